From an optimization exercise on the open Yosys and OpenROAD flow, aimed at small area; shortcuts taken in it are not production practice. In this exercise RTL edits were held to simulation tests only and were not proved equivalent to the original. Order is by start time. A run may have started before the one above it ended, and the first run may already hold edits. Not every run is shown, and edits may drop behaviour that the tests do not exercise. Power is estimated from default activity; no workload was simulated.

## design/flow/config.mk

```make
export PLATFORM = sky130hd
export DESIGN_NAME = rs30x_cmd
export DESIGN_NICKNAME = rs30x_cmd
export VERILOG_FILES = /design/flow/design.v
export SDC_FILE = /design/flow/constraint.sdc
export NUM_CORES = 4
export LEC_CHECK = 0
export CAP_MARGIN = 20
export CORE_MARGIN = 2
export CORE_UTILIZATION = 25
export PLACE_DENSITY = 0.35
export SLEW_MARGIN = 20
```

## design/flow/constraint.sdc

```tcl
create_clock -name core_clock -period 10.0 [get_ports {clk}]
set_input_delay 2.0000 -clock core_clock [delete_from_list [all_inputs] [get_ports {clk}]]
set_output_delay 2.0000 -clock core_clock [all_outputs]
set_load 0.01 [all_outputs]
```

## design/flow/design.v

```verilog
module rs30x_cmd #(
    parameter MAX_PAYLOAD = 64
) (
    input  wire        clk,
    input  wire        rst,
    input  wire        dat_we,
    input  wire [5:0]  dat_idx,
    input  wire [7:0]  dat_wdata,
    input  wire        cmd_valid,
    input  wire [3:0]  cmd_op,
    input  wire [7:0]  cmd_id,
    input  wire [7:0]  cmd_addr,
    input  wire [7:0]  cmd_len,
    input  wire [15:0] cmd_arg,
    input  wire [15:0] cmd_time,
    output reg         busy,
    output reg         dir,
    output wire        tx_valid,
    output wire [7:0]  tx_data,
    input  wire        tx_ready,
    input  wire        drained,
    input  wire        rx_valid,
    input  wire [7:0]  rx_data,
    output wire        rx_ready,
    input  wire        rx_timeout,
    output reg         err_cs,
    output reg         err_to,
    output reg         err_cmd,
    output reg  [2:0]  lasterr_code,
    output reg  [7:0]  lasterr_info,
    output reg         rd_valid,
    output reg  [7:0]  rd_id,
    output reg  [7:0]  rd_flags,
    output reg  [7:0]  rd_addr,
    output reg  [7:0]  rd_len,
    output reg  [7:0]  rd_count,
    input  wire [5:0]  rd_sel,
    output wire [7:0]  rd_byte
);
    localparam TXBUF_BYTES = 7 + MAX_PAYLOAD + 1;
    localparam RXBUF_BYTES = 5 + MAX_PAYLOAD + 1;
    localparam OP_READ      = 4'd0;
    localparam OP_WRITE     = 4'd1;
    localparam OP_ROMCOMMIT = 4'd2;
    localparam OP_REBOOT    = 4'd3;
    localparam OP_FRESET    = 4'd4;
    localparam OP_SETID     = 4'd5;
    localparam OP_SETREV    = 4'd6;
    localparam OP_SETBAUD   = 4'd7;
    localparam OP_SETDELAY  = 4'd8;
    localparam OP_TORQUE    = 4'd9;
    localparam OP_MOVE      = 4'd10;
    localparam OP_RDSTAT    = 4'd11;
    localparam OP_RDANGLE   = 4'd12;
    localparam F_WRITE  = 8'h00;
    localparam F_READ   = 8'h0F;
    localparam F_RESET  = 8'h10;
    localparam F_REBOOT = 8'h20;
    localparam F_ROM    = 8'h40;
    localparam RESET_LEN = 8'hFF;
    localparam L_IDLE  = 3'd0;
    localparam L_TX    = 3'd1;
    localparam L_DRAIN = 3'd2;
    localparam L_HUNT1 = 3'd3;
    localparam L_HUNT2 = 3'd4;
    localparam L_BODY  = 3'd5;
    localparam L_CHECK = 3'd6;
    localparam E_CS  = 3'd1;
    localparam E_TO  = 3'd2;
    localparam E_CMD = 3'd5;
    reg [7:0]  cmd_data [0:MAX_PAYLOAD-1];    
    reg [7:0]  cmd_len_r;                     
    reg        cmd_is_read;
    reg [2:0]  lst;
    reg [8:0]  txi, txn;
    reg [8:0]  rxi, rxn;
    reg [7:0]  txbuf [0:TXBUF_BYTES-1];
    reg [7:0]  rxbuf [0:RXBUF_BYTES-1];
    reg [7:0]  rd_data [0:MAX_PAYLOAD-1];
    integer k, kd, ks;
    reg [7:0] f_flags, f_addr, f_len, f_count;
    reg [7:0] f_pl [0:3];       
    reg [8:0] f_plen;           
    reg       f_from_data;      
    reg       f_read;
    reg       op_bad;
    always @(*) begin
        f_flags     = F_WRITE;
        f_addr      = cmd_addr;
        f_len       = cmd_len;
        f_count     = 8'h01;
        f_plen      = 9'd0;
        f_from_data = 1'b0;
        f_read      = 1'b0;
        op_bad      = 1'b0;
        f_pl[0]     = cmd_arg[7:0];
        f_pl[1]     = 8'h00;
        f_pl[2]     = 8'h00;
        f_pl[3]     = 8'h00;
        case (cmd_op)
            OP_READ: begin
                f_flags = F_READ; f_count = 8'h00; f_read = 1'b1;
                op_bad  = (cmd_len > MAX_PAYLOAD);
            end
            OP_WRITE: begin
                f_plen = {1'b0, cmd_len}; f_from_data = 1'b1;
                op_bad = (cmd_len > MAX_PAYLOAD);
            end
            OP_ROMCOMMIT: begin
                f_flags = F_ROM; f_addr = 8'hFF; f_len = 8'h00; f_count = 8'h00;
            end
            OP_REBOOT: begin
                f_flags = F_REBOOT; f_addr = 8'hFF; f_len = 8'h00; f_count = 8'h00;
            end
            OP_FRESET: begin
                f_flags = F_RESET; f_addr = 8'hFF; f_len = RESET_LEN; f_count = 8'h00;
            end
            OP_SETID: begin
                f_addr = 8'h04; f_len = 8'h01; f_plen = 9'd1;
                op_bad = (cmd_arg[7:0] == 8'd0) || (cmd_arg[7:0] > 8'd127);
            end
            OP_SETREV: begin
                f_addr = 8'h05; f_len = 8'h01; f_plen = 9'd1;
                op_bad = (cmd_arg[7:0] > 8'd1);
            end
            OP_SETBAUD: begin
                f_addr = 8'h06; f_len = 8'h01; f_plen = 9'd1;
                op_bad = (cmd_arg[7:0] > 8'd11);
            end
            OP_SETDELAY: begin
                f_addr = 8'h07; f_len = 8'h01; f_plen = 9'd1;
                op_bad = (cmd_arg[7:0] > 8'd127);
            end
            OP_TORQUE: begin
                f_addr = 8'h24; f_len = 8'h01; f_plen = 9'd1;
                op_bad = (cmd_arg[7:0] > 8'd1);
            end
            OP_MOVE: begin
                f_addr = 8'h1E; f_len = 8'h04; f_plen = 9'd4;
                f_pl[1] = cmd_arg[15:8];
                f_pl[2] = cmd_time[7:0];
                f_pl[3] = cmd_time[15:8];
            end
            OP_RDSTAT: begin
                f_flags = F_READ; f_addr = 8'h04; f_len = 8'h04; f_count = 8'h00;
                f_read = 1'b1;
            end
            OP_RDANGLE: begin
                f_flags = F_READ; f_addr = 8'h2A; f_len = 8'h02; f_count = 8'h00;
                f_read = 1'b1;
            end
            default: op_bad = 1'b1;
        endcase
    end
    wire id_ok = ((cmd_id >= 8'd1) && (cmd_id <= 8'd127)) || (cmd_id == 8'd255);
    reg [7:0] enc_pl [0:MAX_PAYLOAD-1];
    reg [7:0] enc_cs;
    reg [7:0] enc_frame [0:TXBUF_BYTES-1];
    always @(*) begin
        for (k = 0; k < MAX_PAYLOAD; k = k + 1) begin
            if (f_from_data)
                enc_pl[k] = cmd_data[k];
            else if (k < 4)
                enc_pl[k] = f_pl[k];
            else
                enc_pl[k] = 8'h00;
        end
        enc_cs = cmd_id ^ f_flags ^ f_addr ^ f_len ^ f_count;
        for (k = 0; k < MAX_PAYLOAD; k = k + 1)
            if (k < {23'd0, f_plen})
                enc_cs = enc_cs ^ enc_pl[k];
        enc_frame[0] = 8'hFA;
        enc_frame[1] = 8'hAF;
        enc_frame[2] = cmd_id;
        enc_frame[3] = f_flags;
        enc_frame[4] = f_addr;
        enc_frame[5] = f_len;
        enc_frame[6] = f_count;
        for (k = 0; k <= MAX_PAYLOAD; k = k + 1) begin
            if (k < {23'd0, f_plen})
                enc_frame[7+k] = enc_pl[k];
            else if (k == {23'd0, f_plen})
                enc_frame[7+k] = enc_cs;
            else
                enc_frame[7+k] = 8'h00;
        end
    end
    reg [7:0] dec_xor;
    always @(*) begin
        dec_xor = 8'h00;
        for (kd = 0; kd < RXBUF_BYTES; kd = kd + 1)
            if (kd < {23'd0, rxn})
                dec_xor = dec_xor ^ rxbuf[kd];
    end
    wire dec_ok = (dec_xor == 8'h00);
    assign tx_valid = (lst == L_TX);
    assign tx_data  = txbuf[txi[6:0]];
    assign rx_ready = (lst == L_HUNT1) || (lst == L_HUNT2) || (lst == L_BODY);
    wire tx_fire = tx_valid && tx_ready;
    wire rx_fire = rx_ready && rx_valid;
    wire cmd_accept = cmd_valid && !busy && id_ok && !op_bad;
    always @(posedge clk) begin
        if (dat_we && !busy && !cmd_valid)
            cmd_data[dat_idx] <= dat_wdata;
    end
    always @(posedge clk) begin
        if (rst) begin
            busy         <= 1'b0;
            dir          <= 1'b0;
            lst          <= L_IDLE;
            txi          <= 9'd0;
            txn          <= 9'd0;
            rxi          <= 9'd0;
            rxn          <= 9'd0;
            err_cs       <= 1'b0;
            err_to       <= 1'b0;
            err_cmd      <= 1'b0;
            lasterr_code <= 3'd0;
            lasterr_info <= 8'd0;
            rd_valid     <= 1'b0;
        end else begin
            if (cmd_valid) begin
                if (busy) begin
                    err_cmd <= 1'b1; lasterr_code <= E_CMD; lasterr_info <= 8'd1;
                end else if (!id_ok) begin
                    err_cmd <= 1'b1; lasterr_code <= E_CMD; lasterr_info <= 8'd2;
                end else if (op_bad) begin
                    err_cmd <= 1'b1; lasterr_code <= E_CMD; lasterr_info <= 8'd3;
                end
            end
            case (lst)
                L_IDLE: begin
                    if (cmd_accept) begin
                        cmd_len_r   <= f_len;
                        cmd_is_read <= f_read;
                        for (ks = 0; ks < TXBUF_BYTES; ks = ks + 1)
                            txbuf[ks] <= enc_frame[ks];
                        txn  <= 9'd8 + f_plen;
                        txi  <= 9'd0;
                        busy <= 1'b1;
                        dir  <= 1'b1;
                        lst  <= L_TX;
                        if (f_read)
                            rd_valid <= 1'b0;
                    end
                end
                L_TX: begin
                    if (tx_fire) begin
                        txi <= txi + 9'd1;
                        if (txi == txn - 9'd1)
                            lst <= L_DRAIN;
                    end
                end
                L_DRAIN: begin
                    if (drained) begin
                        dir <= 1'b0;
                        if (cmd_is_read) begin
                            rxn <= 9'd6 + {1'b0, cmd_len_r};
                            rxi <= 9'd0;
                            lst <= L_HUNT1;
                        end else begin
                            busy <= 1'b0;
                            lst  <= L_IDLE;
                        end
                    end
                end
                L_HUNT1, L_HUNT2, L_BODY: begin
                    if (rx_fire) begin
                        case (lst)
                            L_HUNT1: if (rx_data == 8'hFD) lst <= L_HUNT2;
                            L_HUNT2: begin
                                if (rx_data == 8'hDF) begin
                                    lst <= L_BODY;
                                    rxi <= 9'd0;
                                end else if (rx_data != 8'hFD) begin
                                    lst <= L_HUNT1;
                                end
                            end
                            default: begin
                                rxbuf[rxi[6:0]] <= rx_data;
                                rxi <= rxi + 9'd1;
                                if (rxi == rxn - 9'd1)
                                    lst <= L_CHECK;
                            end
                        endcase
                    end else if (rx_timeout) begin
                        err_to       <= 1'b1;
                        lasterr_code <= E_TO;
                        lasterr_info <= (lst == L_BODY) ? 8'd1 : 8'd0;
                        busy         <= 1'b0;
                        lst          <= L_IDLE;
                    end
                end
                L_CHECK: begin
                    if (dec_ok) begin
                        rd_id    <= rxbuf[0];
                        rd_flags <= rxbuf[1];
                        rd_addr  <= rxbuf[2];
                        rd_len   <= rxbuf[3];
                        rd_count <= rxbuf[4];
                        for (ks = 0; ks < MAX_PAYLOAD; ks = ks + 1)
                            if (ks < {24'd0, cmd_len_r})
                                rd_data[ks] <= rxbuf[5+ks];
                        rd_valid <= 1'b1;
                        busy     <= 1'b0;
                        lst      <= L_IDLE;
                    end else begin
                        err_cs       <= 1'b1;
                        lasterr_code <= E_CS;
                        lasterr_info <= 8'd0;
                        lst          <= L_HUNT1;
                    end
                end
                default: lst <= L_IDLE;
            endcase
        end
    end
    assign rd_byte = rd_data[rd_sel];
endmodule
```

## design/flow/run.sh

```bash
#!/bin/bash
# synth_recipe.tcl (not shown) runs the flow's synth.tcl, then flattens the netlist and writes it again
# the make line also repeats each setting of config.mk as NAME=value (left out here)
make -C /OpenROAD-flow-scripts/flow DESIGN_CONFIG=/design/flow/config.mk WORK_HOME=/design/flow/orfs CLKGATE_MAP_FILE= SYNTH_SCRIPT=/design/flow/synth_recipe.tcl finish
```

==> out/results.txt, run 1 <==
status -> finished clean
Post-synth EDFFs -> 2,174
row count -> 231
final net count -> 8,454
total global-route track usage -> 39.2%
Die ar. -> 402,000 um2
library cells used by synthesis -> 113
reg2reg end -> rd_data[16][3]
P&R area growth vs syn -> 22.5%
crit start category -> input port
yosys warns -> 6
Commonest cells post-synth -> edfxtp_1 (2,174), nand2_1 (1,059), o21ai_0 (659)
Mapped Cells -> 7,577
share of cells above drive strength 1 -> 15.8%
chip height -> 634 um
Avg Cell Area, Syn -> 13.1 um2
Power, Total -> 26.7 mW
Setup TNS Final -> 0 ns
Synth Cell Area -> 99,200 um2
Tmin final -> 9.24 ns
Setup violations, final -> 0
Final Hold Vio Count -> 0
total gr overflow -> 0
gp weighted congestion -> 1.08
PostCTS Resize Cnt -> 0
crit path from -> cmd_op[0]
Most Crowded Layer GR -> met2
DR vias -> 79,022
DR WL/cell -> 57.8 um
via-per-instance ratio -> 5.70
worst-skew pair later-pin latency -> 1.02 ns
pwr dens -> 220 nW/um2
Layout Skew -> 0.0623 ns
Die W -> 634 um
CP Data Arrival Time -> 9.89 ns
Synth top area share -> 65.8%
top-count cell post-synth -> edfxtp_1
H-tree levels -> 5
Max clock buf depth -> 4
peak supply drop -> 0.000245 V
Final Core Density -> 30.7%
Hold-fix buffers, CTS -> 0
Synth area leader -> edfxtp_1
reg2reg start -> rxn[8]
Seq/Total Area, Yosys -> 66.9%
Post-Route WL -> 802,000 um
Critical Path End Type -> flop
met1 Usage GRT -> 43.1%
DRT iter0 DRCs -> 11,895
DRT Pass-1 Iters -> 6
critical path's slowest cell -> xnor2_1
pin count of the biggest net entering global routing -> 97
period utilisation layout -> 92.4%
Layout Cells excl Fill -> 13,859
vias in the first global route -> 74,562
Final ANT Viol Nets -> 0
GRT met2 Usage -> 63.1%
DPL Wire Length -> 629,000 um
core area -> 396,000 um2
DR DRC count -> 0
async set-reset flop share out of synthesis -> 0%
placed cells -> 13,291
IO Port Bufs -> 170
Synth Flop Type -> edfxtp_1
WP data required -> 10.65 ns
crit path cell chain -> clkdlybuf4s50_1 -> buf_4 -> nor4b_4 -> nand2_1 -> inv_1 -> ha_1 -> a21boi_0 -> o21ai_0 -> and2_1 -> nand2_1 -> xor2_1 -> xnor2_1 -> xnor2_1 -> xnor2_1 -> xnor2_1 -> xnor2_1 -> xnor3_1 -> xnor2_2 -> buf_12 -> o21ai_0
CP endpoint -> txbuf[41][1]
CTS root buf -> clkbuf_16
fmax -> 0.108 GHz
setup ws final -> 0.758 ns
RSZ-0062 raised after global routing -> false
Multi-input gate area -> 32,300 um2
CP max stage delay -> 1.08 ns
Crit Path Category -> input port to flop
Worst-path clk slew -> 0.07 ns
Slew HR -> 11.0%
Seq cells post-synth -> 2,230
max_cap viols -> 0
synth top area cells -> edfxtp_1 (66%), xnor2_1 (5.6%), nand2_1 (4.0%)
pins over their slew limit -> 0
# IOs -> 171
HP Class -> flop to flop
clk sinks -> 2,230
Worst-Margin Slew -> 1.32 ns
CTS tree -> done
Starting Density -> 25.1%
filler cell count -> 39,953
CTS Buf Count -> 285
Setup Buffers After CTS -> 0
R2R Setup Slk -> 1.81 ns
first-pass GRT wire length -> 974,000 um
initial antenna violation count -> 128
Worst R2R Path Depth -> 17
Crit Path Max Fanout -> 28
GR met3 Demand/Resource -> 5.93%
Pleak -> 38.9 nW
area of all sequential standard cells -> 66,400 um2
most used cell, CP -> xnor2_1
worst slack, placed -> 0.0750 ns
==> flip-flops by register name (all words and copies together), names as in the netlist, 3 cells and up <==
name          cells
txbuf           541
txn               9
lasterr_code      3
rd_data         512
rxi               9
rd_flags          8
rd_len            8
rd_count          8
cmd_data        512
rd_addr           8
rd_id             8
txi               9
lst               3
rxbuf           560
cmd_len_r         8
lasterr_info      8
rxn               9
==> layer usage <==
layer	up-vias	wire [um]	share of wire, %
met5	-	134	0.017
met1	41927	283000	35
met4	18	102000	13
li1	30327	-	-
met3	1662	46900	5.9
met2	5088	369000	46
==> power breakdown <==
| part | switching (mW) | total [mW] | internal, mW |
|---|---|---|---|
| Sequential | 0.172 | 10.5 | 10.3 |
| Clock | 4.54 | 10.6 | 6.02 |
| Combinational | 4.17 | 5.67 | 1.50 |
| Total | 8.88 | 26.7 | 17.8 |
==> metrics by stage <==
step                hold slack (ns)  area (um2)
finish                        0.437      122000
global route                  0.436      121000
CTS                           0.420      121000
detailed placement            0.427      112000
global placement              0.428      112000
floorplan                     0.416       99300
==> area by class of cell <==
class | count | area share (%)
flip-flops and latches | 2230 | 54.6
multi-input cells | 4986 | 26.6
clock buffers | 360 | 6.31
repair buffers | 796 | 5.62
well taps | 5242 | 5.40
clock inverters | 148 | 1.20
inverters | 45 | 0.139
diodes | 52 | 0.107
==> cell usage in the layout (no fill, tap or decap), types with 38 or more instances in the layout <==
cell	Yosys	routed
xnor2_1	629	610
clkdlybuf4s50_1	0	152
nor3_1	54	47
dfxtp_1	56	50
nor2_2	2	110
nand2_1	1059	1054
nand4_1	96	96
a22o_1	161	161
xor2_1	209	208
edfxtp_1	2174	2174
a31oi_1	47	44
a21oi_1	155	146
nand3_1	231	229
mux2i_1	72	69
o21ai_0	659	640
xnor3_1	55	55
o21ai_1	43	58
buf_4	2	595
a22oi_1	221	221
clkinv_1	1	58
clkbuf_16	0	294
inv_1	43	41
o22ai_1	38	38
a221oi_1	161	158
diode_2	0	52
nor2_1	509	381
clkbuf_1	188	60
==> worst max-delay path: cells and delay by family <==
kind                     cells  cell delay (ns)
XOR/XNOR                     8             3.52
AO/OA/AOI/OAI                3             1.73
AND/OR/NAND/NOR              4             1.14
buffers and inverters        4             1.13
adder cells (fa/ha/maj)      1             0.29
==> worst min path at each step <==
| stage | from | to | cells past startpoint |
|---|---|---|---|
| floorplan | rxbuf[19][2] | rd_data[14][2] | 0 |
| global placement | rxbuf[17][2] | rd_data[12][2] | 0 |
| detailed placement | rxbuf[49][3] | rd_data[44][3] | 0 |
| CTS | rxbuf[17][4] | rd_data[12][4] | 0 |
| global route | rxbuf[60][1] | rd_data[55][1] | 0 |
| finish | rxbuf[7][7] | rd_data[2][7] | 0 |
==> logic make-up after synthesis <==
kind of cell / after synthesis / synth area share, %
flip-flops: 2230 / 66.9
AND/OR/NAND/NOR: 2216 / 9.88
AO/OA/AOI/OAI: 1767 / 11.8
XOR/XNOR: 900 / 8.79
buffers and inverters: 361 / 1.55
multiplexers: 73 / 0.738
adder cells (fa/ha/maj): 30 / 0.338
==> inputs of run 2 (changes only) <==
==> design/flow/design.v (replaced) <==
module rs30x_cmd #(
    parameter MAX_PAYLOAD = 64
) (
    input  wire        clk,
    input  wire        rst,
    input  wire        dat_we,
    input  wire [5:0]  dat_idx,
    input  wire [7:0]  dat_wdata,
    input  wire        cmd_valid,
    input  wire [3:0]  cmd_op,
    input  wire [7:0]  cmd_id,
    input  wire [7:0]  cmd_addr,
    input  wire [7:0]  cmd_len,
    input  wire [15:0] cmd_arg,
    input  wire [15:0] cmd_time,
    output reg         busy,
    output reg         dir,
    output wire        tx_valid,
    output reg  [7:0]  tx_data,
    input  wire        tx_ready,
    input  wire        drained,
    input  wire        rx_valid,
    input  wire [7:0]  rx_data,
    output wire        rx_ready,
    input  wire        rx_timeout,
    output reg         err_cs,
    output reg         err_to,
    output reg         err_cmd,
    output reg  [2:0]  lasterr_code,
    output wire [7:0]  lasterr_info,
    output reg         rd_valid,
    output reg  [7:0]  rd_id,
    output reg  [7:0]  rd_flags,
    output reg  [7:0]  rd_addr,
    output reg  [7:0]  rd_len,
    output reg  [7:0]  rd_count,
    input  wire [5:0]  rd_sel,
    output reg  [7:0]  rd_byte
);
    localparam OP_READ      = 4'd0;
    localparam OP_WRITE     = 4'd1;
    localparam OP_ROMCOMMIT = 4'd2;
    localparam OP_REBOOT    = 4'd3;
    localparam OP_FRESET    = 4'd4;
    localparam OP_SETID     = 4'd5;
    localparam OP_SETREV    = 4'd6;
    localparam OP_SETBAUD   = 4'd7;
    localparam OP_SETDELAY  = 4'd8;
    localparam OP_TORQUE    = 4'd9;
    localparam OP_MOVE      = 4'd10;
    localparam OP_RDSTAT    = 4'd11;
    localparam OP_RDANGLE   = 4'd12;
    localparam P_HUNT1 = 2'd0;
    localparam P_HUNT2 = 2'd1;
    localparam P_BODY  = 2'd2;
    localparam E_CS  = 3'd1;
    localparam E_TO  = 3'd2;
    localparam E_CMD = 3'd5;
    reg [7:0]  dbuf  [0:MAX_PAYLOAD-1];    
    reg [7:0]  rdata [0:MAX_PAYLOAD-1];    
    reg [1:0]  ph;
    reg [6:0]  cnt;
    reg [7:0]  cs;
    reg [1:0]  info;
    reg [3:0]  op;
    reg [7:0]  id;
    reg [7:0]  p0, p1, p2, p3;
    assign lasterr_info = {6'd0, info};
    wire id_ok = ((cmd_id >= 8'd1) && (cmd_id <= 8'd127)) || (cmd_id == 8'd255);
    reg op_bad;
    always @(*) begin
        case (cmd_op)
            OP_READ, OP_WRITE: op_bad = (cmd_len > MAX_PAYLOAD);
            OP_SETID:          op_bad = (cmd_arg[7:0] == 8'd0) || cmd_arg[7];
            OP_SETREV:         op_bad = (cmd_arg[7:0] > 8'd1);
            OP_SETBAUD:        op_bad = (cmd_arg[7:0] > 8'd11);
            OP_SETDELAY:       op_bad = cmd_arg[7];
            OP_TORQUE:         op_bad = (cmd_arg[7:0] > 8'd1);
            OP_ROMCOMMIT, OP_REBOOT, OP_FRESET, OP_MOVE,
            OP_RDSTAT, OP_RDANGLE: op_bad = 1'b0;
            default:           op_bad = 1'b1;
        endcase
    end
    wire cmd_accept = cmd_valid && !busy && id_ok && !op_bad;
    wire cmd_rw     = (cmd_op[3:1] == 3'd0);
    wire cmd_read   = (cmd_op == OP_READ) || (cmd_op == OP_RDSTAT) || (cmd_op == OP_RDANGLE);
    wire is_rw    = (op[3:1] == 3'd0);
    wire is_write = (op == OP_WRITE);
    wire is_read  = (op == OP_READ) || (op == OP_RDSTAT) || (op == OP_RDANGLE);
    reg [7:0] f_flags, f_addr, f_len, f_count;
    reg [6:0] f_n;         
    always @(*) begin
        f_flags = 8'h00;
        f_addr  = p0;
        f_len   = p1;
        f_count = 8'h01;
        f_n     = 7'd0;
        case (op)
            OP_READ:      begin f_flags = 8'h0F; f_count = 8'h00; f_n = p1[6:0]; end
            OP_WRITE:     begin f_n = p1[6:0]; end
            OP_ROMCOMMIT: begin f_flags = 8'h40; f_addr = 8'hFF; f_len = 8'h00; f_count = 8'h00; end
            OP_REBOOT:    begin f_flags = 8'h20; f_addr = 8'hFF; f_len = 8'h00; f_count = 8'h00; end
            OP_FRESET:    begin f_flags = 8'h10; f_addr = 8'hFF; f_len = 8'hFF; f_count = 8'h00; end
            OP_SETID:     begin f_addr = 8'h04; f_len = 8'h01; f_n = 7'd1; end
            OP_SETREV:    begin f_addr = 8'h05; f_len = 8'h01; f_n = 7'd1; end
            OP_SETBAUD:   begin f_addr = 8'h06; f_len = 8'h01; f_n = 7'd1; end
            OP_SETDELAY:  begin f_addr = 8'h07; f_len = 8'h01; f_n = 7'd1; end
            OP_TORQUE:    begin f_addr = 8'h24; f_len = 8'h01; f_n = 7'd1; end
            OP_MOVE:      begin f_addr = 8'h1E; f_len = 8'h04; f_n = 7'd4; end
            OP_RDSTAT:    begin f_flags = 8'h0F; f_addr = 8'h04; f_len = 8'h04; f_count = 8'h00; f_n = 7'd4; end
            OP_RDANGLE:   begin f_flags = 8'h0F; f_addr = 8'h2A; f_len = 8'h02; f_count = 8'h00; f_n = 7'd2; end
            default:      ;
        endcase
    end
    wire at_end = (cnt == ((dir && is_read) ? 7'd0 : f_n));
    wire [5:0] widx = busy ? cnt[5:0] : dat_idx;
    wire [5:0] ridx = busy ? cnt[5:0] : rd_sel;
    reg [7:0] buf_q, rd_q;
    integer j;
    always @(*) begin
        buf_q = 8'h00;
        rd_q  = 8'h00;
        for (j = 0; j < MAX_PAYLOAD; j = j + 1) begin
            if (ridx == j) begin
                buf_q = buf_q | dbuf[j];
                rd_q  = rd_q  | rdata[j];
            end
        end
    end
    always @(*) rd_byte = rd_q;
    wire sending = dir && (ph == 2'd0);
    assign tx_valid = busy && sending;
    assign rx_ready = busy && !dir;
    wire tx_fire = tx_valid && tx_ready;
    wire rx_fire = rx_ready && rx_valid;
    wire in_body = (ph == P_BODY);
    always @(*) begin
        if (cnt[6:3] == 4'hF) begin
            case (cnt[2:0])
                3'd1:    tx_data = 8'hFA;
                3'd2:    tx_data = 8'hAF;
                3'd3:    tx_data = id;
                3'd4:    tx_data = f_flags;
                3'd5:    tx_data = f_addr;
                3'd6:    tx_data = f_len;
                default: tx_data = f_count;
            endcase
        end else if (at_end)
            tx_data = cs;
        else if (is_write)
            tx_data = buf_q;
        else begin
            case (cnt[1:0])
                2'd0:    tx_data = p0;
                2'd1:    tx_data = p1;
                2'd2:    tx_data = p2;
                default: tx_data = p3;
            endcase
        end
    end
    wire buf_we = dat_we && !busy && !cmd_valid;
    wire rd_we  = rx_fire && in_body && !cnt[6];
    genvar g;
    generate
        for (g = 0; g < MAX_PAYLOAD; g = g + 1) begin : g_mem
            always @(posedge clk) begin
                if (buf_we && widx == g)
                    dbuf[g] <= dat_wdata;
                if (rd_we && widx == g)
                    rdata[g] <= rx_data;
            end
        end
    endgenerate
    always @(posedge clk) begin
        if (!busy) begin
            op <= cmd_op;
            id <= cmd_id;
            p0 <= cmd_rw ? cmd_addr : cmd_arg[7:0];
            p1 <= cmd_rw ? cmd_len  : cmd_arg[15:8];
            p2 <= cmd_time[7:0];
            p3 <= cmd_time[15:8];
        end
    end
    always @(posedge clk) begin
        if (!busy) begin
            cnt <= 7'h79;                  
            cs  <= 8'h55;                  
        end else if (tx_fire) begin
            cnt <= cnt + 7'd1;
            cs  <= cs ^ tx_data;
        end else if (rx_fire) begin
            if (in_body) begin
                cnt <= cnt + 7'd1;
                cs  <= cs ^ rx_data;
            end else begin
                cnt <= 7'h7B;              
                cs  <= 8'h00;
            end
        end
    end
    wire hdr_we = rx_fire && in_body && cnt[6];
    always @(posedge clk) begin
        if (hdr_we && cnt[2:0] == 3'd3) rd_id    <= rx_data;
        if (hdr_we && cnt[2:0] == 3'd4) rd_flags <= rx_data;
        if (hdr_we && cnt[2:0] == 3'd5) rd_addr  <= rx_data;
        if (hdr_we && cnt[2:0] == 3'd6) rd_len   <= rx_data;
        if (hdr_we && cnt[2:0] == 3'd7) rd_count <= rx_data;
    end
    always @(posedge clk) begin
        if (rst) begin
            busy         <= 1'b0;
            dir          <= 1'b0;
            ph           <= 2'd0;
            err_cs       <= 1'b0;
            err_to       <= 1'b0;
            err_cmd      <= 1'b0;
            lasterr_code <= 3'd0;
            info         <= 2'd0;
            rd_valid     <= 1'b0;
        end else begin
            if (cmd_valid) begin
                if (busy) begin
                    err_cmd <= 1'b1; lasterr_code <= E_CMD; info <= 2'd1;
                end else if (!id_ok) begin
                    err_cmd <= 1'b1; lasterr_code <= E_CMD; info <= 2'd2;
                end else if (op_bad) begin
                    err_cmd <= 1'b1; lasterr_code <= E_CMD; info <= 2'd3;
                end
            end
            if (!busy) begin
                ph <= 2'd0;
                if (cmd_accept) begin
                    busy <= 1'b1;
                    dir  <= 1'b1;
                    if (cmd_read)
                        rd_valid <= 1'b0;
                end
            end else if (dir) begin
                if (ph == 2'd0) begin
                    if (tx_fire && at_end)
                        ph <= 2'd1;
                end else if (drained) begin
                    dir <= 1'b0;
                    ph  <= P_HUNT1;
                    if (!is_read)
                        busy <= 1'b0;
                end
            end else if (rx_fire) begin
                case (ph)
                    P_HUNT1: if (rx_data == 8'hFD) ph <= P_HUNT2;
                    P_HUNT2: begin
                        if (rx_data == 8'hDF)
                            ph <= P_BODY;
                        else if (rx_data != 8'hFD)
                            ph <= P_HUNT1;
                    end
                    default: begin
                        if (at_end) begin
                            if (cs == rx_data) begin
                                rd_valid <= 1'b1;
                                busy     <= 1'b0;
                            end else begin
                                err_cs       <= 1'b1;
                                lasterr_code <= E_CS;
                                info         <= 2'd0;
                                ph           <= P_HUNT1;
                            end
                        end
                    end
                endcase
            end else if (rx_timeout) begin
                err_to       <= 1'b1;
                lasterr_code <= E_TO;
                info         <= {1'b0, in_body};
                busy         <= 1'b0;
            end
        end
    end
endmodule
==> run 2 against run 1 <==
- sequential share of layout area rose by 6.8 points
- die area is 54% lower
- synthesized cell count is 63% lower
- core utilization increased by 0.11 points
- clock power shrank 52%
- global-route usage down 14 points
- critical endpoint is now tx_data[7]
- register-to-register slack better by 2.4 ns
- via count shrank 59%
- hold slack better by 0.021 ns
- largest cell class unchanged
==> out/results.txt, run 2 <==
status -> finished clean
DR WL/cell -> 42.9 um (-26%)
period utilisation layout -> 95.5% (+3.1 points)
CP Data Arrival Time -> 7.55 ns (-2.34 ns)
async set-reset flop share out of synthesis -> 0% (unchanged)
sw power -> 2.55 mW (-71%)
Final ANT Viol Nets -> 0 (unchanged)
R2R Setup Slk -> 4.17 ns (+2.36 ns)
row count -> 155 (-33%)
pins over their slew limit -> 0 (unchanged)
IO Port Bufs -> 164 (-3.5%)
Die ar. -> 183,000 um2 (-54%)
top-count cell post-synth -> edfxtp_1
Worst-path clk slew -> 0.06 ns (about the same)
Worst-Margin Slew -> 1.33 ns (+0.00782 ns)
Synth Flop Type -> edfxtp_1
Hold-fix buffers, CTS -> 0 (unchanged)
reg2reg end -> cs[1]
filler cell count -> 17,447 (-56%)
DRT Pass-1 Iters -> 17 (+11)
Simple-Gate Fraction of Synth Area -> 6.65% (-3.2 points)
Compound-Gate Fraction of Synth Area -> 15.1% (+3.3 points)
Pleak -> 17.0 nW (-56%)
WP data required -> 8.00 ns (-2.65 ns)
setup ws final -> 0.446 ns (-0.312 ns)
Combinational Power Share -> 5.3% (-16 points)
Tmin final -> 9.55 ns (+0.312 ns)
CTS Buf Count -> 133 (-53%)
reg2reg start -> cnt[5]
yosys warns -> 3 (-3)
clk sinks -> 1,136 (-49%)
crit path from -> rd_sel[5]
# IOs -> 171 (unchanged)
HP Class -> flop to flop
main combinational cell family by area after synthesis -> compound AO/OA/AOI/OAI gates
CTS root buf -> clkbuf_16
synth top area cells -> edfxtp_1 (74%), a22o_1 (3.5%), a221oi_1 (3.0%)
RSZ-0062 raised after global routing -> false
Worst R2R Path Depth -> 9 (-8)
Hold Crit Start -> err_cs
Post-synth EDFFs -> 1,108 (-49%)
initial antenna violation count -> 12 (-91%)
Synth area leader -> edfxtp_1
adder-cell share of the synthesized area -> 0.167% (-0.17 points)
total global-route track usage -> 25.5% (-14 points)
worst-skew pair later-pin latency -> 0.80 ns (-0.22 ns)
placed cells -> 5,362 (-60%)
DR vias -> 32,068 (-59%)
chip height -> 428 um (-32%)
Hold Crit Depth -> 2 (+2)
Max clock buf depth -> 3 (-1)
Seq/Total Area, Yosys -> 75.2% (+8.3 points)
peak supply drop -> 0.000162 V (-34%)
Crit Path Category -> input port to primary output
final net count -> 3,245 (-62%)
gp weighted congestion -> 0.909 (-16%)
Clk pwr share -> 46.6% (+7.1 points)
P&R area growth vs syn -> 22.5% (about the same)
total gr overflow -> 0 (unchanged)
PostCTS Resize Cnt -> 0 (unchanged)
Final Hold Vio Count -> 0 (unchanged)
DR DRC count -> 0 (unchanged)
CTS tree -> done
switching share of total power -> 23.2% (-10 points)
Final Core Density -> 30.8% (+0.11 points)
Critical Path End Type -> primary output
design area -> 55,100 um2 (-55%)
Area after DPL -> 50,600 um2 (-55%)
Power, Total -> 10.9 mW (-59%)
Post-Route WL -> 240,000 um (-70%)
internal power -> 8.40 mW (-53%)
hold endpoint -> err_cs
Crit Path Max Fanout -> 17 (-39%)
Mapped Cells -> 2,815 (-63%)
max_cap viols -> 0 (unchanged)
Avg Cell Area, Syn -> 16.0 um2 (+22%)
Layout Skew -> 0.0285 ns (-0.0337 ns)
share of cells above drive strength 1 -> 17.8% (+2.0 points)
Die W -> 428 um (-32%)
pin count of the biggest net entering global routing -> 65 (-33%)
DRT iter0 DRCs -> 5,619 (-53%)
Setup violations, final -> 0 (unchanged)
xor and xnor fraction of the mapped netlist area -> 0.370% (-8.4 points)
Setup Buffers After CTS -> 0 (unchanged)
most common cell after layout, fill and taps aside -> edfxtp_1
H-tree levels -> 4 (-1)
Synth Cell Area -> 45,000 um2 (-55%)
Layout Cells excl Fill -> 5,608 (-60%)
vias in the first global route -> 30,252 (-59%)
Starting Density -> 25.2% (+0.098 points)
Slew HR -> 11.2% (+0.11 points)
WHS -> 0.458 ns (+0.0211 ns)
crit start category -> input port
Reg power frac -> 48.1% (+8.8 points)
most frequent cells in the layout -> edfxtp_1 (1,108), buf_4 (209), a22o_1 (179)
Setup TNS Final -> 0 ns (unchanged)
core area -> 179,000 um2 (-55%)
Synth top area share -> 74.0% (+8.2 points)
via-per-instance ratio -> 5.72 (+0.29%)
Seq cells post-synth -> 1,136 (-49%)
post-synthesis mux area share -> 0.445% (-0.29 points)
fmax -> 0.105 GHz (-3.3%)
worst slack, placed -> 0.716 ns (+0.641 ns)
first-pass GRT wire length -> 311,000 um (-68%)
DPL Wire Length -> 164,000 um (-74%)
Commonest cells post-synth -> edfxtp_1 (1,108), nor2_1 (218), a22o_1 (179)
library cells used by synthesis -> 89 (-21%)
pwr dens -> 199 nW/um2 (-9.6%)
## run 2: changes by cell type after synthesis, moves of 205 or more
| cell | before | now |
|---|---|---|
| nand2_1 | 1059 | 94 |
| edfxtp_1 | 2174 | 1108 |
| nor2_1 | 509 | 218 |
| xor2_1 | 209 | 4 |
| o21ai_0 | 659 | 99 |
| xnor2_1 | 629 | 15 |
## run 2: layout make-up
| type | instances | area [um2] | area share [%] |
|---|---|---|---|
| Antenna cell | 3 | 7.51 | 0.0136 |
| Multi-Input combinational cell | 1484 | 10600 | 19.2 |
| Tap cell | 2355 | 2950 | 5.35 |
| Sequential cell | 1136 | 33800 | 61.4 |
| Inverter | 16 | 60.1 | 0.109 |
| Timing Repair Buffer | 372 | 3170 | 5.76 |
| Clock inverter | 82 | 946 | 1.72 |
| Clock buffer | 160 | 3540 | 6.44 |
## run 2: power groups by stage
| stage | Sequential, mW | Combinational (mW) | Clock (mW) |
|---|---|---|---|
| after CTS | 5.27 | 0.566 | 5.17 |
| after floorplan | 5.36 | 0.201 | 0 |
| after detailed placement | 5.37 | 0.564 | 0 |
| after global routing | 5.27 | 0.589 | 5.32 |
| final | 5.27 | 0.577 | 5.10 |
| after global placement | 5.37 | 0.564 | 0 |
## run 2: worst max path at each step
stage	to	slack (ns)	cells after the start
2_1_floorplan	tx_data[7]	3.81	11
5_1_grt	tx_data[4]	0.43	11
6_report	tx_data[7]	0.45	11
3_5_place_dp	tx_data[4]	0.72	11
4_1_cts	tx_data[4]	0.69	11
3_3_place_gp	tx_data[4]	0.26	11
## run 2: logic make-up (layout without fill, tap and decap cells)
logic type / after synthesis / in the layout
adders and majority gates: 6 / 6
DFF: 1136 / 1136
buffers and inverters: 200 / 630
muxes: 18 / 18
xor gates and xnor gates: 19 / 19
and+or+nand+nor: 580 / 580
other: 1 / 9
AOI/OAI and AO/OA: 855 / 855
## run 2: worst max-delay path, stage by stage
cell,delay (ns)
clkdlybuf4s50_1,0.71
or3b_1,0.60
nand2_1,0.70
a22o_1,0.45
a32oi_1,0.52
o221ai_1,0.55
nor4_1,0.80
a211oi_1,0.19
buf_4,0.20
or2_2,0.32
clkdlybuf4s50_1,0.49
## run 2: layer usage
metal / GRT usage [%] / routed length, um / vias to the layer above
met5: 0 / 0 / -
met4: 7.71 / 7560 / 0
met3: 6.02 / 21500 / 330
met2: 39.6 / 109000 / 2115
met1: 35.3 / 103000 / 17146
li1: - / - / 12477
==> inputs of run 3 (changes only) <==
--- a/design/flow/design.v
+++ b/design/flow/design.v
@@ -26,7 +26,7 @@
     output reg         err_cs,
     output reg         err_to,
     output reg         err_cmd,
-    output reg  [2:0]  lasterr_code,
+    output wire [2:0]  lasterr_code,
     output wire [7:0]  lasterr_info,
     output reg         rd_valid,
     output reg  [7:0]  rd_id,
@@ -53,19 +53,20 @@
     localparam P_HUNT1 = 2'd0;
     localparam P_HUNT2 = 2'd1;
     localparam P_BODY  = 2'd2;
-    localparam E_CS  = 3'd1;
-    localparam E_TO  = 3'd2;
-    localparam E_CMD = 3'd5;
+    localparam E_CS  = 2'd1;
+    localparam E_TO  = 2'd2;
+    localparam E_CMD = 2'd3;      
     reg [7:0]  dbuf  [0:MAX_PAYLOAD-1];    
     reg [7:0]  rdata [0:MAX_PAYLOAD-1];    
     reg [1:0]  ph;
     reg [6:0]  cnt;
     reg [7:0]  cs;
     reg [1:0]  info;
+    reg [1:0]  code;       
     reg [3:0]  op;
-    reg [7:0]  id;
     reg [7:0]  p0, p1, p2, p3;
     assign lasterr_info = {6'd0, info};
+    assign lasterr_code = {code[1] & code[0], code[1] & ~code[0], code[0]};
     wire id_ok = ((cmd_id >= 8'd1) && (cmd_id <= 8'd127)) || (cmd_id == 8'd255);
     reg op_bad;
     always @(*) begin
@@ -115,18 +116,8 @@
     wire at_end = (cnt == ((dir && is_read) ? 7'd0 : f_n));
     wire [5:0] widx = busy ? cnt[5:0] : dat_idx;
     wire [5:0] ridx = busy ? cnt[5:0] : rd_sel;
-    reg [7:0] buf_q, rd_q;
-    integer j;
-    always @(*) begin
-        buf_q = 8'h00;
-        rd_q  = 8'h00;
-        for (j = 0; j < MAX_PAYLOAD; j = j + 1) begin
-            if (ridx == j) begin
-                buf_q = buf_q | dbuf[j];
-                rd_q  = rd_q  | rdata[j];
-            end
-        end
-    end
+    wire [7:0] buf_q = dbuf[ridx];
+    wire [7:0] rd_q  = rdata[ridx];
     always @(*) rd_byte = rd_q;
     wire sending = dir && (ph == 2'd0);
     assign tx_valid = busy && sending;
@@ -139,7 +130,7 @@
             case (cnt[2:0])
                 3'd1:    tx_data = 8'hFA;
                 3'd2:    tx_data = 8'hAF;
-                3'd3:    tx_data = id;
+                3'd3:    tx_data = cs;
                 3'd4:    tx_data = f_flags;
                 3'd5:    tx_data = f_addr;
                 3'd6:    tx_data = f_len;
@@ -174,20 +165,21 @@
     always @(posedge clk) begin
         if (!busy) begin
             op <= cmd_op;
-            id <= cmd_id;
             p0 <= cmd_rw ? cmd_addr : cmd_arg[7:0];
             p1 <= cmd_rw ? cmd_len  : cmd_arg[15:8];
             p2 <= cmd_time[7:0];
             p3 <= cmd_time[15:8];
         end
     end
+    wire cs_hold = (cnt[6:2] == 5'h1E) && (cnt[1:0] != 2'd0);
     always @(posedge clk) begin
         if (!busy) begin
             cnt <= 7'h79;                  
-            cs  <= 8'h55;                  
+            cs  <= cmd_id;                 
         end else if (tx_fire) begin
             cnt <= cnt + 7'd1;
-            cs  <= cs ^ tx_data;
+            if (!cs_hold)
+                cs <= cs ^ tx_data;
         end else if (rx_fire) begin
             if (in_body) begin
                 cnt <= cnt + 7'd1;
@@ -214,17 +206,17 @@
             err_cs       <= 1'b0;
             err_to       <= 1'b0;
             err_cmd      <= 1'b0;
-            lasterr_code <= 3'd0;
+            code         <= 2'd0;
             info         <= 2'd0;
             rd_valid     <= 1'b0;
         end else begin
             if (cmd_valid) begin
                 if (busy) begin
-                    err_cmd <= 1'b1; lasterr_code <= E_CMD; info <= 2'd1;
+                    err_cmd <= 1'b1; code <= E_CMD; info <= 2'd1;
                 end else if (!id_ok) begin
-                    err_cmd <= 1'b1; lasterr_code <= E_CMD; info <= 2'd2;
+                    err_cmd <= 1'b1; code <= E_CMD; info <= 2'd2;
                 end else if (op_bad) begin
-                    err_cmd <= 1'b1; lasterr_code <= E_CMD; info <= 2'd3;
+                    err_cmd <= 1'b1; code <= E_CMD; info <= 2'd3;
                 end
             end
             if (!busy) begin
@@ -261,7 +253,7 @@
                                 busy     <= 1'b0;
                             end else begin
                                 err_cs       <= 1'b1;
-                                lasterr_code <= E_CS;
+                                code <= E_CS;
                                 info         <= 2'd0;
                                 ph           <= P_HUNT1;
                             end
@@ -270,7 +262,7 @@
                 endcase
             end else if (rx_timeout) begin
                 err_to       <= 1'b1;
-                lasterr_code <= E_TO;
+                code <= E_TO;
                 info         <= {1'b0, in_body};
                 busy         <= 1'b0;
             end
==> design/flow/flow/run.sh (new file) <==
#!/bin/bash
set -euo pipefail
export BUFFER_PORTS_ARGS="-buffer_cell sky130_fd_sc_hd__buf_1"
export CTS_ARGS="-sink_clustering_enable -repair_clock_nets -dont_use_dummy_load -sink_clustering_size 16 -sink_clustering_max_diameter 70 -root_buf sky130_fd_sc_hd__clkbuf_16 -buf_list {sky130_fd_sc_hd__clkbuf_8}"
bash standard.sh "${@:-finish}" > standard.log 2>&1
==> design/flow/standard.sh (new file) <==
#!/bin/bash
# synth_recipe.tcl (not shown) runs the flow's synth.tcl, then flattens the netlist and writes it again
# the make line also repeats each setting of config.mk as NAME=value (left out here)
make -C /OpenROAD-flow-scripts/flow DESIGN_CONFIG=/design/flow/config.mk WORK_HOME=/design/flow/orfs CLKGATE_MAP_FILE= SYNTH_SCRIPT=/design/flow/synth_recipe.tcl "${@:-finish}"
--- a/design/flow/config.mk
+++ b/design/flow/config.mk
@@ -7,6 +7,6 @@
 export LEC_CHECK = 0
 export CAP_MARGIN = 20
 export CORE_MARGIN = 2
-export CORE_UTILIZATION = 25
-export PLACE_DENSITY = 0.35
+export CORE_UTILIZATION = 60
+export PLACE_DENSITY = 0.7
 export SLEW_MARGIN = 20
removed: design/flow/run.sh
==> run 3 against run 2 <==
- register-to-register slack better by 0.40 ns
- sequential power hardly changed
- clock skew up 0.039 ns
- combinational power grew 11%
- still clean
- worst setup slack improved by 1.2 ns
==> out/results.txt, run 3 <==
Synth Flop Type -> edfxtp_1
crit start category -> input port
pin count of the biggest net entering global routing -> 74 (+14%)
status -> finished clean
Power, Total -> 8.15 mW (-26%)
most common cell after layout, fill and taps aside -> edfxtp_1
Tmin final -> 8.32 ns (-1.23 ns)
row count -> 100 (-35%)
total global-route track usage -> 47.9% (+22 points)
Seq cells post-synth -> 1,127 (-0.79%)
Post-Route WL -> 187,000 um (-22%)
async set-reset flop share out of synthesis -> 0% (unchanged)
Critical Path End Type -> primary output
top-count cell post-synth -> edfxtp_1
PostCTS Resize Cnt -> 0 (unchanged)
Crit Path Category -> input port to primary output
max_cap viols -> 0 (unchanged)
fmax -> 0.120 GHz (+15%)
filler cell count -> 5,191 (-70%)
Slew HR -> 15.8% (+4.7 points)
Layout Cells excl Fill -> 4,124 (-26%)
setup ws final -> 1.68 ns (+1.23 ns)
placed cells -> 4,031 (-25%)
pins over their slew limit -> 0 (unchanged)
Final Core Density -> 65.8% (+35 points)
Final ANT Viol Nets -> 0 (unchanged)
reg2reg start -> busy
yosys warns -> 3 (unchanged)
synth top area cells -> edfxtp_1 (74%), a22oi_1 (4.4%), a22o_1 (1.9%)
WP data required -> 8.00 ns (about the same)
core area -> 74,300 um2 (-58%)
area of all sequential standard cells -> 33,700 um2 (-0.53%)
CTS root buf -> clkbuf_16
DR vias -> 33,222 (+3.6%)
Hold-fix buffers, CTS -> 0 (unchanged)
CTS Buf Count -> 82 (-38%)
total gr overflow -> 0 (unchanged)
DRT iter0 DRCs -> 7,764 (+38%)
DRT Pass-1 Iters -> 15 (-2)
Crit Path Max Fanout -> 12 (-5)
Die W -> 278 um (-35%)
Mapped Cells -> 2,892 (+2.7%)
worst slack, placed -> 1.92 ns (+1.20 ns)
Avg Cell Area, Syn -> 15.5 um2 (-2.7%)
Setup violations, final -> 0 (unchanged)
Synth Cell Area -> 44,900 um2 (about the same)
P&R area growth vs syn -> 8.79%
peak supply drop -> 0.000177 V (+9.2%)
Multi-input gate area -> 10,700 um2 (+1.3%)
Worst-Margin Slew -> 1.26 ns (-0.0716 ns)
Setup Buffers After CTS -> 0 (unchanged)
Seq/Total Area, Yosys -> 74.9% (-0.35 points)
IO Port Bufs -> 164 (unchanged)
gp weighted congestion -> 1.05 (+16%)
Final Hold Vio Count -> 0 (unchanged)
via-per-instance ratio -> 8.06 (+41%)
DR WL/cell -> 45.4 um (+5.8%)
Setup TNS Final -> 0 ns (unchanged)
RSZ-0062 raised after global routing -> false
worst-skew pair later-pin latency -> 0.66 ns (-0.14 ns)
first-pass GRT wire length -> 249,000 um (-20%)
DR DRC count -> 0 (unchanged)
clk sinks -> 1,127 (-0.79%)
Max clock buf depth -> 3 (unchanged)
CP Data Arrival Time -> 6.32 ns (-1.23 ns)
pwr dens -> 167 nW/um2 (-16%)
most frequent cells in the layout -> edfxtp_1 (1,108), a22oi_1 (266), buf_4 (176)
Layout Skew -> 0.0672 ns (+0.0387 ns)
Hold Crit Start -> err_cmd
Worst-path clk slew -> 0.09 ns (+0.03 ns)
Die ar. -> 77,100 um2 (-58%)
chip height -> 278 um (-35%)
Post-synth EDFFs -> 1,108 (unchanged)
final net count -> 3,250 (+0.15%)
initial antenna violation count -> 12 (unchanged)
CTS tree -> done
share of cells above drive strength 1 -> 12.6% (-5.1 points)
Commonest cells post-synth -> edfxtp_1 (1,108), a22oi_1 (266), nor2_1 (212)
Pleak -> 15.0 nW (-12%)
H-tree levels -> 3 (-1)
HP Class -> flop to flop
Synth area leader -> edfxtp_1
period utilisation layout -> 83.2% (-12 points)
library cells used by synthesis -> 87 (-2.2%)
DPL Wire Length -> 122,000 um (-26%)
crit path from -> rd_sel[4]
# IOs -> 171 (unchanged)
Synth top area share -> 74.0% (about the same)
Starting Density -> 60.5% (+35 points)
vias in the first global route -> 30,141 (-0.37%)
==> run 3: cell types whose count changed in the layout (fill, tap and decap cells not counted), sizes merged, moves of 22 or more <==
cell           previous run  this run
clkdlybuf4s50           148         0
nand3                    34        65
a221oi                  155        80
nand2                    95       117
a22o                    179        97
a22oi                   107       266
buf                     223       327
clkinv                   48         0
clkbuf                  160        98
==> run 3: area by class of cell <==
class / count / area share (%)
multi-input combinational: 1571 / 21.9
antenna: 9 / 0.0461
timing repair buffer: 343 / 4.07
tap: 969 / 2.48
clock buffer: 82 / 2.52
sequential: 1127 / 68.8
inverter: 23 / 0.177
==> run 3: metrics by stage <==
stage | instance area [um2] | hold slack, ns
2_1_floorplan | 45000 | 0.459
3_3_place_gp | 47500 | 0.455
3_5_place_dp | 47600 | 0.472
4_1_cts | 48800 | 0.493
5_1_grt | 48900 | 0.523
6_report | 48900 | 0.484
==> run 3: cell families (layout without fill, tap and decap cells) <==
kind of cell	count (synthesis)	in the layout	share of synthesized area, %
mux	21	21	0.515
compound gates	839	839	14.3
xor+xnor	17	17	0.331
fa+ha+maj	6	6	0.167
simple gates	682	682	7.85
other cells	1	15	0.00834
flops	1127	1127	74.9
buf+inv	199	448	1.92
==> run 3: path summary, 6_finish.rpt <==
kind | endpoint | slack (ns) | depth (start not counted)
setup / recovery | tx_data[2] | 1.68 | 11
hold / removal | err_cmd | 0.48 | 2
setup reg to reg | cs[2] | 4.57 | 11
hold reg to reg | err_cmd | 0.48 | 2
==> run 3: worst max-delay path, stage by stage <==
cell	delay, ns
buf_1	0.35
nor3b_1	0.22
nor2_2	1.02
nor3_2	0.13
buf_4	0.27
a22oi_1	0.30
nand4_1	0.12
or4_1	0.68
o31ai_1	0.78
nand2_1	0.23
buf_1	0.18
==> run 3: power by group <==
group	internal (mW)	switching (mW)	total (mW)
sequential	5.21	0.0446	5.25
clock	0.823	1.43	2.25
combinational	0.159	0.478	0.638
total	6.19	1.95	8.15
==> run 3: routing by layer <==
layer,global-route usage [%],vias to the layer above,wire (um)
met5,4.82,-,563
met4,24.4,18,13200
met3,24.9,800,37000
met2,65.1,3945,75000
met1,62.3,16061,61400
li1,-,12398,-
==> inputs of run 4 (changes only) <==
==> design/flow/run.sh (new file) <==
#!/bin/bash
# synth_recipe.tcl (not shown) runs the flow's synth.tcl, then flattens the netlist and writes it again
# the make line also repeats each setting of config.mk as NAME=value (left out here)
make -C /OpenROAD-flow-scripts/flow DESIGN_CONFIG=/design/flow/config.mk WORK_HOME=/design/flow/orfs CLKGATE_MAP_FILE= SYNTH_SCRIPT=/design/flow/synth_recipe.tcl finish
--- a/design/flow/config.mk
+++ b/design/flow/config.mk
@@ -7,6 +7,9 @@
 export LEC_CHECK = 0
 export CAP_MARGIN = 20
 export CORE_MARGIN = 2
-export CORE_UTILIZATION = 60
-export PLACE_DENSITY = 0.7
+export CORE_UTILIZATION = 45
+export CTS_BUF_LIST = sky130_fd_sc_hd__clkbuf_8
+export CTS_CLUSTER_DIAMETER = 70
+export CTS_CLUSTER_SIZE = 16
+export PLACE_DENSITY = 0.55
 export SLEW_MARGIN = 20
removed: design/flow/flow/run.sh
removed: design/flow/standard.sh
==> run 4 against run 3 <==
- clock power is 11% higher
- critical path depth is 1 lower
- sequential cell count stayed put
- routed wire length is 7.1% higher
- critical endpoint is now tx_data[6]
- total power is 3.3% higher
- hold slack hardly changed
- count of clock-buffer cells in the layout is 7 higher
- sequential share of layout area is 2.2 points lower
- synthesized cell count stayed put
- non-clock buffer count is 5 higher
- worst setup slack worse by 0.97 ns
==> out/results.txt, run 4 <==
total global-route track usage -> 38.6% (-9.3 points)
Seq cells post-synth -> 1,127 (unchanged)
Crit Path Max Fanout -> 10 (-2)
Critical Path End Type -> primary output
P&R area growth vs syn -> 12.4%
status -> finished clean
crit start category -> input port
Final ANT Viol Nets -> 0 (unchanged)
# IOs -> 171 (unchanged)
met3 WL post-DR -> 31,300 um (-15%)
yosys warns -> 3 (unchanged)
RSZ-0062 raised after global routing -> false
Final Hold Vio Count -> 0 (unchanged)
H-tree levels -> 3 (unchanged)
core area -> 98,700 um2 (+33%)
Starting Density -> 45.5% (-15 points)
Synth top area share -> 74.0% (unchanged)
CTS tree -> done
Die W -> 320 um (+15%)
CTS Buf Count -> 87 (+6.1%)
PostCTS Resize Cnt -> 0 (unchanged)
DPL Wire Length -> 134,000 um (+9.6%)
total gr overflow -> 0 (unchanged)
Setup Buffers After CTS -> 0 (unchanged)
clk sinks -> 1,127 (unchanged)
Area after DPL -> 49,000 um2 (+2.9%)
library cells used by synthesis -> 87 (unchanged)
synth top area cells -> edfxtp_1 (74%), a22oi_1 (4.4%), a22o_1 (1.9%)
Commonest cells post-synth -> edfxtp_1 (1,108), a22oi_1 (266), nor2_1 (212)
first-pass GRT wire length -> 266,000 um (+6.7%)
CP Data Arrival Time -> 7.29 ns (+0.97 ns)
share of cells above drive strength 1 -> 13.7% (+1.1 points)
Worst-path clk slew -> 0.10 ns (about the same)
fmax -> 0.108 GHz (-10%)
top sig layer -> met5
peak supply drop -> 0.0000964 V (-46%)
Slew HR -> 14.7% (-1.1 points)
CTS root buf -> clkbuf_8
WP data required -> 8.00 ns (about the same)
design area -> 50,500 um2 (+3.3%)
pins over their slew limit -> 0 (unchanged)
DR vias -> 32,600 (-1.9%)
worst-skew pair later-pin latency -> 0.83 ns (+0.17 ns)
Power, Total -> 8.42 mW (+3.3%)
DR WL/cell -> 44.7 um (-1.5%)
async set-reset flop share out of synthesis -> 0% (unchanged)
Post-Route WL -> 200,000 um (+7.1%)
most frequent cells in the layout -> edfxtp_1 (1,108), a22oi_1 (266), buf_4 (180)
HP Class -> flop to flop
Setup violations, final -> 0 (unchanged)
Layout Skew -> 0.0773 ns (+0.0100 ns)
Die ar. -> 102,000 um2 (+33%)
M1 wire length -> 72,200 um (+18%)
gp weighted congestion -> 1.04 (-1.3%)
final net count -> 3,260 (+0.31%)
Synth Flop Type -> edfxtp_1
Worst-Margin Slew -> 1.28 ns (+0.0171 ns)
met2 routed WL -> 86,300 um (+15%)
period utilisation layout -> 92.9% (+9.7 points)
most common cell after layout, fill and taps aside -> edfxtp_1
Crit Path Category -> input port to primary output
initial antenna violation count -> 7 (-5)
top-count cell post-synth -> edfxtp_1
Hold-fix buffers, CTS -> 0 (unchanged)
Max clock buf depth -> 3 (unchanged)
IO Port Bufs -> 164 (unchanged)
Post-synth EDFFs -> 1,108 (unchanged)
Synth area leader -> edfxtp_1
DRT iter0 DRCs -> 6,517 (-16%)
pin count of the biggest net entering global routing -> 73 (-1.4%)
Synth Cell Area -> 44,900 um2 (unchanged)
Pleak -> 15.5 nW (+3.7%)
row count -> 115 (+15%)
Avg Cell Area, Syn -> 15.5 um2 (unchanged)
max_cap viols -> 0 (unchanged)
Seq/Total Area, Yosys -> 74.9% (unchanged)
vias in the first global route -> 29,898 (-0.81%)
Mapped Cells -> 2,892 (unchanged)
pwr dens -> 167 nW/um2 (about the same)
DRT Pass-1 Iters -> 13 (-2)
WHS -> 0.483 ns (-0.0000120 ns)
chip height -> 320 um (+15%)
DR DRC count -> 0 (unchanged)
Setup TNS Final -> 0 ns (unchanged)
Tmin final -> 9.29 ns (+0.970 ns)
via-per-instance ratio -> 7.27 (-9.7%)
[run 4: cell counts after synthesis]
Identical to the previous run, type by type.
[run 4: through the flow]
stage                     setup slack (ns)  std cells  utilization, %
after global placement                1.05       4352            49.5
after global routing                 0.758       4479            51.2
after detailed placement             0.971       4356            49.6
after CTS                            0.958       4478            51.1
after floorplan                       3.63       2897               -
final                                0.710       4483            51.2
[run 4: kinds of logic (layout without fill, tap and decap cells)]
group	Yosys count	in the layout	synth area share (%)
other	1	11	0.00834
muxes	21	21	0.515
buffers and inverters	199	493	1.92
AOI/OAI and AO/OA	839	839	14.3
DFF	1127	1127	74.9
and+or+nand+nor	682	682	7.85
adders and majority gates	6	6	0.167
xor gates and xnor gates	17	17	0.331
[run 4: area by class of cell]
class | instances | area (um2)
Antenna cell | 5 | 12.5
Sequential cell | 1127 | 33700
Multi-Input combinational cell | 1571 | 10700
Tap cell | 1287 | 1610
Inverter | 23 | 86.3
Clock inverter | 33 | 293
Fill cell | 8191 | 48200
Timing Repair Buffer | 348 | 2970
Clock buffer | 89 | 1220
[run 4: final timing paths]
path / from / endpoint / slack [ns] / cells after the start
min: err_cs / err_cs / 0.48 / 2
min reg2reg: err_cs / err_cs / 0.48 / 2
max reg2reg: busy / cs[6] / 4.43 / 9
max: rd_sel[5] / tx_data[6] / 0.71 / 10
[run 4: critical path, cell delays in order]
cell and delay [ns]:
clkdlybuf4s50_1 0.59, nor3b_1 0.30, nor2_2 0.84, nor3_2 0.39
a2111oi_0 1.02, nand4_1 0.22, nor4_1 1.00, nand2_1 0.16
a21o_1 0.25, clkdlybuf4s50_1 0.49
[run 4: power by group]
part / switching (mW) / internal, mW / total [mW] / leakage (nW)
clock network: 1.59 / 0.897 / 2.49 / 0.806
registers: 0.0442 / 5.21 / 5.25 / 10.2
logic: 0.477 / 0.203 / 0.680 / 4.56
total: 2.11 / 6.31 / 8.42 / 15.5
[run 4: per-layer routing]
layer / track usage, % / up-vias
met2: 57.3 / 3149
li1: - / 12444
met5: 0.520 / -
met1: 51.3 / 16485
met4: 16.6 / 6
met3: 13.7 / 516
==> inputs of run 5 (changes only) <==
--- a/design/flow/design.v
+++ b/design/flow/design.v
@@ -13,8 +13,8 @@
     input  wire [7:0]  cmd_len,
     input  wire [15:0] cmd_arg,
     input  wire [15:0] cmd_time,
-    output reg         busy,
-    output reg         dir,
+    output wire        busy,
+    output wire        dir,
     output wire        tx_valid,
     output reg  [7:0]  tx_data,
     input  wire        tx_ready,
@@ -50,15 +50,18 @@
     localparam OP_MOVE      = 4'd10;
     localparam OP_RDSTAT    = 4'd11;
     localparam OP_RDANGLE   = 4'd12;
-    localparam P_HUNT1 = 2'd0;
-    localparam P_HUNT2 = 2'd1;
-    localparam P_BODY  = 2'd2;
+    localparam S_IDLE  = 3'b000;
+    localparam S_SEND  = 3'b001;
+    localparam S_DRAIN = 3'b010;
+    localparam S_HUNT1 = 3'b100;
+    localparam S_HUNT2 = 3'b101;
+    localparam S_BODY  = 3'b110;
     localparam E_CS  = 2'd1;
     localparam E_TO  = 2'd2;
     localparam E_CMD = 2'd3;      
     reg [7:0]  dbuf  [0:MAX_PAYLOAD-1];    
     reg [7:0]  rdata [0:MAX_PAYLOAD-1];    
-    reg [1:0]  ph;
+    reg [2:0]  st;
     reg [6:0]  cnt;
     reg [7:0]  cs;
     reg [1:0]  info;
@@ -119,12 +122,13 @@
     wire [7:0] buf_q = dbuf[ridx];
     wire [7:0] rd_q  = rdata[ridx];
     always @(*) rd_byte = rd_q;
-    wire sending = dir && (ph == 2'd0);
-    assign tx_valid = busy && sending;
-    assign rx_ready = busy && !dir;
+    assign busy     = (st != S_IDLE);
+    assign dir      = !st[2] && (st[1] || st[0]);
+    assign tx_valid = (st == S_SEND);
+    assign rx_ready = st[2];
     wire tx_fire = tx_valid && tx_ready;
     wire rx_fire = rx_ready && rx_valid;
-    wire in_body = (ph == P_BODY);
+    wire in_body = st[1];                 
     always @(*) begin
         if (cnt[6:3] == 4'hF) begin
             case (cnt[2:0])
@@ -171,6 +175,7 @@
             p3 <= cmd_time[15:8];
         end
     end
+    wire [7:0] cs_rx = cs ^ rx_data;
     wire cs_hold = (cnt[6:2] == 5'h1E) && (cnt[1:0] != 2'd0);
     always @(posedge clk) begin
         if (!busy) begin
@@ -183,7 +188,7 @@
         end else if (rx_fire) begin
             if (in_body) begin
                 cnt <= cnt + 7'd1;
-                cs  <= cs ^ rx_data;
+                cs  <= cs_rx;
             end else begin
                 cnt <= 7'h7B;              
                 cs  <= 8'h00;
@@ -200,9 +205,7 @@
     end
     always @(posedge clk) begin
         if (rst) begin
-            busy         <= 1'b0;
-            dir          <= 1'b0;
-            ph           <= 2'd0;
+            st           <= S_IDLE;
             err_cs       <= 1'b0;
             err_to       <= 1'b0;
             err_cmd      <= 1'b0;
@@ -219,53 +222,54 @@
                     err_cmd <= 1'b1; code <= E_CMD; info <= 2'd3;
                 end
             end
-            if (!busy) begin
-                ph <= 2'd0;
-                if (cmd_accept) begin
-                    busy <= 1'b1;
-                    dir  <= 1'b1;
-                    if (cmd_read)
-                        rd_valid <= 1'b0;
-                end
-            end else if (dir) begin
-                if (ph == 2'd0) begin
+            case (st)
+                S_IDLE: begin
+                    if (cmd_accept) begin
+                        st <= S_SEND;
+                        if (cmd_read)
+                            rd_valid <= 1'b0;
+                    end
+                end
+                S_SEND: begin
                     if (tx_fire && at_end)
-                        ph <= 2'd1;
-                end else if (drained) begin
-                    dir <= 1'b0;
-                    ph  <= P_HUNT1;
-                    if (!is_read)
-                        busy <= 1'b0;
-                end
-            end else if (rx_fire) begin
-                case (ph)
-                    P_HUNT1: if (rx_data == 8'hFD) ph <= P_HUNT2;
-                    P_HUNT2: begin
-                        if (rx_data == 8'hDF)
-                            ph <= P_BODY;
-                        else if (rx_data != 8'hFD)
-                            ph <= P_HUNT1;
+                        st <= S_DRAIN;
+                end
+                S_DRAIN: begin
+                    if (drained)
+                        st <= is_read ? S_HUNT1 : S_IDLE;
+                end
+                default: begin
+                    if (rx_fire) begin
+                        case (st)
+                            S_HUNT1: if (rx_data == 8'hFD) st <= S_HUNT2;
+                            S_HUNT2: begin
+                                if (rx_data == 8'hDF)
+                                    st <= S_BODY;
+                                else if (rx_data != 8'hFD)
+                                    st <= S_HUNT1;
+                            end
+                            default: begin
+                                if (at_end) begin
+                                    if (cs_rx == 8'h00) begin
+                                        rd_valid <= 1'b1;
+                                        st       <= S_IDLE;
+                                    end else begin
+                                        err_cs <= 1'b1;
+                                        code   <= E_CS;
+                                        info   <= 2'd0;
+                                        st     <= S_HUNT1;
+                                    end
+                                end
+                            end
+                        endcase
+                    end else if (rx_timeout) begin
+                        err_to <= 1'b1;
+                        code   <= E_TO;
+                        info   <= {1'b0, in_body};
+                        st     <= S_IDLE;
                     end
-                    default: begin
-                        if (at_end) begin
-                            if (cs == rx_data) begin
-                                rd_valid <= 1'b1;
-                                busy     <= 1'b0;
-                            end else begin
-                                err_cs       <= 1'b1;
-                                code <= E_CS;
-                                info         <= 2'd0;
-                                ph           <= P_HUNT1;
-                            end
-                        end
-                    end
-                endcase
-            end else if (rx_timeout) begin
-                err_to       <= 1'b1;
-                code <= E_TO;
-                info         <= {1'b0, in_body};
-                busy         <= 1'b0;
-            end
+                end
+            endcase
         end
     end
 endmodule
==> design/flow/flow/run.sh (new file) <==
#!/bin/bash
set -euo pipefail
export BUFFER_PORTS_ARGS="-buffer_cell sky130_fd_sc_hd__buf_1"
export CTS_ARGS="-sink_clustering_enable -repair_clock_nets -dont_use_dummy_load -sink_clustering_size 16 -sink_clustering_max_diameter 70 -root_buf sky130_fd_sc_hd__clkbuf_16 -buf_list {sky130_fd_sc_hd__clkbuf_8}"
bash standard.sh "${@:-finish}" > standard.log 2>&1
==> design/flow/standard.sh (new file) <==
#!/bin/bash
# synth_recipe.tcl (not shown) runs the flow's synth.tcl, then flattens the netlist and writes it again
# the make line also repeats each setting of config.mk as NAME=value (left out here)
make -C /OpenROAD-flow-scripts/flow DESIGN_CONFIG=/design/flow/config.mk WORK_HOME=/design/flow/orfs CLKGATE_MAP_FILE= SYNTH_SCRIPT=/design/flow/synth_recipe.tcl "${@:-finish}"
==> design/flow/config.mk (replaced) <==
export PLATFORM = sky130hd
export DESIGN_NAME = rs30x_cmd
export DESIGN_NICKNAME = rs30x_cmd
export VERILOG_FILES = /design/flow/design.v
export SDC_FILE = /design/flow/constraint.sdc
export NUM_CORES = 4
export LEC_CHECK = 0
export CAP_MARGIN = 20
export CORE_MARGIN = 2
export CORE_UTILIZATION = 60
export PLACE_DENSITY = 0.7
export SLEW_MARGIN = 20
removed: design/flow/run.sh
==> run 5 against run 4 <==
- synthesized cell count fell by 3.7%
- sequential cell count decreased by 1
- final cell count fell by 12%
- sequential power increased by 2%
- non-clock buffer count is 45 lower
- via count down 5.2%
- critical path type is now flop to primary output
- register-to-register slack got worse by 1.1 ns
- combinational power rose by 22%
- largest power group unchanged
- clock power decreased by 9.2%
- critical path depth is 1 higher
- clock skew fell by 0.016 ns
- routed wire length fell by 14%
==> out/results.txt, run 5 <==
status -> finished clean
Hold-fix buffers, CTS -> 0 (unchanged)
crit start category -> flop
chip height -> 275 um (-14%)
most frequent cells in the layout -> edfxtp_1 (1,108), a22oi_1 (372), buf_1 (148)
Commonest cells post-synth -> edfxtp_1 (1,108), a22oi_1 (372), nor2_1 (183)
Worst R2R Path Depth -> 12 (+3)
Synth Flop Type -> edfxtp_1
# IOs -> 171 (unchanged)
hold endpoint -> err_cs
DR DRC count -> 0 (unchanged)
initial antenna violation count -> 13 (+6)
period utilisation layout -> 89.1% (-3.8 points)
Slew HR -> 7.12% (-7.6 points)
clk sinks -> 1,126 (-0.089%)
worst slack, placed -> 1.87 ns (+0.901 ns)
synth top area cells -> edfxtp_1 (75%), a22oi_1 (6.3%), nor2_1 (1.6%)
DPL Wire Length -> 112,000 um (-17%)
gp weighted congestion -> 1.04 (about the same)
Seq/Total Area, Yosys -> 76.3% (+1.4 points)
Max clock buf depth -> 3 (unchanged)
PostCTS Resize Cnt -> 0 (unchanged)
WP data required -> 8.00 ns (about the same)
library cells used by synthesis -> 77 (-11%)
share of cells above drive strength 1 -> 11.2% (-2.5 points)
Setup TNS Final -> 0 ns (unchanged)
final net count -> 3,087 (-5.3%)
fmax -> 0.112 GHz (+4.3%)
Final Hold Vio Count -> 0 (unchanged)
Crit Path Max Fanout -> 61 (+51)
most common cell after layout, fill and taps aside -> edfxtp_1
Hold Crit Depth -> 2 (unchanged)
core area -> 72,800 um2 (-26%)
Hold Crit Start -> err_cs
filler cell count -> 5,158 (-37%)
Synth Cell Area -> 44,100 um2 (-1.9%)
Worst-Margin Slew -> 1.39 ns (+0.110 ns)
max_cap viols -> 0 (unchanged)
R2R Setup Slk -> 3.37 ns (-1.06 ns)
yosys warns -> 3 (unchanged)
Setup Buffers After CTS -> 0 (unchanged)
peak supply drop -> 0.000129 V (+34%)
Final Core Density -> 65.4% (+14 points)
Starting Density -> 60.5% (+15 points)
area of all sequential standard cells -> 33,600 um2 (about the same)
reg2reg end -> cs[1]
DR vias -> 30,915 (-5.2%)
Crit Path Category -> flop to primary output
CTS root buf -> clkbuf_16
Mapped Cells -> 2,786 (-3.7%)
IO Port Bufs -> 164 (unchanged)
DR WL/cell -> 43.7 um (-2.2%)
Synth area leader -> edfxtp_1
total global-route track usage -> 45.6% (+7.0 points)
Post-Route WL -> 173,000 um (-14%)
Final ANT Viol Nets -> 0 (unchanged)
worst-skew pair later-pin latency -> 0.67 ns (-0.16 ns)
Die W -> 275 um (-14%)
async set-reset flop share out of synthesis -> 0% (unchanged)
first-pass GRT wire length -> 231,000 um (-13%)
Synth top area share -> 75.5% (+1.4 points)
CP Data Arrival Time -> 6.91 ns (-0.38 ns)
Tmin final -> 8.91 ns (-0.384 ns)
setup ws final -> 1.09 ns (+0.384 ns)
pwr dens -> 177 nW/um2 (+6.3%)
row count -> 99 (-14%)
pins over their slew limit -> 0 (unchanged)
reg2reg start -> st[0]
H-tree levels -> 3 (unchanged)
via-per-instance ratio -> 7.83 (+7.7%)
CTS tree -> done
Seq cells post-synth -> 1,126 (-0.089%)
RSZ-0062 raised after global routing -> false
Critical Path End Type -> primary output
Avg Cell Area, Syn -> 15.8 um2 (+1.9%)
CTS Buf Count -> 81 (-6.9%)
Setup violations, final -> 0 (unchanged)
Worst-path clk slew -> 0.10 ns (about the same)
Pleak -> 14.9 nW (-4.4%)
Layout Skew -> 0.0617 ns (-0.0155 ns)
top-count cell post-synth -> edfxtp_1
vias in the first global route -> 28,102 (-6.0%)
DRT Pass-1 Iters -> 8 (-5)
pin count of the biggest net entering global routing -> 73 (unchanged)
total gr overflow -> 0 (unchanged)
DRT iter0 DRCs -> 6,958 (+6.8%)
Multi-input gate area -> 9780 um2 (-8.3%)
P&R area growth vs syn -> 7.94%
HP Class -> flop to flop
Post-synth EDFFs -> 1,108 (unchanged)
Die ar. -> 75,700 um2 (-26%)
==> run 5: power by group <==
| part | switching [mW] | internal (mW) | total [mW] | leakage [nW] |
|---|---|---|---|---|
| combinational | 0.610 | 0.222 | 0.833 | 4.06 |
| clock | 1.44 | 0.815 | 2.26 | 0.629 |
| sequential | 0.0906 | 5.25 | 5.34 | 10.2 |
| total | 2.14 | 6.29 | 8.43 | 14.9 |
==> run 5: layout make-up <==
cell class,count,area share [%]
diodes,7,0.0368
clock buffers,81,2.55
inverters,18,0.142
multi-input cells,1455,20.5
flip-flops and latches,1126,70.7
well taps,959,2.52
repair buffers,303,3.54
==> run 5: metal layers <==
metal | up-vias | track usage [%] | routed length [um]
li1 | 11615 | - | -
met3 | 707 | 24.1 | 33500
met2 | 3417 | 62.6 | 70600
met1 | 15156 | 58.9 | 56700
met4 | 20 | 23.6 | 11700
met5 | - | 0.501 | 175
==> run 5: worst max-delay path: stages (launching register included) <==
cell and delay [ns]:
dfxtp_1 0.55, nor3_4 0.26, buf_4 0.60, inv_2 0.54
a22o_1 0.77, and2_1 0.33, buf_4 0.28, a2111oi_0 1.13
nand3_1 0.46, or4_1 0.58, o41a_1 0.50, buf_1 0.21
==> run 5: metrics by stage <==
step                      hold WS (ns)  power, mW  area [um2]  std cells
after floorplan                  0.470       5.82       44100       2791
after global placement           0.437       6.21       46300       3860
after detailed placement         0.479       6.22       46300       3861
after CTS                        0.494       8.32       47500       3942
after global routing             0.500       8.55       47600       3942
final                            0.496       8.43       47600       3949
==> run 5: how the worst max path moves through the flow <==
stage                     depth (start not counted)  slack [ns]       from    endpoint
after floorplan                                  11        3.77  rd_sel[4]  tx_data[0]
after global placement                            9        1.69  rd_sel[4]  tx_data[6]
after detailed placement                         10        1.87  rd_sel[3]  tx_data[1]
after CTS                                        11        1.45      st[0]  tx_data[1]
after global routing                             11        1.19      st[0]  tx_data[1]
final                                            11        1.09      st[0]  tx_data[1]
==> run 5: kinds of logic (layout without fill, tap and decap cells) <==
family	after synthesis	in the layout	share of synthesized area (%)
flops	1126	1126	76.3
simple gates	703	703	8.50
compound gates	677	677	11.6
buf+inv	210	402	1.96
mux	38	38	0.990
xor+xnor	25	25	0.497
fa+ha+maj	6	6	0.170
other cells	1	13	0.00850
==> inputs of run 6 (changes only) <==
==> design/flow/flow/run.sh (replaced) <==
#!/bin/bash
set -euo pipefail
P=sky130_fd_sc_hd__
bash standard.sh synth floorplan > standard_synth_floorplan.log 2>&1
big=""
for c in buf_4 buf_6 buf_8 buf_12 buf_16 bufbuf_8 bufbuf_16 \
         clkdlybuf4s15_1 clkdlybuf4s15_2 clkdlybuf4s18_1 clkdlybuf4s18_2 \
         clkdlybuf4s25_1 clkdlybuf4s25_2 clkdlybuf4s50_1 clkdlybuf4s50_2 \
         dlygate4sd1_1 dlygate4sd2_1 dlygate4sd3_1 \
         dlymetal6s2s_1 dlymetal6s4s_1 dlymetal6s6s_1 \
         clkbuf_4 clkbuf_8 clkbuf_16; do
  big="$big $P$c"
done
# the do- targets run each step in this make, which keeps DONT_USE_CELLS from the
# environment (the platform's list is added to it)
DONT_USE_CELLS="${big# }" BUFFER_PORTS_ARGS="-buffer_cell ${P}buf_1" \
  bash standard.sh do-3_1_place_gp_skip_io do-3_2_place_iop do-3_3_place_gp \
  do-3_4_place_resized do-3_5_place_dp do-3_place do-3_place.sdc > standard_place.log 2>&1
export CTS_ARGS="-sink_clustering_enable -repair_clock_nets -dont_use_dummy_load -sink_clustering_size 16 -sink_clustering_max_diameter 70 -root_buf ${P}clkbuf_16 -buf_list {${P}clkbuf_8}"
bash standard.sh "${@:-finish}" > standard_finish.log 2>&1
==> run 6 against run 5 <==
- core utilization fell by 0.19 points
- still clean on timing, DRC and antenna
- final cell count increased by 2.0%
- total power shrank 0.24%
- count of clock-buffer cells in the layout is the same
- synthesized area did not move
- cell area down 0.30%
- die area did not move
- clock skew increased by 0.0063 ns
==> out/results.txt, run 6 <==
Hold Crit Depth -> 2 (unchanged)
Top delay family on crit path -> simple AND/OR/NAND/NOR gates
Worst-Margin Slew -> 1.34 ns (-0.0485 ns)
crit path cell chain -> nor3_4 -> inv_2 -> buf_2 -> mux2i_1 -> buf_1 -> and2_0 -> a2111oi_0 -> nand3_1 -> or4_1 -> o41a_1 -> buf_1
Slew HR -> 10.7% (+3.6 points)
library cells used by synthesis -> 77 (unchanged)
Reg power frac -> 63.3% (about the same)
DRT iter0 DRCs -> 7,180 (+3.2%)
sw power -> 2.13 mW (-0.63%)
IO Port Bufs -> 164 (unchanged)
Synth Flop Type -> edfxtp_1
HP Class -> flop to flop
DR DRC count -> 0 (unchanged)
Hold Crit Start -> err_cs
CTS Buf Count -> 81 (unchanged)
DR WL/cell -> 44.1 um (+0.91%)
Setup TNS Final -> 0 ns (unchanged)
Worst-path clk slew -> 0.09 ns (about the same)
# IOs -> 171 (unchanged)
share of cells above drive strength 1 -> 8.40% (-2.8 points)
Synth Cell Area -> 44,100 um2 (unchanged)
Mapped Cells -> 2,786 (unchanged)
hold endpoint -> err_cs
async set-reset flop share out of synthesis -> 0% (unchanged)
CTS root buf -> clkbuf_16
CP max stage delay -> 1.07 ns (-0.06 ns)
Commonest cells post-synth -> edfxtp_1 (1,108), a22oi_1 (372), nor2_1 (183)
top-count cell post-synth -> edfxtp_1
reg2reg end -> cs[5]
Layout Skew -> 0.0680 ns (+0.00629 ns)
first-pass GRT wire length -> 238,000 um (+3.1%)
Die W -> 275 um (unchanged)
P&R area growth vs syn -> 7.62%
Starting Density -> 60.5% (unchanged)
Setup violations, final -> 0 (unchanged)
Die ar. -> 75,700 um2 (unchanged)
clk sinks -> 1,126 (unchanged)
period utilisation layout -> 84.4% (-4.6 points)
status -> finished clean
pin count of the biggest net entering global routing -> 36 (-51%)
gp weighted congestion -> 1.07 (+2.5%)
total gr overflow -> 0 (unchanged)
Avg Cell Area, Syn -> 15.8 um2 (unchanged)
chip height -> 275 um (unchanged)
fmax -> 0.118 GHz (+5.5%)
RSZ-0062 raised after global routing -> false
critical path's slowest cell -> a2111oi_0
Crit Path Max Fanout -> 17 (-72%)
final net count -> 3,163 (+2.5%)
most used cell, CP -> buf_1
Final Hold Vio Count -> 0 (unchanged)
DR vias -> 31,661 (+2.4%)
Combinational Power Share -> 10.0% (about the same)
Final ANT Viol Nets -> 0 (unchanged)
post-synthesis mux area share -> 0.990% (unchanged)
DRT Pass-1 Iters -> 9 (+1)
Pleak -> 14.6 nW (-1.7%)
Synth top area share -> 75.5% (unchanged)
total global-route track usage -> 47.0% (+1.4 points)
peak supply drop -> 0.000137 V (+6.3%)
Hold-fix buffers, CTS -> 0 (unchanged)
Seq cells post-synth -> 1,126 (unchanged)
via-per-instance ratio -> 7.86 (+0.40%)
pwr dens -> 177 nW/um2 (about the same)
H-tree levels -> 3 (unchanged)
row count -> 99 (unchanged)
Max clock buf depth -> 3 (unchanged)
most frequent cells in the layout -> edfxtp_1 (1,108), a22oi_1 (372), buf_1 (296)
Clk pwr share -> 26.7% (about the same)
internal power -> 6.28 mW (-0.11%)
worst-skew pair later-pin latency -> 0.66 ns (about the same)
synth top area cells -> edfxtp_1 (75%), a22oi_1 (6.3%), nor2_1 (1.6%)
xor and xnor fraction of the mapped netlist area -> 0.497% (unchanged)
Synth area leader -> edfxtp_1
Compound-Gate Fraction of Synth Area -> 11.6% (unchanged)
CP Data Arrival Time -> 6.44 ns (-0.47 ns)
Tmin final -> 8.44 ns (-0.463 ns)
most common cell after layout, fill and taps aside -> edfxtp_1
pins over their slew limit -> 0 (unchanged)
Seq/Total Area, Yosys -> 76.3% (unchanged)
WP data required -> 8.00 ns (about the same)
main combinational cell family by area after synthesis -> compound AO/OA/AOI/OAI gates
WP buf/inv -> 4 (unchanged)
reg2reg start -> st[1]
Crit Path Category -> flop to primary output
yosys warns -> 3 (unchanged)
Post-Route WL -> 178,000 um (+2.9%)
Simple-Gate Fraction of Synth Area -> 8.50% (unchanged)
Power, Total -> 8.41 mW (-0.24%)
vias in the first global route -> 28,874 (+2.7%)
CTS tree -> done
Post-synth EDFFs -> 1,108 (unchanged)
max_cap viols -> 0 (unchanged)
DPL Wire Length -> 123,000 um (+11%)
Setup Buffers After CTS -> 0 (unchanged)
R2R Setup Slk -> 3.79 ns (+0.42 ns)
crit start category -> flop
Critical Path End Type -> primary output
adder-cell share of the synthesized area -> 0.170% (unchanged)
Worst R2R Path Depth -> 12 (unchanged)
core area -> 72,800 um2 (unchanged)
switching share of total power -> 25.3% (-0.098 points)
PostCTS Resize Cnt -> 0 (unchanged)
initial antenna violation count -> 14 (+1)
[run 6: cell counts after synthesis]
Identical to the previous run, type by type.
[run 6: stage by stage]
| stage | utilization [%] | instance area, um2 | std cells | hold WS (ns) | worst slack (ns) |
|---|---|---|---|---|---|
| after floorplan | - | 44100 | 2791 | 0.470 | 3.77 |
| after CTS | 65.0 | 47400 | 4015 | 0.458 | 1.72 |
| after detailed placement | 63.4 | 46200 | 3934 | 0.446 | 1.71 |
| after global placement | 63.3 | 46100 | 3928 | 0.433 | 1.78 |
| final | 65.2 | 47500 | 4028 | 0.461 | 1.56 |
| after global routing | 65.1 | 47400 | 4020 | 0.491 | 1.61 |
[run 6: cells by family (layout without fill, tap and decap cells)]
group	after synthesis	after routing
compound gates	677	677
xor+xnor	25	25
fa+ha+maj	6	6
buf+inv	210	478
flops	1126	1126
mux	38	38
other cells	1	16
simple gates	703	703
[run 6: worst max-delay path by stage]
stage	start	to	cells past startpoint
after floorplan	rd_sel[4]	tx_data[0]	11
after global placement	rd_sel[2]	tx_data[6]	11
after detailed placement	rd_sel[2]	tx_data[6]	11
after CTS	rd_sel[2]	tx_data[6]	11
after global routing	st[1]	tx_data[1]	11
final	st[1]	tx_data[1]	11
[run 6: routing by layer]
metal	up-vias	GRT usage [%]	wire (um)
met1	15531	61.1	59100
met2	3616	64.5	72300
met5	-	1.00	285
met4	22	22.4	10900
met3	705	25.4	35100
li1	11787	-	-
[run 6: cell type report]
type                            instances  area (um2)
Sequential cell                      1126       33600
Multi-Input combinational cell       1455        9770
Antenna cell                           10        25.0
Clock buffer                           81        1220
Fill cell                            5197       25400
Tap cell                              959        1200
Timing Repair Buffer                  379        1550
Inverter                               18        67.6
[run 6: worst reg2reg max path, cell delays in order, from the launching register on]
cell,delay [ns]
dfxtp_1,0.44
nor3_4,0.68
inv_2,0.37
buf_2,0.40
mux2i_1,0.19
buf_1,0.35
and2_0,0.72
a2111oi_0,1.22
nand3_1,0.27
or4_1,0.54
o31a_1,0.40
xnor2_1,0.26
o21ai_0,0.11
[run 6: power groups by stage]
| stage | clock network (mW) | logic, mW | registers, mW |
|---|---|---|---|
| global placement | 0 | 0.772 | 5.43 |
| detailed placement | 0 | 0.783 | 5.43 |
| floorplan | 0 | 0.428 | 5.39 |
| CTS | 2.21 | 0.784 | 5.33 |
| finish | 2.25 | 0.837 | 5.33 |
| global route | 2.36 | 0.853 | 5.33 |
==> inputs of run 7 (changes only) <==
--- a/design/flow/config.mk
+++ b/design/flow/config.mk
@@ -7,6 +7,6 @@
 export LEC_CHECK = 0
 export CAP_MARGIN = 20
 export CORE_MARGIN = 2
-export CORE_UTILIZATION = 60
-export PLACE_DENSITY = 0.7
+export CORE_UTILIZATION = 70
+export PLACE_DENSITY = 0.8
 export SLEW_MARGIN = 20
==> run 7 against run 6 <==
- still clean on timing, DRC and antenna
- combinational power about the same
- worst setup slack worse by 0.27 ns
- non-clock buffer count down 18
- die area down 14%
==> out/results.txt, run 7 <==
status -> finished clean
core area -> 62,600 um2 (-14%)
via-per-instance ratio -> 8.23 (+4.7%)
Seq cells post-synth -> 1,126 (unchanged)
H-tree levels -> 3 (unchanged)
clk sinks -> 1,126 (unchanged)
Worst-Margin Slew -> 1.34 ns (-0.00144 ns)
# IOs -> 171 (unchanged)
Crit Path Max Fanout -> 16 (-1)
sw power -> 2.11 mW (-0.90%)
post-synthesis mux area share -> 0.990% (unchanged)
IO Port Bufs -> 164 (unchanged)
synth top area cells -> edfxtp_1 (75%), a22oi_1 (6.3%), nor2_1 (1.6%)
crit path cell chain -> buf_1 -> nand4b_1 -> mux2i_2 -> and2_0 -> buf_1 -> a22o_1 -> nor4_1 -> a31oi_1 -> or4_4 -> buf_1
crit start category -> input port
Seq/Total Area, Yosys -> 76.3% (unchanged)
DPL Wire Length -> 116,000 um (-6.2%)
max_cap viols -> 0 (unchanged)
Worst-path clk slew -> 0.10 ns (about the same)
Critical Path End Type -> primary output
Clk pwr share -> 26.6% (about the same)
Tmin final -> 8.72 ns (+0.273 ns)
Setup Buffers After CTS -> 0 (unchanged)
Setup violations, final -> 0 (unchanged)
most frequent cells in the layout -> edfxtp_1 (1,108), a22oi_1 (372), buf_1 (298)
total global-route track usage -> 52.8% (+5.8 points)
DR DRC count -> 0 (unchanged)
worst-skew pair later-pin latency -> 0.66 ns (about the same)
PostCTS Resize Cnt -> 0 (unchanged)
row count -> 92 (-7.1%)
peak supply drop -> 0.000149 V (+8.7%)
Synth Flop Type -> edfxtp_1
vias in the first global route -> 29,336 (+1.6%)
Final Hold Vio Count -> 0 (unchanged)
period utilisation layout -> 87.2% (+2.7 points)
Post-synth EDFFs -> 1,108 (unchanged)
CTS Buf Count -> 81 (unchanged)
P&R area growth vs syn -> 7.09%
main combinational cell family by area after synthesis -> compound AO/OA/AOI/OAI gates
chip height -> 255 um (-7.3%)
CTS root buf -> clkbuf_16
CTS tree -> done
WP buf/inv -> 3 (-1)
critical path's slowest cell -> and2_0
fmax -> 0.115 GHz (-3.1%)
Top delay family on crit path -> simple AND/OR/NAND/NOR gates
GR met3 Demand/Resource -> 34.2% (+8.8 points)
CP Data Arrival Time -> 6.72 ns (+0.28 ns)
Commonest cells post-synth -> edfxtp_1 (1,108), a22oi_1 (372), nor2_1 (183)
Compound-Gate Fraction of Synth Area -> 11.6% (unchanged)
initial antenna violation count -> 8 (-6)
Post-Route WL -> 171,000 um (-4.0%)
gp weighted congestion -> 1.10 (+2.8%)
Die W -> 255 um (-7.3%)
total gr overflow -> 0 (unchanged)
Final ANT Viol Nets -> 0 (unchanged)
Hold-fix buffers, CTS -> 0 (unchanged)
DRT Pass-1 Iters -> 12 (+3)
xor and xnor fraction of the mapped netlist area -> 0.497% (unchanged)
Avg Cell Area, Syn -> 15.8 um2 (unchanged)
async set-reset flop share out of synthesis -> 0% (unchanged)
share of cells above drive strength 1 -> 8.02% (-0.38 points)
Synth Cell Area -> 44,100 um2 (unchanged)
setup ws final -> 1.28 ns (-0.273 ns)
first-pass GRT wire length -> 228,000 um (-4.1%)
Max clock buf depth -> 3 (unchanged)
Simple-Gate Fraction of Synth Area -> 8.50% (unchanged)
GRT met2 Usage -> 69.9% (+5.3 points)
Setup TNS Final -> 0 ns (unchanged)
final net count -> 3,145 (-0.57%)
internal power -> 6.28 mW (about the same)
Most Crowded Layer GR -> met2
Starting Density -> 70.4% (+9.9 points)
pin count of the biggest net entering global routing -> 41 (+14%)
WHS -> 0.467 ns (+0.00673 ns)
met1 Usage GRT -> 64.4% (+3.3 points)
library cells used by synthesis -> 77 (unchanged)
adder-cell share of the synthesized area -> 0.170% (unchanged)
HP Class -> flop to flop
top-count cell post-synth -> edfxtp_1
pins over their slew limit -> 0 (unchanged)
Synth area leader -> edfxtp_1
Die ar. -> 65,000 um2 (-14%)
yosys warns -> 3 (unchanged)
CP max stage delay -> 1.07 ns (about the same)
DR vias -> 32,060 (+1.3%)
most common cell after layout, fill and taps aside -> edfxtp_1
Power, Total -> 8.39 mW (-0.24%)
Final Core Density -> 75.4% (+10 points)
pwr dens -> 178 nW/um2 (+0.26%)
DR WL/cell -> 43.8 um (-0.76%)
Reg power frac -> 63.5% (+0.2 points)
Layout Skew -> 0.0461 ns (-0.0219 ns)
Combinational Power Share -> 9.9% (about the same)
worst slack, placed -> 1.56 ns (-0.155 ns)
DRT iter0 DRCs -> 7,843 (+9.2%)
Synth top area share -> 75.5% (unchanged)
RSZ-0062 raised after global routing -> false
WP data required -> 8.00 ns (about the same)
switching share of total power -> 25.1% (-0.17 points)
Crit Path Category -> input port to primary output
Mapped Cells -> 2,786 (unchanged)
most used cell, CP -> buf_1
Slew HR -> 10.8% (+0.096 points)
Pleak -> 14.5 nW (-0.61%)
==> run 7: per-stage QoR <==
| stage | cells | cell area (um2) |
|---|---|---|
| floorplan | 2791 | 44100 |
| global placement | 3802 | 45900 |
| detailed placement | 3804 | 45900 |
| CTS | 3885 | 47100 |
| global route | 3887 | 47200 |
| finish | 3897 | 47200 |
==> run 7: cell families (layout without fill, tap and decap cells) <==
kind of cell / count (synthesis) / count (layout)
DFF: 1126 / 1126
and+or+nand+nor: 703 / 703
xor gates and xnor gates: 25 / 25
adders and majority gates: 6 / 6
muxes: 38 / 38
other: 1 / 16
AOI/OAI and AO/OA: 677 / 677
buffers and inverters: 210 / 460
==> run 7: area by class of cell <==
cell class | count | area [um2]
fillers | 3835 | 15400
repair buffers | 361 | 1440
multi-input cells | 1455 | 9790
well taps | 846 | 1060
clock buffers | 81 | 1220
diodes | 10 | 25.0
inverters | 18 | 67.6
flip-flops and latches | 1126 | 33600
==> run 7: worst paths after layout <==
kind / start / end / slack (ns) / cells past startpoint
worst min-delay path: err_cs / err_cs / 0.47 / 2
worst max register to register: st[2] / cs[3] / 3.63 / 12
worst min register to register: err_cs / err_cs / 0.47 / 2
worst max-delay path: rd_sel[5] / tx_data[3] / 1.28 / 10
==> run 7: layer usage <==
| metal | share of wire, % | vias up | routed length, um |
|---|---|---|---|
| met3 | 22 | 1032 | 36700 |
| met5 | 0.40 | - | 690 |
| met1 | 30 | 15176 | 52000 |
| li1 | - | 11759 | - |
| met4 | 8.7 | 24 | 14900 |
| met2 | 39 | 4069 | 66400 |
==> run 7: worst reg2reg max path, delay by kind of cell, from the launching register on <==
kind                   cells  cell delay, ns
multiplexers               1            0.84
buffers and inverters      3            1.94
AO/OA/AOI/OAI              3            1.06
AND/OR/NAND/NOR            4            1.61
XOR/XNOR                   1            0.12
flip-flops                 1            0.53
==> run 7: power groups by stage <==
stage                     combinational [mW]  clock [mW]  sequential (mW)
after floorplan                        0.428           0             5.39
after global placement                 0.755           0             5.43
after detailed placement               0.770           0             5.43
after CTS                              0.772        2.18             5.32
after global routing                   0.845        2.32             5.33
final                                  0.834        2.23             5.32

-- what the ideal ports hide --
Ports are ideal in the flow. The routed layouts listed here were re-timed in OpenROAD. Step 1 assumes that a clkbuf_16 drives the clock port and a buf_2 every other input. Step 2 moves the port delays by t, midway between the first and last clock arrival at a register: inputs arrive t later, outputs are due t later. That takes back most of the time a late clock gives input paths. a / b / c = ideal ports / drivers / drivers and shift; a / b = the first two.
| run | t, ns | setup WS [ns] | worst data-port slew with drivers (ns) |
|---|---|---|---|
| run 1 | 1.102 | 0.758 / 0.841 / -0.260 | 0.07 |
| run 2 | 0.862 | 0.446 / 0.403 / 0.403 | 0.17 |
| run 3 | 0.694 | 1.681 / 1.653 / 1.653 | 0.10 |
| run 4 | 0.854 | 0.710 / 0.685 / 0.685 | 0.11 |
| run 5 | 0.699 | 1.094 / 1.026 / 1.470 | 0.10 |
| run 6 | 0.699 | 1.558 / 1.481 / 1.537 | 0.08 |
| run 7 | 0.710 | 1.285 / 1.259 / 1.259 | 0.23 |
With both steps, setup timing fails in run 1, where it was met with ideal ports. For run 1, which loses most, drivers alone change the setup slack by +0.083 ns; drivers and shift together by -1.018 ns.
